What follows belongs to an exercise in optimizing a design on an open flow for small area, a short achievable clock period and few clock cycles; a production flow would make more cautious choices.
The RTL was checked by simulation tests, not by an equivalence proof against the original design.
The runs stand in the order in which they began. Some may have run side by side, so a run need not build on the results above it, and the first need not be the original design.
The series may have gaps, and a smaller design here may also do less where the tests do not look.
Power figures rest on the tool's default switching activity, not on a simulated workload.

==> design.v <==
module ahc (
  input  logic        clk,
  input  logic        rst,
  input  logic        cmd_valid,
  output logic        cmd_ready,
  input  logic [31:0] cmd_data,
  output logic        rsp_valid,
  input  logic        rsp_ready,
  output logic [3:0]  rsp_status,
  output logic [31:0] rsp_value,
  output logic        bout_valid,
  input  logic        bout_ready,
  output logic        bout_bit,
  output logic        bout_last,
  input  logic        bin_valid,
  output logic        bin_ready,
  input  logic        bin_bit,
  input  logic        bin_eos
);
  localparam int WB = 10;
  localparam int N  = 63;
  localparam logic [5:0] ROOT = 6'd62;
  localparam logic [5:0] NONE = 6'd63;
  localparam logic [9:0] MAXW = 10'h3ff;
  localparam logic [1:0] K_UNUSED = 2'd0, K_INT = 2'd1, K_LEAF = 2'd2, K_NYT = 2'd3;
  localparam logic [3:0] OP_NOP = 4'h0, OP_INIT = 4'h1, OP_ENCODE = 4'h2,
                         OP_DECODE = 4'h3, OP_UPDATE = 4'h4, OP_MAP = 4'h5,
                         OP_WALK = 4'h6, OP_CSR = 4'h7, OP_NRDW = 4'h8,
                         OP_NRDS = 4'h9;
  localparam logic [3:0] ST_OK = 4'd0, ST_ILLEGAL = 4'd1, ST_RANGE = 4'd2,
                         ST_OVERFLOW = 4'd3, ST_TRUNC = 4'd4, ST_STREAM = 4'd5,
                         ST_FATAL = 4'd7;
  logic [N-1:0][WB-1:0] w;
  logic [N-1:0]         isi;       
  logic [N-1:0][5:0]    sc;        
  logic [5:0]           lo;
  logic                 nytp;
  logic                 fatal;
  logic [3:0]           cause;
  logic [N-1:0] used, iint, ileaf;
  always_comb begin
    for (int j = 0; j < N; j++) begin
      used[j]  = (6'(j) > lo) || ((6'(j) == lo) && !nytp);
      iint[j]  = used[j] && isi[j];
      ileaf[j] = used[j] && !isi[j];
    end
  end
  typedef enum logic [2:0] {
    M_IDLE, M_DISP, M_CLIMB, M_EMIT, M_WALK, M_RAW, M_RESP
  } mstate_t;
  typedef enum logic [2:0] {
    U_IDLE, U_SPLIT1, U_SPLIT2, U_ABS, U_LEAD, U_SI, U_PAR
  } ustate_t;
  mstate_t     ms;
  ustate_t     us;
  logic [31:0] cmd;
  logic [3:0]  r_status;
  logic [31:0] r_value;
  logic [4:0]  s;           
  logic        newf;
  logic [5:0]  nb;          
  logic [35:0] ob;          
  logic [5:0]  oc;          
  logic [5:0]  cur;         
  logic [3:0]  rawv;
  logic [2:0]  rawcnt;
  logic [5:0]  mq;          
  logic [4:0]  u_s;
  logic [5:0]  u_q;         
  logic [5:0]  u_p;         
  logic [5:0]  u_x;         
  logic [5:0]  u_dfr;
  logic        u_dfrv;
  logic        u_indefer;
  logic        u_symovr;    
  wire [3:0]  opc  = cmd[31:28];
  wire [11:0] rsvd = cmd[27:16];
  wire [15:0] opnd = cmd[15:0];
  wire        ubusy = (us != U_IDLE);
  logic [5:0]  ra_idx;
  logic [N-1:0] ra_sel;
  logic [WB-1:0] ra_w;        
  logic        ra_int;       
  logic        ra_leaf;      
  logic [5:0]  ra_sc;
  always_comb begin
    case (us)
      U_SPLIT1: ra_idx = lo;
      U_SPLIT2: ra_idx = lo - 6'd1;
      U_ABS:    ra_idx = 6'd0;
      U_LEAD:   ra_idx = u_q;
      U_SI:     ra_idx = u_p;
      default:  ra_idx = cur;
    endcase
    for (int j = 0; j < N; j++) ra_sel[j] = (ra_idx == 6'(j));
    ra_w = '0; ra_int = 1'b0; ra_leaf = 1'b0; ra_sc = '0;
    for (int j = 0; j < N; j++) begin
      ra_w    = ra_w    | ({WB{ra_sel[j] && used[j]}} & w[j]);
      ra_int  = ra_int  | (ra_sel[j] && iint[j]);
      ra_leaf = ra_leaf | (ra_sel[j] && ileaf[j]);
      ra_sc   = ra_sc   | ({6{ra_sel[j]}} & sc[j]);
    end
  end
  logic [5:0]   px;
  logic [5:0]   par;
  logic         par_f;
  always_comb begin
    case (us)
      U_LEAD:  px = u_q;
      U_SI:    px = u_p;
      U_PAR:   px = u_x;
      default: px = cur;
    endcase
    par   = '0;
    par_f = 1'b0;
    for (int j = 0; j < N; j++) begin
      if (iint[j] && sc[j][5:1] == px[5:1]) begin
        par   = par | 6'(j);
        par_f = 1'b1;
      end
    end
    if (!par_f) par = NONE;
  end
  logic [3:0]  sy4;
  logic        sy0;
  logic        sf0, sf1, sf;
  logic [5:0]  sidx;
  always_comb begin
    sy4 = (ms == M_RAW) ? rawv : opnd[4:1];
    sy0 = opnd[0];
    sf0 = 1'b0; sf1 = 1'b0; sidx = '0;
    for (int j = 0; j < N; j++) begin
      if (ileaf[j] && sc[j][4:1] == sy4) begin
        if (sc[j][0]) sf1 = 1'b1; else sf0 = 1'b1;
        if (sc[j][0] == sy0) sidx = sidx | 6'(j);
      end
    end
    sf = sy0 ? sf1 : sf0;
  end
  logic [WB-1:0] cv;            
  logic [N-1:0]  lt, eq, ge, lessk, shf, tsel, eql, lsel;
  logic          c_int;
  logic [5:0]    tbin, lbin;
  logic [5:0]    lsc;           
  always_comb begin
    cv    = ra_w + WB'(us == U_SI);
    c_int = ra_int;
    for (int j = 0; j < N; j++) begin
      lt[j]    = w[j] < cv;
      eq[j]    = w[j] == cv;
      ge[j]    = 6'(j) >= ra_idx;
      lessk[j] = lt[j] || (eq[j] && !isi[j] && c_int);
      eql[j]   = eq[j] && !isi[j];
    end
    for (int j = 0; j < N; j++) begin
      if (j < N - 1) begin
        shf[j]  = ge[j] && lessk[j+1];
        tsel[j] = ge[j] && lessk[j] && !lessk[j+1];
        lsel[j] = ge[j] && eql[j] && !eql[j+1];
      end else begin
        shf[j]  = 1'b0;
        tsel[j] = ge[j] && lessk[j];
        lsel[j] = ge[j] && eql[j];
      end
    end
    tbin = '0; lbin = '0; lsc = '0;
    for (int j = 0; j < N; j++) begin
      if (tsel[j]) tbin = tbin | 6'(j);
      if (lsel[j]) begin
        lbin = lbin | 6'(j);
        lsc  = lsc | sc[j];
      end
    end
  end
  logic [N-1:0] ld;         
  logic [N-1:0] sh;         
  logic         b_int;
  logic [5:0]   b_sc;
  always_comb begin
    ld = '0; sh = '0;
    b_int = 1'b0; b_sc = '0;
    case (us)
      U_SPLIT1: begin                  
        ld    = ra_sel;
        b_int = 1'b1;
        b_sc  = lo - 6'd1;
      end
      U_SPLIT2, U_ABS: begin           
        ld    = ra_sel;
        b_int = 1'b0;
        b_sc  = {1'b0, u_s};
      end
      U_LEAD: begin                    
        if (!lsel[u_q]) ld = ra_sel;
        b_int = 1'b0;
        b_sc  = lsc;
      end
      U_SI: begin                      
        sh    = shf;
        ld    = tsel;
        b_int = c_int;
        b_sc  = u_symovr ? {1'b0, u_s} : ra_sc;
      end
      default: ;
    endcase
  end
  always_ff @(posedge clk) begin
    for (int j = 0; j < N; j++) begin
      if (j < N - 1 && sh[j]) begin
        w[j]   <= w[j+1];
        isi[j] <= isi[j+1];
        sc[j]  <= sc[j+1];
      end else if (ld[j]) begin
        w[j]   <= cv;
        isi[j] <= b_int;
        sc[j]  <= b_sc;
      end
    end
  end
  logic illegal, tree_cmd, range_err, ovf, w_root_max;
  always_comb begin
    w_root_max = used[62] && (w[62] == MAXW);
    illegal   = (opc >= 4'hA) || (rsvd != 12'd0) ||
                ((opc == OP_NOP || opc == OP_INIT || opc == OP_DECODE || opc == OP_WALK) &&
                 (opnd != 16'd0));
    tree_cmd  = (opc == OP_ENCODE) || (opc == OP_DECODE) || (opc == OP_UPDATE) ||
                (opc == OP_MAP) || (opc == OP_WALK);
    range_err = ((opc == OP_ENCODE || opc == OP_UPDATE || opc == OP_MAP) && (opnd >= 16'd32)) ||
                ((opc == OP_NRDW || opc == OP_NRDS) && (opnd >= 16'd63)) ||
                ((opc == OP_CSR) && (opnd > 16'd5));
    ovf       = (opc == OP_ENCODE || opc == OP_DECODE || opc == OP_UPDATE) && w_root_max;
  end
  function automatic logic [31:0] result(input logic [5:0] n, input logic nw, input logic [4:0] y);
    result = {14'd0, 8'(y), nw, 9'(n)};
  endfunction
  logic [31:0] csr_val;
  logic [6:0]  nodes;
  always_comb begin
    nodes = 7'd63 - {1'b0, lo};
    case (opnd[2:0])
      3'd0:    csr_val = 32'h4148010A;
      3'd1:    csr_val = {24'd0, cause, 1'b0, (lo == ROOT), nytp, fatal};
      3'd2:    csr_val = 32'(used[62] ? w[62] : 10'd0);
      3'd3:    csr_val = 32'(nodes);
      3'd4:    csr_val = 32'((ROOT - lo) >> 1) + 32'(!nytp);
      default: csr_val = 32'(lo);
    endcase
  end
  logic [1:0]  rd_kind;
  logic [31:0] nrds_val;
  always_comb begin
    if (ra_int)       rd_kind = K_INT;
    else if (ra_leaf) rd_kind = K_LEAF;
    else if (nytp && cur == lo) rd_kind = K_NYT;
    else              rd_kind = K_UNUSED;
    nrds_val = {4'd0, 9'(ra_int ? ra_sc : NONE), 9'(par), 3'd0, (ra_leaf ? ra_sc[4:0] : 5'd0), rd_kind};
  end
  logic [4:0]  wpair;
  logic [1:0]  wp_int, wp_leaf;
  logic [4:0]  wp_sym0, wp_sym1;
  logic        root_nyt;
  always_comb begin
    wpair = ra_sc[5:1];
    wp_int = '0; wp_leaf = '0; wp_sym0 = '0; wp_sym1 = '0;
    for (int k = 0; k < 31; k++) begin
      if (wpair == 5'(k)) begin
        wp_int  = {iint[2*k+1], iint[2*k]};
        wp_leaf = {ileaf[2*k+1], ileaf[2*k]};
        wp_sym0 = sc[2*k][4:0];
        wp_sym1 = sc[2*k+1][4:0];
      end
    end
    root_nyt = nytp && (lo == ROOT);
  end
  wire disp_ok   = !illegal && !(tree_cmd && fatal) && !range_err && !ovf;
  wire disp_walk = (ms == M_DISP) && !ubusy && disp_ok &&
                   (opc == OP_DECODE || opc == OP_WALK) && !root_nyt;
  wire walking   = (ms == M_WALK) || disp_walk;
  wire [5:0] nbw = (ms == M_WALK) ? nb : 6'd0;    
  assign cmd_ready  = !rst && (ms == M_IDLE);
  assign rsp_valid  = !rst && (ms == M_RESP);
  assign rsp_status = r_status;
  assign rsp_value  = r_value;
  assign bout_valid = !rst && (ms == M_EMIT);
  assign bout_bit   = ob[0];
  assign bout_last  = (oc == 6'd1);
  assign bin_ready  = !rst && (walking || (ms == M_RAW));
  logic        u_start, u_new;
  logic [4:0]  u_sym;
  logic [5:0]  u_slot;
  task automatic respond(input logic [3:0] st, input logic [31:0] val);
    r_status <= st;
    r_value  <= val;
    ms       <= M_RESP;
    if (st == ST_TRUNC || st == ST_STREAM) begin
      fatal <= 1'b1;
      cause <= st;
    end
  endtask
  always_comb begin
    u_start = 1'b0; u_new = 1'b0; u_sym = s; u_slot = cur;
    if (walking) begin
      if (opc == OP_DECODE && bin_valid && !bin_eos && (bin_bit ? wp_leaf[1] : wp_leaf[0])) begin
        u_start = 1'b1; u_new = 1'b0;
        u_sym   = bin_bit ? wp_sym1 : wp_sym0;
        u_slot  = {wpair, bin_bit};
      end
    end else if (ms == M_DISP) begin
      if (!ubusy && disp_ok) begin
        if (opc == OP_UPDATE) begin
          u_start = 1'b1; u_new = !sf; u_sym = opnd[4:0]; u_slot = sidx;
        end else if (opc == OP_ENCODE && !sf && root_nyt) begin
          u_start = 1'b1; u_new = 1'b1; u_sym = opnd[4:0];
        end
      end
    end else if (ms == M_CLIMB) begin
      if (opc == OP_ENCODE && par == ROOT) begin
        u_start = 1'b1; u_new = newf; u_sym = s; u_slot = mq;
      end
    end else if (ms == M_RAW) begin
      if (opc == OP_DECODE && bin_valid && !bin_eos && rawcnt == 3'd4 && !(bin_bit ? sf1 : sf0)) begin
        u_start = 1'b1; u_new = 1'b1; u_sym = {rawv, bin_bit};
      end
    end
  end
  always_ff @(posedge clk) begin
    if (rst) begin
      ms       <= M_IDLE;
      r_status <= '0;
      r_value  <= '0;
      lo       <= ROOT;
      nytp     <= 1'b1;
      fatal    <= 1'b0;
      cause    <= 4'd0;
      cur      <= ROOT;
    end else begin
      case (ms)
        M_IDLE: begin
          if (cmd_valid) begin
            cmd <= cmd_data;
            cur <= (cmd_data[31:28] == OP_NRDW || cmd_data[31:28] == OP_NRDS) ? cmd_data[5:0] : ROOT;
            ms  <= M_DISP;
          end
        end
        M_DISP: begin
          if (!ubusy) begin
            nb <= '0;
            s  <= opnd[4:0];
            if (illegal)                     respond(ST_ILLEGAL, 32'd0);
            else if (tree_cmd && fatal)      respond(ST_FATAL, 32'd0);
            else if (range_err)              respond(ST_RANGE, 32'd0);
            else if (ovf)                    respond(ST_OVERFLOW, 32'd0);
            else begin
              case (opc)
                OP_NOP:  respond(ST_OK, 32'd0);
                OP_INIT: begin
                  lo    <= ROOT;
                  nytp  <= 1'b1;
                  fatal <= 1'b0;
                  cause <= 4'd0;
                  respond(ST_OK, 32'd0);
                end
                OP_CSR:  respond(ST_OK, csr_val);
                OP_NRDW: respond(ST_OK, 32'(ra_w));
                OP_NRDS: respond(ST_OK, nrds_val);
                OP_ENCODE, OP_MAP: begin
                  newf <= !sf;
                  mq   <= sidx;
                  if (!sf) begin
                    cur <= lo;
                    ob  <= {31'd0, opnd[0], opnd[1], opnd[2], opnd[3], opnd[4]};
                    oc  <= 6'd5;
                    nb  <= 6'd5;
                    ms  <= root_nyt ? M_EMIT : M_CLIMB;
                  end else begin
                    cur <= sidx;
                    ob  <= '0;
                    oc  <= '0;
                    ms  <= M_CLIMB;
                  end
                end
                OP_UPDATE: respond(ST_OK, result(6'd0, !sf, opnd[4:0]));
                default: begin              
                  if (root_nyt) begin
                    rawcnt <= '0;
                    ms     <= M_RAW;
                  end
                end
              endcase
            end
          end
        end
        M_CLIMB: begin
          ob  <= {ob[34:0], cur[0]};
          oc  <= oc + 6'd1;
          nb  <= nb + 6'd1;
          cur <= par;
          if (par == ROOT) ms <= M_EMIT;
        end
        M_EMIT: begin
          if (bout_ready) begin
            ob <= {1'b0, ob[35:1]};
            oc <= oc - 6'd1;
            if (oc == 6'd1) respond(ST_OK, result(nb, newf, s));
          end
        end
        M_RAW: begin
          if (bin_valid) begin
            if (bin_eos) respond(ST_TRUNC, result(nb, 1'b1, '0));
            else begin
              rawv   <= {rawv[2:0], bin_bit};
              rawcnt <= rawcnt + 3'd1;
              nb     <= nb + 6'd1;
              if (rawcnt == 3'd4) begin
                if (bin_bit ? sf1 : sf0)
                  respond(ST_STREAM, result(nb + 6'd1, 1'b1, {rawv, bin_bit}));
                else
                  respond(ST_OK, result(nb + 6'd1, 1'b1, {rawv, bin_bit}));
              end
            end
          end
        end
        M_RESP: begin
          if (rsp_ready) ms <= M_IDLE;
        end
        default: ;
      endcase
      if (walking && bin_valid) begin
        if (bin_eos) respond(ST_TRUNC, result(nbw, 1'b0, '0));
        else begin
          nb <= nbw + 6'd1;
          if (bin_bit ? wp_int[1] : wp_int[0]) begin
            cur <= {wpair, bin_bit};
            ms  <= M_WALK;
          end else if (bin_bit ? wp_leaf[1] : wp_leaf[0]) begin
            respond(ST_OK, result(nbw + 6'd1, 1'b0, bin_bit ? wp_sym1 : wp_sym0));
          end else begin                    
            rawcnt <= '0;
            ms     <= M_RAW;
          end
        end
      end else if (ms == M_DISP && disp_walk) begin
        ms <= M_WALK;                       
      end
      if (us == U_SPLIT2) lo <= lo - 6'd2;
      if (us == U_ABS)    nytp <= 1'b0;
    end
  end
  always_ff @(posedge clk) begin
    if (rst) begin
      us <= U_IDLE;
    end else begin
      case (us)
        U_IDLE: begin
          if (u_start) begin
            u_s       <= u_sym;
            u_q       <= u_slot;
            u_indefer <= 1'b0;
            u_symovr  <= 1'b0;
            u_dfrv    <= 1'b0;
            if (u_new) us <= (lo != 6'd0) ? U_SPLIT1 : U_ABS;
            else       us <= U_LEAD;
          end
        end
        U_SPLIT1: us <= U_SPLIT2;
        U_SPLIT2: begin
          u_p    <= lo;
          u_dfr  <= lo - 6'd1;
          u_dfrv <= 1'b1;
          us     <= U_SI;
        end
        U_ABS: begin
          u_p <= 6'd0;
          us  <= U_SI;
        end
        U_LEAD: begin
          if (nytp && lsel[u_q] && u_q == lo + 6'd1) begin
            u_dfr  <= u_q;
            u_dfrv <= 1'b1;
            u_p    <= par;
          end else begin
            u_p      <= lbin;
            u_symovr <= 1'b1;
          end
          us <= U_SI;
        end
        U_SI: begin
          u_symovr <= 1'b0;
          if (c_int) begin
            if (par_f) u_p <= par;
            else if (u_dfrv) begin
              u_p       <= u_dfr;
              u_dfrv    <= 1'b0;
              u_indefer <= 1'b1;
            end else us <= U_IDLE;
          end else begin
            if (u_indefer) us <= U_IDLE;
            else begin
              u_x <= tbin;
              us  <= U_PAR;
            end
          end
        end
        U_PAR: begin
          if (par_f) begin
            u_p <= par;
            us  <= U_SI;
          end else if (u_dfrv) begin
            u_p       <= u_dfr;
            u_dfrv    <= 1'b0;
            u_indefer <= 1'b1;
            us        <= U_SI;
          end else us <= U_IDLE;
        end
        default: us <= U_IDLE;
      endcase
    end
  end
endmodule
==> run.sh <==
#!/bin/bash
# synth_recipe.tcl (not shown) runs the flow's synth.tcl, then flattens the netlist and writes it again
# the make line also repeats each setting of config.mk as NAME=value (left out here)
make -C /OpenROAD-flow-scripts/flow DESIGN_CONFIG=/design/flow/config.mk WORK_HOME=/design/flow/orfs CLKGATE_MAP_FILE= SYNTH_SCRIPT=/design/flow/synth_recipe.tcl finish
==> config.mk <==
export PLATFORM = sky130hd
export DESIGN_NAME = ahc
export DESIGN_NICKNAME = ahc
export VERILOG_FILES = /design/flow/design.v
export SDC_FILE = /design/flow/constraint.sdc
export NUM_CORES = 4
export LEC_CHECK = 0
export CAP_MARGIN = 20
export CORE_MARGIN = 2
export CORE_UTILIZATION = 30
export PLACE_DENSITY = 0.4
export SLEW_MARGIN = 20
==> constraint.sdc <==
create_clock -name core_clock -period 10.0 [get_ports {clk}]
set_input_delay 2.0000 -clock core_clock [delete_from_list [all_inputs] [get_ports {clk}]]
set_output_delay 2.0000 -clock core_clock [all_outputs]
set_load 0.01 [all_outputs]
==> notes.md, run 1 <==
Status:
- The run stopped with a tool error.
- Progress stopped at global routing.
- The tool reported: "[ERROR GRT-0116] Global routing finished with congestion. Check the congestion regions in the DRC Viewer".

Die:
- The starting utilization of the core area is 30.1%.
- In this run the vertical extent of the chip is 579 um.
- The number of top-level design ports is 82.
- The floorplan step set the die width to 579 um.
- The row count is 211.

Yosys:
- The synthesis-stage register bit count is 1260.
- After synthesis, the netlist uses 117 different library cells.
- For this run, the number of Yosys warnings is 4.
- The number of flops mapped to enable cells by yosys is 1201.
- The post-synthesis cell count is 10700.
- The combinational family with the most area after synthesis is compound AO/OA/AOI/OAI gates.
- In the synthesized netlist the async set-or-reset flop fraction comes to 0%.
- Summing the areas of all compound-gate instances in the mapped netlist gives 20.2% of the synthesized area.
- For this run, the leading register cell type out of synthesis is sky130_fd_sc_hd__edfxtp_1.
- The mux cell area share after synthesis is 6.56%.
- The post-synthesis area per instance is 9.30 sq um.
- The synthesized netlist devotes 5.59% of its cell area to XOR and XNOR gates.
- After Yosys synthesis, and, or, nand and nor cells account for 17.8% of the synthesized area.
- The synthesized netlist devotes 8.24% of its cell area to adder and majority cells.
- After synthesis the cells add up to 99200 sq um.
- The sequential-to-total area share from yosys stat is 37.5%.

Global route:
- The first global-routing pass estimated 1460000 um of wire.
- The via count of the first global-routing pass is 125000.
- Entering global routing, the biggest net connects 79 pins.
- The all-layer global routing usage is 66.9%.
- The total congestion overflow is 76.

CTS:
- Clock tree synthesis selected as its root buffer the cell sky130_fd_sc_hd__clkbuf_16.
- The maximum buffer depth of the clock tree is 4.
- The number of clock sinks is 1260.
- The depth of the CTS H-tree is 4.
- The number of buffers inserted during clock tree synthesis is 162.
- In this run, post-CTS hold repair placed 0 buffers.

Placement:
- The setup slack after placement is -3.65 ns.
- The count of buffers from port buffering is 81.
- Routability-driven placement finished with a final weighted congestion of 1.28.
- The standard cell area after detailed placement is 124000 sq um.
- Once detailed placement completed, the half-perimeter wirelength came to 832000 um.
through the flow:
| stage | instances | utilization, % |
|---|---|---|
| after CTS | 17000 | 39.8 |
| after detailed placement | 16600 | 37.5 |
| after global placement | 16600 | 37.5 |
| after floorplan | 10700 | - |
metal layers:
layer / global-route usage [%] / overflow
met1: 69.4 / 0
met2: 83.0 / 39
met3: 49.3 / 3
met4: 65.3 / 34
met5: 18.5 / 0
how the worst min path moves through the flow:
stage / end / slack (ns) / cells past startpoint
after detailed placement: cause[3]$_SDFF_PP0_ / 0.43 / 2
after floorplan: cause[3]$_SDFF_PP0_ / 0.41 / 2
after global placement: cause[3]$_SDFF_PP0_ / 0.42 / 2
after CTS: cause[3]$_SDFF_PP0_ / 0.45 / 2
cells by family after synthesis:
logic type	after synthesis
simple gates	3531
compound gates	3012
flops	1260
buf+inv	1008
fa+ha+maj	653
xor+xnor	631
mux	570
other cells	2
power by group through the flow:
stage	logic [mW]	clock network, mW	registers [mW]
3_5_place_dp	29.1	0	6.17
3_3_place_gp	29.4	0	6.17
4_1_cts	29.7	6.04	6.07
2_1_floorplan	12.3	0	6.07
cells in the mapped netlist, types with 119 or more instances:
cell / n / area [sq um]
sky130_fd_sc_hd__mux2_2: 449 / 5060
sky130_fd_sc_hd__o21ai_0: 957 / 4790
sky130_fd_sc_hd__a221oi_1: 125 / 1090
sky130_fd_sc_hd__xnor2_1: 379 / 3320
sky130_fd_sc_hd__nor2_1: 530 / 1990
sky130_fd_sc_hd__ha_1: 653 / 8170
sky130_fd_sc_hd__nor4_1: 158 / 988
sky130_fd_sc_hd__nor2b_1: 147 / 920
sky130_fd_sc_hd__nor3_1: 271 / 1360
sky130_fd_sc_hd__inv_1: 210 / 788
sky130_fd_sc_hd__nand3_1: 284 / 1420
sky130_fd_sc_hd__buf_2: 119 / 596
sky130_fd_sc_hd__nand2_1: 1192 / 4470
sky130_fd_sc_hd__and3_1: 125 / 782
sky130_fd_sc_hd__a22oi_1: 310 / 2330
sky130_fd_sc_hd__nand4_1: 372 / 2330
sky130_fd_sc_hd__xor2_1: 251 / 2200
sky130_fd_sc_hd__edfxtp_1: 1201 / 36100
sky130_fd_sc_hd__a21oi_1: 436 / 2180
sky130_fd_sc_hd__a21o_1: 161 / 1210
sky130_fd_sc_hd__clkbuf_1: 568 / 2130
timing repair:
item,CTS
gates cloned,9
pin swaps,79
endpoints found under the setup margin,1852
endpoints found under the hold margin,0
resized for setup,289
setup buffers,84
Testbench counts, summed over its fixed seeds: cycles 58,037.
==> run 2, diff against run 1 <==
==> design.v (replaced) <==
module ahc (
  input  logic        clk,
  input  logic        rst,
  input  logic        cmd_valid,
  output logic        cmd_ready,
  input  logic [31:0] cmd_data,
  output logic        rsp_valid,
  input  logic        rsp_ready,
  output logic [3:0]  rsp_status,
  output logic [31:0] rsp_value,
  output logic        bout_valid,
  input  logic        bout_ready,
  output logic        bout_bit,
  output logic        bout_last,
  input  logic        bin_valid,
  output logic        bin_ready,
  input  logic        bin_bit,
  input  logic        bin_eos
);
  localparam int WB = 10;
  localparam int N  = 63;
  localparam logic [5:0] ROOT = 6'd62;
  localparam logic [5:0] NONE = 6'd63;
  localparam logic [9:0] MAXW = 10'h3ff;
  localparam logic [1:0] K_UNUSED = 2'd0, K_INT = 2'd1, K_LEAF = 2'd2, K_NYT = 2'd3;
  localparam logic [3:0] OP_NOP = 4'h0, OP_INIT = 4'h1, OP_ENCODE = 4'h2,
                         OP_DECODE = 4'h3, OP_UPDATE = 4'h4, OP_MAP = 4'h5,
                         OP_WALK = 4'h6, OP_CSR = 4'h7, OP_NRDW = 4'h8,
                         OP_NRDS = 4'h9;
  localparam logic [3:0] ST_OK = 4'd0, ST_ILLEGAL = 4'd1, ST_RANGE = 4'd2,
                         ST_OVERFLOW = 4'd3, ST_TRUNC = 4'd4, ST_STREAM = 4'd5,
                         ST_FATAL = 4'd7;
  logic [N-1:0][WB-1:0] w;
  logic [N-1:0]         isi;       
  logic [N-1:0][4:0]    sc;        
  logic [5:0]           lo;
  logic                 nytp;
  logic                 fatal;
  logic [3:0]           cause;
  logic [N-1:0] used, iint, ileaf;
  function automatic logic [N-1:0] sc_b0();
    for (int j = 0; j < N; j++) sc_b0[j] = sc[j][0];
  endfunction
  always_comb begin
    for (int j = 0; j < N; j++) begin
      used[j]  = (6'(j) > lo) || ((6'(j) == lo) && !nytp);
      iint[j]  = used[j] && isi[j];
      ileaf[j] = used[j] && !isi[j];
    end
  end
  typedef enum logic [2:0] {
    M_IDLE, M_DISP, M_CLIMB, M_EMIT, M_WALK, M_RAW, M_RESP
  } mstate_t;
  typedef enum logic [2:0] {
    U_IDLE, U_SPLIT1, U_SPLIT2, U_ABS, U_LEAD, U_SI, U_PAR
  } ustate_t;
  mstate_t     ms;
  logic [3:0]  opc;         
  logic [5:0]  opnd;        
  logic        c_illegal, c_range;
  logic        rmax;        
  logic [3:0]  r_status;
  logic [31:0] r_value;
  logic [4:0]  s;           
  logic        newf;
  logic [5:0]  nb;          
  logic [35:0] ob;          
  logic [5:0]  oc;          
  logic [5:0]  cur;         
  logic [4:0]  wsc;         
  logic [3:0]  rawv;
  logic [2:0]  rawcnt;
  logic [5:0]  mq;          
  logic [WB-1:0] mw;        
  ustate_t       us;
  logic [4:0]    e_s;       
  logic [5:0]    e_q;       
  logic [5:0]    e_p;       
  logic [5:0]    e_x;       
  logic [WB-1:0] e_w;       
  logic [WB-1:0] e_cv;      
  logic          e_c;       
  logic [4:0]    e_sc;      
  logic [5:0]    e_dfr;     
  logic [WB-1:0] e_dfw;     
  logic          e_dfrv;
  logic          e_indefer;
  logic          e_swap;    
  logic [4:0]    e_swsym;
  wire        ubusy = (us != U_IDLE);
  logic illegal, tree_cmd, range_err, ovf, root_nyt;
  logic [3:0]  n_opc;
  logic [11:0] n_rsvd;
  logic [15:0] n_opnd;
  logic        n_illegal, n_range;
  always_comb begin
    n_opc     = cmd_data[31:28];
    n_rsvd    = cmd_data[27:16];
    n_opnd    = cmd_data[15:0];
    n_illegal = (n_opc >= 4'hA) || (n_rsvd != 12'd0) ||
                ((n_opc == OP_NOP || n_opc == OP_INIT || n_opc == OP_DECODE || n_opc == OP_WALK) &&
                 (n_opnd != 16'd0));
    n_range   = ((n_opc == OP_ENCODE || n_opc == OP_UPDATE || n_opc == OP_MAP) && (n_opnd >= 16'd32)) ||
                ((n_opc == OP_NRDW || n_opc == OP_NRDS) && (n_opnd >= 16'd63)) ||
                ((n_opc == OP_CSR) && (n_opnd > 16'd5));
    illegal   = c_illegal;
    range_err = c_range;
    tree_cmd  = (opc == OP_ENCODE) || (opc == OP_DECODE) || (opc == OP_UPDATE) ||
                (opc == OP_MAP) || (opc == OP_WALK);
    ovf       = (opc == OP_ENCODE || opc == OP_DECODE || opc == OP_UPDATE) && rmax;
    root_nyt  = nytp && (lo == ROOT);
  end
  wire disp_ok   = !illegal && !(tree_cmd && fatal) && !range_err && !ovf;
  wire disp_walk = (ms == M_DISP) && !ubusy && disp_ok &&
                   (opc == OP_DECODE || opc == OP_WALK) && !root_nyt;
  wire walking   = (ms == M_WALK) || disp_walk;
  wire [5:0] nbw = (ms == M_WALK) ? nb : 6'd0;    
  logic [4:0]   key;
  logic [N-1:0] m4, pm, sm;
  logic [5:0]   par, sidx;
  logic         par_f, sf0, sf1, sf;
  always_comb begin
    case (us)
      U_LEAD:  key = e_q[5:1];
      U_SI:    key = e_p[5:1];
      U_PAR:   key = e_x[5:1];
      default: begin
        if (ms == M_RAW)                                         key = {rawv, 1'b0};
        else if (ms == M_CLIMB || opc == OP_NRDW || opc == OP_NRDS) key = cur[5:1];
        else                                                     key = opnd[4:0];
      end
    endcase
    par = '0; sidx = '0;
    for (int j = 0; j < N; j++) begin
      m4[j] = (sc[j][4:1] == key[4:1]);
      pm[j] = iint[j] && m4[j] && (sc[j][0] == key[0]);
      sm[j] = ileaf[j] && m4[j] && (sc[j][0] == key[0]);
      if (pm[j]) par = par | 6'(j);
      if (sm[j]) sidx = sidx | 6'(j);
    end
    par_f = |pm;
    if (!par_f) par = NONE;
    sf0 = |(ileaf & m4 & ~sc_b0());
    sf1 = |(ileaf & m4 & sc_b0());
    sf  = |sm;
  end
  logic [4:0]   wpair;
  logic [30:0]  wpoh;
  logic [1:0]   wp_int, wp_leaf;
  logic [N-1:0] wsel;
  always_comb begin
    wpair = (ms == M_DISP) ? sc[62] : wsc;
    wp_int = '0; wp_leaf = '0;
    for (int k = 0; k < 31; k++) begin
      wpoh[k] = (wpair == 5'(k));
      if (wpoh[k]) begin
        wp_int  = {iint[2*k+1], iint[2*k]};
        wp_leaf = {ileaf[2*k+1], ileaf[2*k]};
      end
    end
    for (int j = 0; j < N - 1; j++) wsel[j] = wpoh[j/2] && ((j % 2 == 1) == bin_bit);
    wsel[N-1] = 1'b0;                   
  end
  logic [N-1:0] ge, lessk, shf, tsel, lsel, q_oh;
  logic [5:0]   tbin, lbase;
  logic [4:0]   lsym;           
  logic         lead, q_is_l, t_is_q, t_is_p;
  logic [N-1:0] p_oh;
  always_comb begin
    lead  = (us == U_LEAD);
    lbase = lead ? e_q : e_p;
    for (int j = 0; j < N; j++) begin
      ge[j]    = 6'(j) >= lbase;
      q_oh[j]  = (e_q == 6'(j));
      p_oh[j]  = (e_p == 6'(j));
      lessk[j] = {w[j], isi[j]} < {e_cv, e_c};
    end
    for (int j = 0; j < N; j++) begin
      if (j < N - 1) begin
        shf[j]  = ge[j] && lessk[j+1] && (isi[j+1] || !lead);
        tsel[j] = ge[j] && lessk[j] && !lessk[j+1];
        lsel[j] = ge[j] && lessk[j] && !isi[j] && (isi[j+1] || !lessk[j+1]);
      end else begin
        shf[j]  = 1'b0;
        tsel[j] = ge[j] && lessk[j];
        lsel[j] = ge[j] && lessk[j] && !isi[j];
      end
    end
    tbin = '0; lsym = '0;
    for (int j = 0; j < N; j++) begin
      if (tsel[j]) tbin = tbin | 6'(j);
      lsym = lsym | ({5{lsel[j]}} & sc[j]);
    end
    q_is_l = |(lsel & q_oh);
    t_is_q = |(tsel & q_oh);
    t_is_p = |(tsel & p_oh);
  end
  logic [N-1:0]  ra_sel, cur_oh;
  logic [WB-1:0] ra_w;
  logic          ra_isi, ra_used;
  logic [4:0]    ra_sc;
  always_comb begin
    for (int j = 0; j < N; j++) cur_oh[j] = (cur == 6'(j));
    if (us == U_SI || us == U_PAR || us == U_LEAD)  ra_sel = pm;
    else if (walking)                               ra_sel = wsel;
    else if (opc == OP_NRDW || opc == OP_NRDS)      ra_sel = cur_oh;
    else                                            ra_sel = sm;
    ra_w = '0; ra_isi = 1'b0; ra_used = 1'b0; ra_sc = '0;
    for (int j = 0; j < N; j++) begin
      ra_w    = ra_w    | ({WB{ra_sel[j]}} & w[j]);
      ra_isi  = ra_isi  | (ra_sel[j] && isi[j]);
      ra_used = ra_used | (ra_sel[j] && used[j]);
      ra_sc   = ra_sc   | ({5{ra_sel[j]}} & sc[j]);
    end
  end
  wire lead_defer = nytp && (e_q == lo + 6'd1) && q_is_l;
  logic [N-1:0]  ld, sh, ix_oh;
  logic [5:0]    ix;
  logic [WB-1:0] b_w;
  logic          b_int;
  logic [4:0]    b_sc;
  always_comb begin
    case (us)
      U_SPLIT1: ix = lo;
      U_SPLIT2: ix = lo - 6'd1;
      U_ABS:    ix = 6'd0;
      default:  ix = e_q;
    endcase
    for (int j = 0; j < N; j++) ix_oh[j] = (ix == 6'(j));
    ld = '0; sh = '0;
    b_w = '0; b_int = 1'b0; b_sc = e_s;
    case (us)
      U_SPLIT1: begin                  
        ld    = ix_oh;
        b_int = 1'b1;
        b_sc  = 5'((lo - 6'd1) >> 1);
      end
      U_SPLIT2, U_ABS: ld = ix_oh;     
      U_LEAD: if (!lead_defer) begin   
        sh  = shf;
        ld  = tsel;
        b_w = e_cv;
      end
      U_PAR: begin                     
        if (e_swap) ld = ix_oh;
        b_w  = e_w;
        b_sc = e_swsym;
      end
      U_SI: begin                      
        sh    = shf;
        ld    = tsel;
        b_w   = e_cv;
        b_int = e_c;
        b_sc  = e_sc;
      end
      default: ;
    endcase
  end
  logic [N-1:0][WB-1:0] w_n;
  logic [N-1:0]         isi_n;
  logic [N-1:0][4:0]    sc_n;
  always_comb begin
    for (int j = 0; j < N; j++) begin
      logic hold;
      hold = !(sh[j] || ld[j]);
      w_n[j]   = ({WB{ld[j]}} & b_w)   | ({WB{hold}} & w[j]);
      isi_n[j] = (ld[j] & b_int)       | (hold & isi[j]);
      sc_n[j]  = ({5{ld[j]}} & b_sc)   | ({5{hold}} & sc[j]);
      if (j < N - 1) begin
        w_n[j]   = w_n[j]   | ({WB{sh[j]}} & w[j+1]);
        isi_n[j] = isi_n[j] | (sh[j] & isi[j+1]);
        sc_n[j]  = sc_n[j]  | ({5{sh[j]}} & sc[j+1]);
      end
    end
  end
  always_ff @(posedge clk) begin
    if (rst || (ms == M_DISP && !ubusy && opc == OP_INIT && !illegal)) rmax <= 1'b0;
    else if (ld[62])                                                      rmax <= (b_w == MAXW);
  end
  always_ff @(posedge clk) begin
    w   <= w_n;
    isi <= isi_n;
    sc  <= sc_n;
  end
  function automatic logic [31:0] result(input logic [5:0] n, input logic nw, input logic [4:0] y);
    result = {14'd0, 8'(y), nw, 9'(n)};
  endfunction
  logic [31:0] csr_val;
  logic [6:0]  nodes;
  always_comb begin
    nodes = 7'd63 - {1'b0, lo};
    case (opnd[2:0])
      3'd0:    csr_val = 32'h4148010A;
      3'd1:    csr_val = {24'd0, cause, 1'b0, (lo == ROOT), nytp, fatal};
      3'd2:    csr_val = 32'(used[62] ? w[62] : 10'd0);
      3'd3:    csr_val = 32'(nodes);
      3'd4:    csr_val = 32'((ROOT - lo) >> 1) + 32'(!nytp);
      default: csr_val = 32'(lo);
    endcase
  end
  logic [1:0]  rd_kind;
  logic [31:0] nrds_val;
  always_comb begin
    if (ra_used && ra_isi)       rd_kind = K_INT;
    else if (ra_used)            rd_kind = K_LEAF;
    else if (nytp && cur == lo)  rd_kind = K_NYT;
    else                         rd_kind = K_UNUSED;
    nrds_val = {4'd0, 9'(rd_kind == K_INT ? {ra_sc, 1'b1} : NONE), 9'(par), 3'd0,
                (rd_kind == K_LEAF ? ra_sc : 5'd0), rd_kind};
  end
  assign cmd_ready  = !rst && (ms == M_IDLE);
  assign rsp_valid  = !rst && (ms == M_RESP);
  assign rsp_status = r_status;
  assign rsp_value  = r_value;
  assign bout_valid = !rst && (ms == M_EMIT);
  assign bout_bit   = ob[0];
  assign bout_last  = (oc == 6'd1);
  assign bin_ready  = !rst && (walking || (ms == M_RAW));
  logic          u_start, u_new;
  logic [4:0]    u_sym;
  logic [5:0]    u_slot;
  logic [WB-1:0] u_w;
  always_comb begin
    u_start = 1'b0; u_new = 1'b0; u_sym = s; u_slot = mq; u_w = mw;
    if (walking) begin
      if (opc == OP_DECODE && bin_valid && !bin_eos && (bin_bit ? wp_leaf[1] : wp_leaf[0])) begin
        u_start = 1'b1;
        u_sym   = ra_sc;
        u_slot  = {wpair, bin_bit};
        u_w     = ra_w;
      end
    end else if (ms == M_DISP) begin
      if (!ubusy && disp_ok) begin
        if (opc == OP_UPDATE) begin
          u_start = 1'b1; u_new = !sf; u_sym = opnd[4:0]; u_slot = sidx; u_w = ra_w;
        end else if (opc == OP_ENCODE && !sf && root_nyt) begin
          u_start = 1'b1; u_new = 1'b1; u_sym = opnd[4:0];
        end
      end
    end else if (ms == M_CLIMB) begin
      if (opc == OP_ENCODE && par == ROOT) begin
        u_start = 1'b1; u_new = newf;
      end
    end else if (ms == M_RAW) begin
      if (opc == OP_DECODE && bin_valid && !bin_eos && rawcnt == 3'd4 && !(bin_bit ? sf1 : sf0)) begin
        u_start = 1'b1; u_new = 1'b1; u_sym = {rawv, bin_bit};
      end
    end
  end
  task automatic respond(input logic [3:0] st, input logic [31:0] val);
    r_status <= st;
    r_value  <= val;
    ms       <= M_RESP;
    if (st == ST_TRUNC || st == ST_STREAM) begin
      fatal <= 1'b1;
      cause <= st;
    end
  endtask
  wire start_dfr = e_dfrv && !par_f && (us == U_PAR || (us == U_SI && e_c));
  wire [WB-1:0] f_w = start_dfr ? e_dfw : ra_w;
  always_ff @(posedge clk) begin
    if (rst) begin
      ms       <= M_IDLE;
      us       <= U_IDLE;
      r_status <= '0;
      r_value  <= '0;
      lo       <= ROOT;
      nytp     <= 1'b1;
      fatal    <= 1'b0;
      cause    <= 4'd0;
    end else begin
      case (ms)
        M_IDLE: begin
          if (cmd_valid) begin
            opc       <= n_opc;
            opnd      <= n_opnd[5:0];
            c_illegal <= n_illegal;
            c_range   <= n_range;
            cur <= cmd_data[5:0];
            ms  <= M_DISP;
          end
        end
        M_DISP: begin
          if (!ubusy) begin
            nb <= '0;
            s  <= opnd[4:0];
            if (illegal)                     respond(ST_ILLEGAL, 32'd0);
            else if (tree_cmd && fatal)      respond(ST_FATAL, 32'd0);
            else if (range_err)              respond(ST_RANGE, 32'd0);
            else if (ovf)                    respond(ST_OVERFLOW, 32'd0);
            else begin
              case (opc)
                OP_NOP:  respond(ST_OK, 32'd0);
                OP_INIT: begin
                  lo    <= ROOT;
                  nytp  <= 1'b1;
                  fatal <= 1'b0;
                  cause <= 4'd0;
                  respond(ST_OK, 32'd0);
                end
                OP_CSR:  respond(ST_OK, csr_val);
                OP_NRDW: respond(ST_OK, 32'(ra_used ? ra_w : 10'd0));
                OP_NRDS: respond(ST_OK, nrds_val);
                OP_ENCODE, OP_MAP: begin
                  newf <= !sf;
                  mq   <= sidx;
                  mw   <= ra_w;
                  if (!sf) begin
                    cur <= lo;
                    ob  <= {31'd0, opnd[0], opnd[1], opnd[2], opnd[3], opnd[4]};
                    oc  <= 6'd5;
                    nb  <= 6'd5;
                    ms  <= root_nyt ? M_EMIT : M_CLIMB;
                  end else begin
                    cur <= sidx;
                    ob  <= '0;
                    oc  <= '0;
                    ms  <= M_CLIMB;
                  end
                end
                OP_UPDATE: respond(ST_OK, result(6'd0, !sf, opnd[4:0]));
                default: begin              
                  if (root_nyt) begin
                    rawcnt <= '0;
                    ms     <= M_RAW;
                  end
                end
              endcase
            end
          end
        end
        M_CLIMB: begin
          ob  <= {ob[34:0], cur[0]};
          oc  <= oc + 6'd1;
          nb  <= nb + 6'd1;
          cur <= par;
          if (par == ROOT) ms <= M_EMIT;
        end
        M_EMIT: begin
          if (bout_ready) begin
            ob <= {1'b0, ob[35:1]};
            oc <= oc - 6'd1;
            if (oc == 6'd1) respond(ST_OK, result(nb, newf, s));
          end
        end
        M_RAW: begin
          if (bin_valid) begin
            if (bin_eos) respond(ST_TRUNC, result(nb, 1'b1, '0));
            else begin
              rawv   <= {rawv[2:0], bin_bit};
              rawcnt <= rawcnt + 3'd1;
              nb     <= nb + 6'd1;
              if (rawcnt == 3'd4) begin
                if (bin_bit ? sf1 : sf0)
                  respond(ST_STREAM, result(nb + 6'd1, 1'b1, {rawv, bin_bit}));
                else
                  respond(ST_OK, result(nb + 6'd1, 1'b1, {rawv, bin_bit}));
              end
            end
          end
        end
        M_RESP: begin
          if (rsp_ready) ms <= M_IDLE;
        end
        default: ;
      endcase
      if (walking) begin
        if (bin_valid) begin
          if (bin_eos) respond(ST_TRUNC, result(nbw, 1'b0, '0));
          else begin
            nb <= nbw + 6'd1;
            if (bin_bit ? wp_int[1] : wp_int[0]) begin
              wsc <= ra_sc;
              ms  <= M_WALK;
            end else if (bin_bit ? wp_leaf[1] : wp_leaf[0]) begin
              respond(ST_OK, result(nbw + 6'd1, 1'b0, ra_sc));
            end else begin                  
              rawcnt <= '0;
              ms     <= M_RAW;
            end
          end
        end else if (ms == M_DISP) begin
          wsc <= sc[62];
          ms  <= M_WALK;
        end
      end
      if (us == U_LEAD || us == U_PAR || us == U_SI) begin
        e_p  <= start_dfr ? e_dfr : par;
        e_cv <= f_w + WB'(1);
        e_c  <= start_dfr ? 1'b0 : ra_isi;
        e_sc <= start_dfr ? e_s : ra_sc;
        if (start_dfr) begin
          e_dfrv    <= 1'b0;
          e_indefer <= 1'b1;
        end
      end
      case (us)
        U_IDLE: begin
          if (u_start) begin
            e_s       <= u_sym;
            e_q       <= u_slot;
            e_w       <= u_w;
            e_cv      <= u_w + WB'(1);
            e_c       <= 1'b0;
            e_indefer <= 1'b0;
            e_dfrv    <= 1'b0;
            e_swap    <= 1'b0;
            if (u_new) us <= (lo != 6'd0) ? U_SPLIT1 : U_ABS;
            else       us <= U_LEAD;
          end
        end
        U_SPLIT1: us <= U_SPLIT2;
        U_SPLIT2: begin
          lo     <= lo - 6'd2;
          e_p    <= lo;
          e_cv   <= WB'(1);
          e_c    <= 1'b1;
          e_sc   <= 5'((lo - 6'd1) >> 1);
          e_dfr  <= lo - 6'd1;
          e_dfw  <= '0;
          e_dfrv <= 1'b1;
          us     <= U_SI;
        end
        U_ABS: begin
          nytp <= 1'b0;
          e_p  <= 6'd0;
          e_cv <= WB'(1);
          e_c  <= 1'b0;
          e_sc <= e_s;
          us   <= U_SI;
        end
        U_LEAD: begin
          if (lead_defer) begin
            e_dfr  <= e_q;
            e_dfw  <= e_w;
            e_dfrv <= 1'b1;
            us     <= U_SI;
          end else if (t_is_q) begin      
            us <= U_SI;
          end else begin
            e_swap  <= !q_is_l;
            e_swsym <= lsym;
            e_x     <= tbin;
            us      <= U_PAR;
          end
        end
        U_PAR: begin
          if (!par_f && !e_dfrv) us <= U_IDLE;
          else                   us <= U_SI;
        end
        U_SI: begin
          if (e_c) begin
            if (!par_f && !e_dfrv) us <= U_IDLE;
          end else begin
            if (e_indefer)    us <= U_IDLE;
            else if (!t_is_p) begin       
              e_x <= tbin;
              us  <= U_PAR;
            end
          end
        end
        default: us <= U_IDLE;
      endcase
    end
  end
endmodule
--- a/config.mk
+++ b/config.mk
@@ -7,6 +7,7 @@
 export LEC_CHECK = 0
 export CAP_MARGIN = 20
 export CORE_MARGIN = 2
-export CORE_UTILIZATION = 30
-export PLACE_DENSITY = 0.4
+export CORE_UTILIZATION = 25
+export PLACE_DENSITY = 0.35
+export SETUP_SLACK_MARGIN = 3
 export SLEW_MARGIN = 20
==> run 2 against run 1 <==
The flow again stops in global routing; synthesized area is 1.2% lower; synthesized cell count grew 13%.
==> notes.md, run 2 <==
Status:
- The run stopped with a tool error.
- The terminating stage of the flow is global routing.
- The tool reported: "[ERROR GRT-0116] Global routing finished with congestion. Check the congestion regions in the DRC Viewer".

Die:
- For this configuration, the core starts out at a cell density of 25.2%.
- In this run the count of I/O pins placed on the die edge is 82.
- The row count is 229.
- The die height is 630 um.
- The die is 630 um wide.

Yosys:
- Counting instances in the post-synthesis netlist gives the leading cell types as sky130_fd_sc_hd__nor2_1, sky130_fd_sc_hd__dfxtp_1, sky130_fd_sc_hd__a221o_1, sky130_fd_sc_hd__nand2_1, sky130_fd_sc_hd__ha_1.
- The synthesized netlist occupies a cell area of 98000 sq um.
- The number of flops mapped to enable cells by yosys is 187.
- The adder-cell share of the synthesized area is 8.31%.
- After synthesis, the share of cell area in mux cells is 1.14%.
- Among all cell types in the netlist, the one instantiated most often is sky130_fd_sc_hd__nor2_1.
- The combinational family with the most area after synthesis is compound AO/OA/AOI/OAI gates.
- The most used flip-flop cell after synthesis is sky130_fd_sc_hd__dfxtp_1.
- The share of flip-flops with an asynchronous set or reset after synthesis is 0%.
- The count of yosys warnings during synthesis is 1.
- In this run, distinct cell masters in the synthesized netlist total 125.
- The synthesis-stage register bit count is 1233.
- The top-area cell type share of the netlist area is 21.4%.
- The post-synthesis area per instance is 8.12 sq um.
- The sequential-to-total area share from yosys stat is 27.1%.
- The synthesized design spends more area on one cell type than any other, namely sky130_fd_sc_hd__dfxtp_1.
- Ranked by total cell area, the synthesized netlist is headed by sky130_fd_sc_hd__dfxtp_1, sky130_fd_sc_hd__a221o_1, sky130_fd_sc_hd__ha_1.
- Of the total synthesized cell area, the portion taken by XOR and XNOR cells is 2.59%.
- Of the total synthesized cell area, the portion taken by AND, OR, NAND and NOR gates is 21.8%.
- After technology mapping, the gate count stands at 12100.
- The compound-gate portion of the synthesized area is 34.1%.

Placement:
- The placed instances occupy a cell area of 117000 sq um.
- Detailed placement ended at an HPWL of 1130000 um.
- The count of buffers from port buffering is 81.
- The final estimated routing congestion in global placement is 1.41.

Global route:
- After global routing the overflow that remains totals 2467.
- The all-layer global routing usage is 79.3%.
- The wire length of the first global-routing pass is 2140000 um.
- The pin count of the biggest net entering global routing is 65.
- The via count of the first global-routing pass is 168000.

CTS:
- In this run the deepest clock path goes through 4 buffers.
- In this run the number of H-tree levels came out at 4.
- The tree is rooted in a sky130_fd_sc_hd__clkbuf_16.
- CTS saw 1233 sinks.
- The number of buffers inserted during clock tree synthesis is 165.
- The hold-fix buffer count after cts is 0.
-- run 2: cells by family after synthesis --
kind of cell	Yosys count
simple gates	4348
compound gates	4276
flops	1233
buf+inv	1172
fa+ha+maj	651
xor+xnor	290
mux	107
other cells	2
-- run 2: repair_timing --
action,in CTS
pin swaps,67
endpoints found under the setup margin,1133
gates cloned,8
resized for setup,307
setup buffers,143
-- run 2: routing by layer --
| layer | GRT usage, % | GRT overflow |
|---|---|---|
| met4 | 75.9 | 911 |
| met1 | 81.4 | 19 |
| met5 | 43.0 | 5 |
| met3 | 69.4 | 52 |
| met2 | 89.6 | 1480 |
-- run 2: stage by stage --
step                      setup WS [ns]  TNS [ns]  instances
after CTS                          2.90         0      18600
after detailed placement          0.733         0      18100
after global placement            -1.34    -11.26      18100
after floorplan                    3.53         0      12100
-- run 2: worst max path at each step --
stage / cells past startpoint / slack [ns] / from / end
2_1_floorplan: 20 / 3.53 / e_cv[5]$_DFFE_PN_ / rmax$_SDFFE_PP0P_
3_3_place_gp: 19 / -1.34 / bin_bit / e_cv[8]$_DFFE_PN_
3_5_place_dp: 18 / 0.73 / bin_bit / r_value[3]$_SDFF_PP0_
4_1_cts: 22 / 2.90 / ms[2]$_SDFF_PP0_ / e_cv[9]$_DFFE_PN_
-- run 2: power groups by stage --
| stage | sequential, mW | combinational [mW] | clock (mW) |
|---|---|---|---|
| 3_3_place_gp | 5.36 | 2.85 | 0 |
| 3_5_place_dp | 5.36 | 2.87 | 0 |
| 2_1_floorplan | 5.26 | 1.32 | 0 |
| 4_1_cts | 5.24 | 3.13 | 6.48 |
Testbench counts for the RTL of run 2, summed over its fixed seeds: cycles 53,013.
==> run 3, diff against run 2 <==
--- a/design.v
+++ b/design.v
@@ -78,6 +78,7 @@
   logic [5:0]    e_p;       
   logic [5:0]    e_x;       
   logic [WB-1:0] e_w;       
+  logic [WB-1:0] e_wq;      
   logic [WB-1:0] e_cv;      
   logic          e_c;       
   logic [4:0]    e_sc;      
@@ -144,23 +145,20 @@
     sf1 = |(ileaf & m4 & sc_b0());
     sf  = |sm;
   end
-  logic [4:0]   wpair;
-  logic [30:0]  wpoh;
-  logic [1:0]   wp_int, wp_leaf;
-  logic [N-1:0] wsel;
+  logic [5:0] par2;
   always_comb begin
-    wpair = (ms == M_DISP) ? sc[62] : wsc;
-    wp_int = '0; wp_leaf = '0;
-    for (int k = 0; k < 31; k++) begin
-      wpoh[k] = (wpair == 5'(k));
-      if (wpoh[k]) begin
-        wp_int  = {iint[2*k+1], iint[2*k]};
-        wp_leaf = {ileaf[2*k+1], ileaf[2*k]};
+    logic f;
+    par2 = '0;
+    f    = 1'b0;
+    for (int j = 0; j < N; j++) begin
+      if (iint[j] && sc[j] == par[5:1]) begin
+        par2 = par2 | 6'(j);
+        f    = 1'b1;
       end
     end
-    for (int j = 0; j < N - 1; j++) wsel[j] = wpoh[j/2] && ((j % 2 == 1) == bin_bit);
-    wsel[N-1] = 1'b0;                   
+    if (!f) par2 = NONE;
   end
+  wire [4:0] wpair = (ms == M_DISP) ? sc[62] : wsc;
   logic [N-1:0] ge, lessk, shf, tsel, lsel, q_oh;
   logic [5:0]   tbin, lbase;
   logic [4:0]   lsym;           
@@ -173,7 +171,7 @@
       ge[j]    = 6'(j) >= lbase;
       q_oh[j]  = (e_q == 6'(j));
       p_oh[j]  = (e_p == 6'(j));
-      lessk[j] = {w[j], isi[j]} < {e_cv, e_c};
+      lessk[j] = (w[j] == e_w) || ((w[j] == e_cv) && !isi[j] && e_c);
     end
     for (int j = 0; j < N; j++) begin
       if (j < N - 1) begin
@@ -195,23 +193,48 @@
     t_is_q = |(tsel & q_oh);
     t_is_p = |(tsel & p_oh);
   end
-  logic [N-1:0]  ra_sel, cur_oh;
-  logic [WB-1:0] ra_w;
-  logic          ra_isi, ra_used;
-  logic [4:0]    ra_sc;
+  logic [31:0]   psel, pm_p, sm_p, cur_p, wp_p;
+  logic          rd_odd;
+  logic [WB-1:0] pe_w, po_w, ra_w;
+  logic [1:0]    wp_int, wp_leaf;    
+  logic          pe_isi, po_isi, pe_used, po_used, ra_isi, ra_used;
+  logic [4:0]    pe_sc, po_sc, ra_sc;
   always_comb begin
-    for (int j = 0; j < N; j++) cur_oh[j] = (cur == 6'(j));
-    if (us == U_SI || us == U_PAR || us == U_LEAD)  ra_sel = pm;
-    else if (walking)                               ra_sel = wsel;
-    else if (opc == OP_NRDW || opc == OP_NRDS)      ra_sel = cur_oh;
-    else                                            ra_sel = sm;
-    ra_w = '0; ra_isi = 1'b0; ra_used = 1'b0; ra_sc = '0;
-    for (int j = 0; j < N; j++) begin
-      ra_w    = ra_w    | ({WB{ra_sel[j]}} & w[j]);
-      ra_isi  = ra_isi  | (ra_sel[j] && isi[j]);
-      ra_used = ra_used | (ra_sel[j] && used[j]);
-      ra_sc   = ra_sc   | ({5{ra_sel[j]}} & sc[j]);
+    for (int k = 0; k < 32; k++) begin
+      pm_p[k]  = pm[2*k] || (k < 31 && pm[2*k+1]);
+      sm_p[k]  = sm[2*k] || (k < 31 && sm[2*k+1]);
+      cur_p[k] = (cur[5:1] == 5'(k));
+      wp_p[k]  = (wpair == 5'(k)) && (k < 31);
+    end
+    if (us == U_SI || us == U_PAR || us == U_LEAD) begin
+      psel = pm_p;  rd_odd = par[0];
+    end else if (walking) begin
+      psel = wp_p;  rd_odd = bin_bit;
+    end else if (opc == OP_NRDW || opc == OP_NRDS) begin
+      psel = cur_p; rd_odd = cur[0];
+    end else begin
+      psel = sm_p;  rd_odd = sidx[0];
     end
+    pe_w = '0; po_w = '0; pe_isi = 1'b0; po_isi = 1'b0; pe_used = 1'b0; po_used = 1'b0;
+    pe_sc = '0; po_sc = '0;
+    for (int k = 0; k < 32; k++) begin
+      pe_w    = pe_w    | ({WB{psel[k]}} & w[2*k]);
+      pe_isi  = pe_isi  | (psel[k] && isi[2*k]);
+      pe_used = pe_used | (psel[k] && used[2*k]);
+      pe_sc   = pe_sc   | ({5{psel[k]}} & sc[2*k]);
+      if (k < 31) begin
+        po_w    = po_w    | ({WB{psel[k]}} & w[2*k+1]);
+        po_isi  = po_isi  | (psel[k] && isi[2*k+1]);
+        po_used = po_used | (psel[k] && used[2*k+1]);
+        po_sc   = po_sc   | ({5{psel[k]}} & sc[2*k+1]);
+      end
+    end
+    ra_w    = rd_odd ? po_w    : pe_w;
+    ra_isi  = rd_odd ? po_isi  : pe_isi;
+    ra_used = rd_odd ? po_used : pe_used;
+    ra_sc   = rd_odd ? po_sc   : pe_sc;
+    wp_int  = {po_used && po_isi,  pe_used && pe_isi};
+    wp_leaf = {po_used && !po_isi, pe_used && !pe_isi};
   end
   wire lead_defer = nytp && (e_q == lo + 6'd1) && q_is_l;
   logic [N-1:0]  ld, sh, ix_oh;
@@ -243,7 +266,7 @@
       end
       U_PAR: begin                     
         if (e_swap) ld = ix_oh;
-        b_w  = e_w;
+        b_w  = e_wq;
         b_sc = e_swsym;
       end
       U_SI: begin                      
@@ -275,7 +298,7 @@
   end
   always_ff @(posedge clk) begin
     if (rst || (ms == M_DISP && !ubusy && opc == OP_INIT && !illegal)) rmax <= 1'b0;
-    else if (ld[62])                                                      rmax <= (b_w == MAXW);
+    else if (us == U_SI && e_p == ROOT)                                   rmax <= (e_cv == MAXW);
   end
   always_ff @(posedge clk) begin
     w   <= w_n;
@@ -338,7 +361,7 @@
         end
       end
     end else if (ms == M_CLIMB) begin
-      if (opc == OP_ENCODE && par == ROOT) begin
+      if (opc == OP_ENCODE && (par == ROOT || par2 == ROOT)) begin
         u_start = 1'b1; u_new = newf;
       end
     end else if (ms == M_RAW) begin
@@ -429,12 +452,19 @@
             end
           end
         end
-        M_CLIMB: begin
-          ob  <= {ob[34:0], cur[0]};
-          oc  <= oc + 6'd1;
-          nb  <= nb + 6'd1;
-          cur <= par;
-          if (par == ROOT) ms <= M_EMIT;
+        M_CLIMB: begin                      
+          if (par == ROOT) begin
+            ob <= {ob[34:0], cur[0]};
+            oc <= oc + 6'd1;
+            nb <= nb + 6'd1;
+            ms <= M_EMIT;
+          end else begin
+            ob  <= {ob[33:0], cur[0], par[0]};
+            oc  <= oc + 6'd2;
+            nb  <= nb + 6'd2;
+            cur <= par2;
+            if (par2 == ROOT) ms <= M_EMIT;
+          end
         end
         M_EMIT: begin
           if (bout_ready) begin
@@ -486,6 +516,7 @@
       end
       if (us == U_LEAD || us == U_PAR || us == U_SI) begin
         e_p  <= start_dfr ? e_dfr : par;
+        e_w  <= f_w;
         e_cv <= f_w + WB'(1);
         e_c  <= start_dfr ? 1'b0 : ra_isi;
         e_sc <= start_dfr ? e_s : ra_sc;
@@ -495,16 +526,17 @@
         end
       end
       case (us)
-        U_IDLE: begin
+        U_IDLE: begin                       
+          e_s       <= u_sym;
+          e_q       <= u_slot;
+          e_w       <= u_w;
+          e_wq      <= u_w;
+          e_cv      <= u_w + WB'(1);
+          e_c       <= 1'b0;
+          e_indefer <= 1'b0;
+          e_dfrv    <= 1'b0;
+          e_swap    <= 1'b0;
           if (u_start) begin
-            e_s       <= u_sym;
-            e_q       <= u_slot;
-            e_w       <= u_w;
-            e_cv      <= u_w + WB'(1);
-            e_c       <= 1'b0;
-            e_indefer <= 1'b0;
-            e_dfrv    <= 1'b0;
-            e_swap    <= 1'b0;
             if (u_new) us <= (lo != 6'd0) ? U_SPLIT1 : U_ABS;
             else       us <= U_LEAD;
           end
@@ -513,6 +545,7 @@
         U_SPLIT2: begin
           lo     <= lo - 6'd2;
           e_p    <= lo;
+          e_w    <= '0;
           e_cv   <= WB'(1);
           e_c    <= 1'b1;
           e_sc   <= 5'((lo - 6'd1) >> 1);
@@ -524,6 +557,7 @@
         U_ABS: begin
           nytp <= 1'b0;
           e_p  <= 6'd0;
+          e_w  <= '0;
           e_cv <= WB'(1);
           e_c  <= 1'b0;
           e_sc <= e_s;
@@ -532,7 +566,7 @@
         U_LEAD: begin
           if (lead_defer) begin
             e_dfr  <= e_q;
-            e_dfw  <= e_w;
+            e_dfw  <= e_wq;
             e_dfrv <= 1'b1;
             us     <= U_SI;
           end else if (t_is_q) begin      
--- a/config.mk
+++ b/config.mk
@@ -7,7 +7,7 @@
 export LEC_CHECK = 0
 export CAP_MARGIN = 20
 export CORE_MARGIN = 2
-export CORE_UTILIZATION = 25
-export PLACE_DENSITY = 0.35
-export SETUP_SLACK_MARGIN = 3
+export CORE_UTILIZATION = 20
+export PLACE_DENSITY = 0.3
+export SETUP_SLACK_MARGIN = 2
 export SLEW_MARGIN = 20
==> run 3 against run 2 <==
Now clean on timing, DRC and antenna; synthesized cell count is 4.5% lower; synthesized area is 4.9% lower.
==> notes.md, run 3 <==
STA:
- The clock period minus worst slack is 8.23 ns.
- Headroom to the max-slew limit came out at 7.42%.
- Timing would allow up to 122 MHz.
- Setup repair after global routing could not meet its margin everywhere.
- The count of pins over their slew limit is 0.
- The transition at the pin with the smallest max-transition slack is 1.38 ns.
- The worst path uses 82.3% of the clock period.
- The count of endpoints failing setup in the final report is 0.
- The final hold violation count is 0.
- The final clock skew is 0.0948 ns.
- The summed negative setup slack over all endpoints is 0 ns.

Global route:
- For met3 alone, demand over resource in global routing was 17.5%.
- The all-layer global routing usage is 46.7%.
- The most used routing layer in global routing is met2.
- The met1 track demand over resource is 59.8%.
- The initial antenna violation count is 264.
- The via count of the first global-routing pass was 107000.
- In the global route stage, met2 resource usage came out at 65.1%.
- The first global-routing pass estimated 1400000 um of wire.
- The pin count of the biggest net entering global routing is 81.
- The total congestion overflow is 0.

Die:
- The die height is 687 um.
- The initial utilization of the core area, before any placement, comes to 20.1%.
- The total area inside the core boundary comes to 464000 sq um.
- The width of the die is 687 um.
- The row count is 250.
- The area of the die is 472000 sq um.
- Pin placement for this block handled 82 I/O pins.

Final layout:
- Leaving out fill and tap cells, the most frequent cells in the layout are sky130_fd_sc_hd__buf_4, sky130_fd_sc_hd__nor2_1, sky130_fd_sc_hd__xnor2_1, sky130_fd_sc_hd__dfxtp_1, sky130_fd_sc_hd__a221o_1.
- The register with the most flip-flops is w.
- The register with the most flip-flops in the layout has 630 of them.
- Leaving out fill and tap cells, the most frequent cell in the layout is sky130_fd_sc_hd__buf_4.
- Compared with the post-synthesis result, the final layout area differs by 29.4%.
- The largest registers in the layout are w: 630 flops, sc: 315 flops, isi: 63 flops.
- The number of nets at the end of the flow is 12400.
- The post-route netlist has 20.7% of its cells at a drive strength greater than 1.
- The area of all placed cells without fillers is 121000 sq um.

Power and ir drop:
- The clock network accounts for 15.9% of the total power.
- The internal portion of the total power is 17.2 mW.
- VDD sags by at most 0.345 mV.
- The share of total power consumed by net switching is 58.4%.
- Power spread over the standard cell area amounts to 344 nW/um^2.
- The net switching power is 24.2 mW.
- The static leakage power is 43.3 nW.
- The sequential fraction of design power is 19.2%.
- The combinational fraction of design power is 64.9%.

Route:
- The vias per cell is 6.44.
- In this run the remaining antenna-violating nets after routing total 0.
- The length of the first detailed-routing pass in iterations is 10.
- The final route contains 121000 vias.
- The DRC violation total after the first TritonRoute iteration is 23600.
- For this block, the routed nets add up to 1150000 um of wire.
- The wire length per cell is 61.4 um.
- After detailed routing, the number of remaining DRC violations is 0.

Worst setup path:
- STA classifies the critical path startpoint as a flop.
- The endpoint of the worst register-to-register path is e_cv[7]$_SDFFCE_PN0P_.
- Along the worst path, the maximum fanout reaches 52.
- Counting cells, the worst reg-to-reg path comes to 28.
- Data arrives at the worst endpoint at 8.92 ns.
- The most used cell along the critical path is sky130_fd_sc_hd__buf_4.
- The worst setup path startpoint is lo[5]$_SDFFE_PP1P_.
- The critical setup path kind is reg -> reg.
- The largest single stage delay on the critical path is 0.65 ns.
- The most critical setup path has its endpoint at e_cv[7]$_SDFFCE_PN0P_.
- The worst register-to-register path begins at lo[5]$_SDFFE_PP1P_.
- The setup check on the worst reg-to-reg path leaves a slack of 1.77 ns.
- The critical path's slowest cell is sky130_fd_sc_hd__nor2_1.
- The worst setup path is captured at a flop.
- The required time at the endpoint of the critical path is 10.69 ns.

CTS:
- The H-tree generated during clock tree synthesis spans 4 levels.
- The clock passes through at most 4 buffers.
- Buffers inserted during clock tree synthesis total 175.
- The hold-fix buffer count after cts is 0.
- After clock tree synthesis, the clock-pin slew on the worst setup and hold paths is 0.06 ns.
- Clock latency on the worst-skew pair, taken at its later pin, is 0.96 ns.
- TritonCTS built the clock tree.
- The number of clock sinks is 1243.
- The root buffer cell chosen for the clock tree is sky130_fd_sc_hd__clkbuf_16.

Yosys:
- The average instance in the mapped netlist occupies 8.09 sq um.
- After synthesis, the cell types taking the most area are sky130_fd_sc_hd__dfxtp_1, sky130_fd_sc_hd__xnor2_1, sky130_fd_sc_hd__a221o_1.
- The number of distinct library cells after synthesis is 111.
- In the synthesized netlist, the number of instances is 11500.
- Yosys mapped a number of flops with a built-in enable equal to 197.
- Of all cell types, the one taking the most synthesized area is sky130_fd_sc_hd__dfxtp_1.
- During synthesis, Yosys emitted a total of 3 warnings.
- The top cell type by area accounts for 22.5% of the synthesized area.
- The most frequent cell after synthesis is sky130_fd_sc_hd__nor2_1.
- By count the netlist is led by sky130_fd_sc_hd__nor2_1, sky130_fd_sc_hd__xnor2_1, sky130_fd_sc_hd__dfxtp_1, sky130_fd_sc_hd__a221o_1, sky130_fd_sc_hd__clkbuf_1.
- Synthesis inferred 1243 register bits.
- The share of flip-flops with an asynchronous set or reset after synthesis is 0%.
- For this run, the register share of the synthesized area comes to 28.8%.
- Among all flip-flop cells after synthesis, the most frequent one is sky130_fd_sc_hd__dfxtp_1.
- The netlist area before placement is 93300 sq um.

Hold path:
- The path class of the lowest-slack min-delay path is reg -> reg.

Flow run:
- The tool flagged a number of max-cap violations equal to 0.

Placement:
- The final estimated routing congestion in global placement is 1.08.
- During placement, the flow inserted port buffers numbering 81.
- The standard cell area after detailed placement is 112000 sq um.
- The total half-perimeter wirelength after legalization and detailed placement is 916000 um.

Status:
- The flow ran to the end and the layout has no timing, DRC or antenna violations.
[run 3: worst min path at each step]
| stage | cells after the start | slack [ns] | endpoint | from |
|---|---|---|---|---|
| finish | 2 | 0.46 | r_value[19]$_SDFF_PP0_ | r_value[19]$_SDFF_PP0_ |
| global route | 1 | 0.50 | cause[3]$_SDFF_PP0_ | cause[3]$_SDFF_PP0_ |
| CTS | 2 | 0.47 | r_value[19]$_SDFF_PP0_ | r_value[19]$_SDFF_PP0_ |
| detailed placement | 1 | 0.45 | cause[3]$_SDFF_PP0_ | cause[3]$_SDFF_PP0_ |
| global placement | 2 | 0.45 | r_value[19]$_SDFF_PP0_ | r_value[19]$_SDFF_PP0_ |
| floorplan | 0 | 0.42 | s[1]$_DFFE_PP_ | opnd[1]$_DFFE_PP_ |
[run 3: kinds of logic after synthesis]
logic type      after synthesis  share of synthesized area (%)
simple gates               3909                           20.5
compound gates             3002                           25.6
xor+xnor                   1792                           16.8
buf+inv                    1418                           6.34
flops                      1243                           28.8
mux                         141                           1.55
fa+ha+maj                    25                          0.335
other cells                   2                        0.00805
[run 3: area by class of cell]
cell class | instances | area [sq um]
fillers | 50100 | 343000
well taps | 6174 | 7720
flip-flops and latches | 1243 | 26900
diodes | 119 | 298
repair buffers | 1823 | 15900
multi-input cells | 8885 | 63400
clock inverters | 73 | 810
inverters | 194 | 728
clock buffers | 245 | 4880
[run 3: worst max-delay path, delay by kind of cell (launching register included)]
| kind | cells | cell delay, ns |
|---|---|---|
| flops | 1 | 0.33 |
| compound gates | 6 | 1.91 |
| simple gates | 12 | 3.54 |
| mux | 1 | 0.20 |
| xor+xnor | 1 | 0.13 |
| buf+inv | 8 | 1.50 |
[run 3: per-layer routing]
metal | wire [um] | part of all wire (%) | vias to the layer above
li1 | - | - | 44700
met5 | 937 | 0.081 | -
met4 | 89800 | 7.8 | 82
met2 | 454000 | 39 | 10400
met1 | 471000 | 41 | 63200
met3 | 136000 | 12 | 2414
[run 3: per-stage QoR]
step	instances	utilization (%)	total power, mW	hold slack [ns]	setup WS (ns)
floorplan	11500	-	17.2	0.424	3.86
global placement	18200	24.1	32.3	0.450	-1.39
detailed placement	18200	24.2	32.2	0.453	0.895
CTS	18600	25.7	39.4	0.466	1.85
global route	18700	26.0	40.9	0.496	1.93
finish	18800	26.0	41.5	0.463	1.77
[run 3: power groups by stage]
| stage | clock (mW) | sequential [mW] | combinational, mW |
|---|---|---|---|
| floorplan | 0 | 6.61 | 10.6 |
| finish | 6.59 | 7.96 | 26.9 |
| CTS | 6.62 | 7.81 | 25.0 |
| global placement | 0 | 7.94 | 24.3 |
| global route | 6.78 | 7.86 | 26.3 |
| detailed placement | 0 | 7.91 | 24.3 |
[run 3: timing repair]
item	in CTS	in global routing
pin swaps	21	47
gates resized for setup	99	101
setup endpoints to repair	298	148
setup buffers	31	68
cloned	7	3
endpoints found under the hold margin	0	0
Testbench counts for the RTL of run 3, summed over its fixed seeds: cycles 48,514.
==> run 4, diff against run 3 <==
--- a/design.v
+++ b/design.v
@@ -72,6 +72,8 @@
   logic [2:0]  rawcnt;
   logic [5:0]  mq;          
   logic [WB-1:0] mw;        
+  logic        upd_pend;    
+  logic        k_cur;       
   ustate_t       us;
   logic [4:0]    e_s;       
   logic [5:0]    e_q;       
@@ -127,7 +129,7 @@
       U_PAR:   key = e_x[5:1];
       default: begin
         if (ms == M_RAW)                                         key = {rawv, 1'b0};
-        else if (ms == M_CLIMB || opc == OP_NRDW || opc == OP_NRDS) key = cur[5:1];
+        else if (ms == M_CLIMB || k_cur)                         key = cur[5:1];
         else                                                     key = opnd[4:0];
       end
     endcase
@@ -166,7 +168,7 @@
   logic [N-1:0] p_oh;
   always_comb begin
     lead  = (us == U_LEAD);
-    lbase = lead ? e_q : e_p;
+    lbase = e_p;                      
     for (int j = 0; j < N; j++) begin
       ge[j]    = 6'(j) >= lbase;
       q_oh[j]  = (e_q == 6'(j));
@@ -262,7 +264,7 @@
       U_LEAD: if (!lead_defer) begin   
         sh  = shf;
         ld  = tsel;
-        b_w = e_cv;
+        b_w = e_wq + WB'(1);
       end
       U_PAR: begin                     
         if (e_swap) ld = ix_oh;
@@ -354,12 +356,14 @@
       end
     end else if (ms == M_DISP) begin
       if (!ubusy && disp_ok) begin
-        if (opc == OP_UPDATE) begin
-          u_start = 1'b1; u_new = !sf; u_sym = opnd[4:0]; u_slot = sidx; u_w = ra_w;
-        end else if (opc == OP_ENCODE && !sf && root_nyt) begin
+        if (opc == OP_ENCODE && !sf && root_nyt) begin
           u_start = 1'b1; u_new = 1'b1; u_sym = opnd[4:0];
         end
       end
+    end else if (ms == M_RESP) begin
+      if (upd_pend) begin               
+        u_start = 1'b1; u_new = newf;
+      end
     end else if (ms == M_CLIMB) begin
       if (opc == OP_ENCODE && (par == ROOT || par2 == ROOT)) begin
         u_start = 1'b1; u_new = newf;
@@ -385,6 +389,7 @@
     if (rst) begin
       ms       <= M_IDLE;
       us       <= U_IDLE;
+      upd_pend <= 1'b0;
       r_status <= '0;
       r_value  <= '0;
       lo       <= ROOT;
@@ -399,6 +404,7 @@
             opnd      <= n_opnd[5:0];
             c_illegal <= n_illegal;
             c_range   <= n_range;
+            k_cur     <= (n_opc == OP_NRDW || n_opc == OP_NRDS);
             cur <= cmd_data[5:0];
             ms  <= M_DISP;
           end
@@ -441,7 +447,13 @@
                     ms  <= M_CLIMB;
                   end
                 end
-                OP_UPDATE: respond(ST_OK, result(6'd0, !sf, opnd[4:0]));
+                OP_UPDATE: begin
+                  newf     <= !sf;
+                  mq       <= sidx;
+                  mw       <= ra_w;
+                  upd_pend <= 1'b1;
+                  respond(ST_OK, result(6'd0, !sf, opnd[4:0]));
+                end
                 default: begin              
                   if (root_nyt) begin
                     rawcnt <= '0;
@@ -490,6 +502,7 @@
           end
         end
         M_RESP: begin
+          upd_pend <= 1'b0;
           if (rsp_ready) ms <= M_IDLE;
         end
         default: ;
@@ -529,10 +542,10 @@
         U_IDLE: begin                       
           e_s       <= u_sym;
           e_q       <= u_slot;
+          e_p       <= u_slot;
           e_w       <= u_w;
           e_wq      <= u_w;
-          e_cv      <= u_w + WB'(1);
-          e_c       <= 1'b0;
+          e_c       <= 1'b0;             
           e_indefer <= 1'b0;
           e_dfrv    <= 1'b0;
           e_swap    <= 1'b0;
--- a/config.mk
+++ b/config.mk
@@ -9,5 +9,5 @@
 export CORE_MARGIN = 2
 export CORE_UTILIZATION = 20
 export PLACE_DENSITY = 0.3
-export SETUP_SLACK_MARGIN = 2
+export SETUP_SLACK_MARGIN = 3
 export SLEW_MARGIN = 20
==> run 4 against run 3 <==
Register-to-register slack gained 0.78 ns; critical path depth shrank 1; clock-buffer cell count increased by 9; worst hold slack worse by 0.034 ns; via count rose by 4.7%; design area is 5.1% higher; synthesized area is 2.8% higher; sequential share of layout area is 1.0 points lower; non-clock buffer count rose by 38; synthesized cell count rose by 2.3%; cell count rose by 2.5%; combinational power fell by 7.4%; largest cell class unchanged; largest power group unchanged.
==> notes.md, run 4 <==
CTS:
- The clock tree from TritonCTS is built.
- After clock tree synthesis, the clock-pin slew on the worst setup and hold paths is 0.07 ns.
- Clock tree synthesis found a total of 1245 sinks.
- No sink is reached through more buffers than the 4 on the longest clock path.
- The cell sitting at the root of the clock tree is a sky130_fd_sc_hd__clkbuf_16.
- The clock tree synthesis step divided the H-tree into 4 levels.
- The clock reaches the later pin of the worst-skew pair after 0.97 ns.
- The hold-fix buffer count after cts is 0.
- The number of buffers inserted during clock tree synthesis is 175.

Placement:
- The total half-perimeter wirelength after legalization and detailed placement is 872000 um.
- The congestion estimate from routability-driven global placement came to 1.11.
- The standard cell area after detailed placement is 112000 sq um.
- Including well taps, the total number of placed cells is 18300.
- The count of buffers from port buffering is 81.

Flow run:
- The max capacitance violation total is 0.

Yosys:
- Counting distinct cell types in the post-synthesis netlist gives 127.
- The share of synthesized area in the top cell type comes to 21.9%.
- The most frequent cell after synthesis is sky130_fd_sc_hd__nor2_1.
- The largest total area in the synthesized netlist belongs to sky130_fd_sc_hd__dfxtp_1.
- The commonest cells after synthesis are sky130_fd_sc_hd__nor2_1, sky130_fd_sc_hd__dfxtp_1, sky130_fd_sc_hd__xnor2_1, sky130_fd_sc_hd__a221o_1, sky130_fd_sc_hd__clkbuf_1.
- During synthesis, Yosys emitted a total of 3 warnings.
- Counting flops with an async set or reset pin after synthesis yields a share of 0%.
- By area the synthesized netlist is led by sky130_fd_sc_hd__dfxtp_1, sky130_fd_sc_hd__a221o_1, sky130_fd_sc_hd__xnor2_1.
- The post-synthesis area per instance is 8.13 sq um.
- The sequential-to-total area share from yosys stat is 28.1%.
- The synthesis-stage register bit count is 1245.
- Counting flops with a built-in enable in the synthesized netlist gives 198.
- In the synthesized netlist the dominant register cell turns out to be sky130_fd_sc_hd__dfxtp_1.
- The cell area that synthesis handed to floorplanning was 95900 sq um.
- Synthesis produced 11800 cells.

Die:
- The starting utilization of the core area is 20.1%.
- During I/O placement, the number of pins put on the boundary was 82.
- The width of the die is 696 um.
- The area of the die is 485000 sq um.
- The die height is 696 um.
- The row count is 254.
- The floorplan core area is 478000 sq um.

Worst setup path:
- The length in cells of the worst reg-to-reg path is 27.
- The number of buffers and inverters on the critical path is 7.
- The slowest stage of the critical path belongs to the cell sky130_fd_sc_hd__or4_4.
- In this design, the stage delay of the slowest critical-path cell is 0.80 ns.
- Of all nets on the critical path, the largest fanout is 34.
- The kind of cell adding the most delay to the critical path is simple AND/OR/NAND/NOR gates.
- Data on the critical path is required at its endpoint by 10.68 ns.
- STA classifies the critical path startpoint as a flop.
- The worst setup path is captured at a flop.
- The critical setup path kind is reg -> reg.
- The count of cell instances traversed by the critical path is 27.
- The arrival time reported for the critical path endpoint is 8.13 ns.

Route:
- The length of the first detailed-routing pass in iterations is 13.
- The remaining routing DRC violations is 0.
- In this run, the number of DRC markers left after iteration 0 of detailed routing was 23600.
- After detailed routing, the number of vias per cell comes to 6.58.
- The post-detailed-route count of antenna-violating nets is 0.
- The routed wire length is 1160000 um.
- The wire length per cell is 60.3 um.
- Detailed routing inserted a total of 126000 vias.

Final layout:
- The finished layout holds 19200 standard cells, fillers aside.
- In the final design database the tool counted 12600 nets.
- The area of all placed cells without fillers is 127000 sq um.
- The number of filler instances in the final layout is 51600.
- The register with the most flip-flops in the layout has 630 of them.
- In the layout the commonest cells are sky130_fd_sc_hd__buf_4, sky130_fd_sc_hd__nor2_1, sky130_fd_sc_hd__dfxtp_1, sky130_fd_sc_hd__xnor2_1, sky130_fd_sc_hd__a221o_1.
- The area overhead of the layout relative to synthesis is 32.3%.
- The library cell used most frequently in the layout, excluding fill and tap cells, is sky130_fd_sc_hd__buf_4.
- The largest registers in the layout are w: 630 flops, sc: 315 flops, isi: 63 flops.
- The post-route netlist has 22.7% of its cells at a drive strength greater than 1.
- The register with the most flip-flops in the final layout is w.

STA:
- Setup repair after global routing could not meet its margin everywhere.
- The count of pins over their slew limit is 0.
- The count of endpoints failing setup in the final report is 0.
- The final hold violation count is 0.
- The summed negative setup slack over all endpoints is 0 ns.
- The final clock skew is 0.0974 ns.
- The worst hold margin is 0.430 ns.
- Static timing analysis puts the maximum clock frequency at 134 MHz.
- Measured against its own limit, the worst slew margin works out to 5.68%.
- The final clock period utilization by the worst path is 74.5%.
- The routed design could run at a clock period as short as 7.45 ns.
- The transition at the pin with the smallest max-transition slack is 1.41 ns.

Global route:
- The pin count of the biggest net entering global routing is 64.
- The all-layer global routing usage is 45.6%.
- The first global-routing pass estimated 1410000 um of wire.
- After global routing the overflow that remains totals 0.
- The via count of the first global-routing pass was 111000.
- The initial antenna violation count was 234.

Power and ir drop:
- The static leakage power is 45.4 nW.
- In this run the power density over the cells is 318 nW/um^2.
- Across the VDD grid, the largest voltage drop is 0.178 mV.
- Summing internal, switching and leakage power gives 40.3 mW.

Status:
- The flow ran to the end and the layout has no timing, DRC or antenna violations.

Hold path:
- The worst hold path passes through 2 cells.
- The path class of the lowest-slack min-delay path is reg -> reg.
[run 4: cell types whose count changed in the layout (fill, tap and decap cells not counted), sizes merged, moves of 53 or more]
cell,previous run,this run
o2111a,3,56
a211o,3,61
xnor2,1168,1000
xor2,624,688
nand2,602,708
nand4,375,435
a21oi,398,301
a22oi,431,308
nor2,1492,1373
a222oi,125,203
nand3,238,358
[run 4: cells by family after synthesis]
kind of cell,share of synthesized area [%]
compound gates,27.6
mux,1.47
simple gates,20.2
fa+ha+maj,0.326
other cells,0.00783
buf+inv,6.85
flops,28.1
xor+xnor,15.4
[run 4: cell type report]
| type | instances | area [sq um] | area share [%] |
|---|---|---|---|
| antenna | 166 | 415 | 0.328 |
| clock buffer | 254 | 5190 | 4.10 |
| clock inverter | 59 | 800 | 0.630 |
| inverter | 178 | 706 | 0.556 |
| multi-input combinational | 9068 | 67700 | 53.4 |
| sequential | 1245 | 27000 | 21.3 |
| tap | 6400 | 8010 | 6.31 |
| timing repair buffer | 1861 | 17100 | 13.5 |
[run 4: metal layers]
layer	global-route usage, %	wire length [um]	up-vias
met5	0.297	400	-
met4	44.2	138000	34
met3	16.1	121000	3899
met2	66.0	474000	11100
met1	51.5	425000	65100
li1	-	-	46400
[run 4: per-stage QoR]
step / util (%) / worst slack, ns
finish: 26.5 / 2.55
global route: 26.5 / 2.67
global placement: 23.3 / 0.427
floorplan: - / 4.61
detailed placement: 23.4 / 0.610
CTS: 25.7 / 2.93
[run 4: worst paths after layout]
path                       start                    end  slack (ns)
min          cause[3]$_SDFF_PP0_    cause[3]$_SDFF_PP0_        0.43
max             ms[2]$_SDFF_PP0_  e_cv[8]$_SDFFCE_PN0P_        2.55
max reg2reg     ms[2]$_SDFF_PP0_  e_cv[8]$_SDFFCE_PN0P_        2.55
min reg2reg  cause[3]$_SDFF_PP0_    cause[3]$_SDFF_PP0_        0.43
[run 4: worst reg2reg max path: stages, from the launching register on]
cell and delay, ns:
sky130_fd_sc_hd__dfxtp_4 0.38, sky130_fd_sc_hd__or3b_4 0.43, sky130_fd_sc_hd__buf_12 0.17, sky130_fd_sc_hd__a21oi_4 0.30
sky130_fd_sc_hd__nor2_4 0.13, sky130_fd_sc_hd__buf_4 0.20, sky130_fd_sc_hd__a311oi_2 0.47, sky130_fd_sc_hd__a2111oi_4 0.16
sky130_fd_sc_hd__nand3b_1 0.25, sky130_fd_sc_hd__a21oi_1 0.17, sky130_fd_sc_hd__o311ai_2 0.37, sky130_fd_sc_hd__o21ai_4 0.11
sky130_fd_sc_hd__buf_12 0.18, sky130_fd_sc_hd__a222oi_1 0.79, sky130_fd_sc_hd__and3_4 0.38, sky130_fd_sc_hd__nand4_1 0.72
sky130_fd_sc_hd__or4_4 0.81, sky130_fd_sc_hd__o31ai_4 0.09, sky130_fd_sc_hd__buf_12 0.16, sky130_fd_sc_hd__inv_4 0.05
sky130_fd_sc_hd__a21oi_4 0.13, sky130_fd_sc_hd__nor4_2 0.07, sky130_fd_sc_hd__buf_4 0.15, sky130_fd_sc_hd__nand2b_4 0.07
sky130_fd_sc_hd__buf_4 0.10, sky130_fd_sc_hd__nor2_1 0.04, sky130_fd_sc_hd__xor2_1 0.21, sky130_fd_sc_hd__nor2_1 0.08
[run 4: timing repair]
item	CTS	global route
endpoints found under the hold margin	0	0
pin swaps	140	146
cloned	24	6
endpoints found under the setup margin	1208	891
gates resized for setup	476	293
setup buffers	231	184
[run 4: where the power goes]
group          internal, mW  leakage, nW  switching [mW]
Clock                  3.97         2.92            2.95
Combinational          7.28         32.2            17.6
Sequential             6.09         10.3            2.47
Testbench counts for the RTL of run 4, summed over its fixed seeds: cycles 48,514.
==> run 5, diff against run 4 <==
--- a/design.v
+++ b/design.v
@@ -78,7 +78,8 @@
   logic [4:0]    e_s;       
   logic [5:0]    e_q;       
   logic [5:0]    e_p;       
-  logic [5:0]    e_x;       
+  logic [4:0]    ekey;      
+  logic [4:0]    mkey;      
   logic [WB-1:0] e_w;       
   logic [WB-1:0] e_wq;      
   logic [WB-1:0] e_cv;      
@@ -123,16 +124,7 @@
   logic [5:0]   par, sidx;
   logic         par_f, sf0, sf1, sf;
   always_comb begin
-    case (us)
-      U_LEAD:  key = e_q[5:1];
-      U_SI:    key = e_p[5:1];
-      U_PAR:   key = e_x[5:1];
-      default: begin
-        if (ms == M_RAW)                                         key = {rawv, 1'b0};
-        else if (ms == M_CLIMB || k_cur)                         key = cur[5:1];
-        else                                                     key = opnd[4:0];
-      end
-    endcase
+    key = ubusy ? ekey : mkey;
     par = '0; sidx = '0;
     for (int j = 0; j < N; j++) begin
       m4[j] = (sc[j][4:1] == key[4:1]);
@@ -405,6 +397,7 @@
             c_illegal <= n_illegal;
             c_range   <= n_range;
             k_cur     <= (n_opc == OP_NRDW || n_opc == OP_NRDS);
+            mkey      <= (n_opc == OP_NRDW || n_opc == OP_NRDS) ? cmd_data[5:1] : cmd_data[4:0];
             cur <= cmd_data[5:0];
             ms  <= M_DISP;
           end
@@ -434,6 +427,7 @@
                   newf <= !sf;
                   mq   <= sidx;
                   mw   <= ra_w;
+                  mkey <= sf ? sidx[5:1] : lo[5:1];
                   if (!sf) begin
                     cur <= lo;
                     ob  <= {31'd0, opnd[0], opnd[1], opnd[2], opnd[3], opnd[4]};
@@ -474,7 +468,8 @@
             ob  <= {ob[33:0], cur[0], par[0]};
             oc  <= oc + 6'd2;
             nb  <= nb + 6'd2;
-            cur <= par2;
+            cur  <= par2;
+            mkey <= par2[5:1];
             if (par2 == ROOT) ms <= M_EMIT;
           end
         end
@@ -490,6 +485,7 @@
             if (bin_eos) respond(ST_TRUNC, result(nb, 1'b1, '0));
             else begin
               rawv   <= {rawv[2:0], bin_bit};
+              mkey   <= {rawv[2:0], bin_bit, 1'b0};
               rawcnt <= rawcnt + 3'd1;
               nb     <= nb + 6'd1;
               if (rawcnt == 3'd4) begin
@@ -529,6 +525,7 @@
       end
       if (us == U_LEAD || us == U_PAR || us == U_SI) begin
         e_p  <= start_dfr ? e_dfr : par;
+        ekey <= start_dfr ? e_dfr[5:1] : par[5:1];
         e_w  <= f_w;
         e_cv <= f_w + WB'(1);
         e_c  <= start_dfr ? 1'b0 : ra_isi;
@@ -543,6 +540,7 @@
           e_s       <= u_sym;
           e_q       <= u_slot;
           e_p       <= u_slot;
+          ekey      <= u_slot[5:1];
           e_w       <= u_w;
           e_wq      <= u_w;
           e_c       <= 1'b0;             
@@ -558,6 +556,7 @@
         U_SPLIT2: begin
           lo     <= lo - 6'd2;
           e_p    <= lo;
+          ekey   <= lo[5:1];
           e_w    <= '0;
           e_cv   <= WB'(1);
           e_c    <= 1'b1;
@@ -570,6 +569,7 @@
         U_ABS: begin
           nytp <= 1'b0;
           e_p  <= 6'd0;
+          ekey <= 5'd0;
           e_w  <= '0;
           e_cv <= WB'(1);
           e_c  <= 1'b0;
@@ -587,7 +587,7 @@
           end else begin
             e_swap  <= !q_is_l;
             e_swsym <= lsym;
-            e_x     <= tbin;
+            ekey    <= tbin[5:1];
             us      <= U_PAR;
           end
         end
@@ -601,7 +601,7 @@
           end else begin
             if (e_indefer)    us <= U_IDLE;
             else if (!t_is_p) begin       
-              e_x <= tbin;
+              ekey <= tbin[5:1];
               us  <= U_PAR;
             end
           end
--- a/config.mk
+++ b/config.mk
@@ -9,5 +9,5 @@
 export CORE_MARGIN = 2
 export CORE_UTILIZATION = 20
 export PLACE_DENSITY = 0.3
-export SETUP_SLACK_MARGIN = 3
+export SETUP_SLACK_MARGIN = 3.5
 export SLEW_MARGIN = 20
==> run 5 against run 4 <==
Flip-flop and latch count rose by 4; critical path type unchanged; critical endpoint is now r_value[6]$_SDFF_PP0_; clock-buffer cell count rose by 1; clock power fell by 0.9%.
==> notes.md, run 5 <==
Status:
- The run finished with no timing, DRC or antenna violations.

Final layout:
- In the layout the commonest cells are sky130_fd_sc_hd__buf_4, sky130_fd_sc_hd__nor2_1, sky130_fd_sc_hd__dfxtp_1, sky130_fd_sc_hd__nand2_1, sky130_fd_sc_hd__xor2_1.
- The number of filler instances in the final layout is 50700.
- The library cell used most frequently in the layout, excluding fill and tap cells, is sky130_fd_sc_hd__buf_4.
- Measured on the finished design, the core utilization comes to 27.8%.
- The number of flip-flops in the largest register is 630.
- After the flow finishes, the layout carries non-filler instances totaling 19600.
- Compared with the post-synthesis result, the final layout area differs by 38.2%.
- The register with the most flip-flops is w.
- The final layout contains 13000 nets.
- The fraction of final layout cells with drive strength greater than 1 is 25.3%.
- The largest registers in the layout are w: 630 flops, sc: 315 flops, isi: 63 flops.

Worst setup path:
- Setup slack on the worst reg-to-reg path comes out at 2.93 ns.
- On the critical path the largest part of the delay comes from compound AO/OA/AOI/OAI gates.
- The number of buffers and inverters on the critical path is 10.
- The required time at the endpoint of the critical path is 10.79 ns.
- The length in cells of the worst reg-to-reg path is 26.
- The worst register-to-register path ends at r_value[6]$_SDFF_PP0_.
- The critical path is of the reg -> reg type.
- STA classifies the critical path startpoint as a flop.
- The most numerous cell type found on the critical path is sky130_fd_sc_hd__buf_6.
- For the worst setup path, the data arrival time is 7.87 ns.
- The capturing element type of the critical path is a flop.
- The largest stage delay on the critical path is 0.83 ns.
- In this run the number of cells on the critical path is 26.
- The highest net fanout along the worst path is 9.
- The startpoint of the lowest-slack register-to-register path is us[1]$_SDFFE_PP0P_.
- Among all stages on the critical path, the largest delay is contributed by sky130_fd_sc_hd__a222oi_1.

Power and ir drop:
- Per report_power, the sequential group accounts for 18.5% of the total.
- The share of total power consumed by net switching is 54.1%.
- In this run the power spent charging and discharging nets is 20.0 mW.
- Power spread over the standard cell area amounts to 280 nW/um^2.
- In this run, the clock network consumes 18.6% of the power.
- The static leakage power is 49.3 nW.
- The share of total power dissipated in combinational logic is 62.9%.
- The internal portion of total power is 17.0 mW.
- The worst-case IR drop observed on VDD is 0.223 mV.

Placement:
- After legalization and detailed placement, the total HPWL measured 823000 um.
- The count of buffers from port buffering is 81.
- At the placement stage, the worst setup path has a slack of 0.302 ns.
- The instance count after placement with tap cells included is 18400.
- The final estimated routing congestion in global placement is 1.08.

Route:
- The routed layout has 126000 vias.
- The DRC violation total after the first TritonRoute iteration is 21700.
- The first detailed-routing pass took 12 iterations.
- For this run, design rule violations remaining after detail routing come to 0.
- After detailed routing, the average wire length per cell comes to 57.2 um.
- The post-detailed-route count of antenna-violating nets is 0.
- The final layout contains routed wiring with a total length of 1120000 um.
- In the routed layout, each cell is associated on average with a via count of 6.43.

Yosys:
- Ranked by total cell area, the synthesized netlist is headed by sky130_fd_sc_hd__dfxtp_1, sky130_fd_sc_hd__a221o_1, sky130_fd_sc_hd__xnor2_1.
- In this run, distinct cell masters in the synthesized netlist total 130.
- The top-area cell type share of the netlist area is 22.0%.
- The post-synthesis area per instance is 8.05 sq um.
- The share of flip-flops with an asynchronous set or reset after synthesis is 0%.
- Summing every instance area after synthesis gives 95500 sq um.
- sky130_fd_sc_hd__nor2_1 is the most common cell in the netlist.
- Counting flops with a built-in enable in the synthesized netlist gives 202.
- After synthesis, flip-flops and latches occupy 28.3% of the total area.
- The count of yosys warnings during synthesis is 3.
- Synthesis handed over a netlist of 11900 instances.
- The synthesized design contains 1249 register bits.
- After synthesis, the most frequently instantiated cells are sky130_fd_sc_hd__nor2_1, sky130_fd_sc_hd__dfxtp_1, sky130_fd_sc_hd__nand2_1, sky130_fd_sc_hd__xnor2_1, sky130_fd_sc_hd__xor2_1.
- The cell taking the most area after synthesis is sky130_fd_sc_hd__dfxtp_1.
- In the synthesized netlist the dominant register cell turns out to be sky130_fd_sc_hd__dfxtp_1.

STA:
- The count of pins over their slew limit is 0.
- Counting I/O delays and the setup requirement, the final critical path takes 7.07 ns.
- The relative slew slack is 4.21%.
- The worst hold margin is 0.471 ns.
- The transition at the pin with the smallest max-transition slack is 1.44 ns.
- Setup violations remaining at the end of the flow were counted as 0.
- Timing would allow up to 141 MHz.
- The worst path meets setup with 2.93 ns of slack.
- Clock skew on the completed layout was measured at 0.114 ns.
- The final clock period utilization by the worst path is 70.7%.
- Setup repair after global routing could not meet its margin everywhere.
- The final hold violation count is 0.
- The summed negative setup slack over all endpoints is 0 ns.

CTS:
- The clock passes through at most 4 buffers.
- For this design, the CTS-stage hold fixing added 0 buffers.
- Clock tree synthesis inserted a total of 178 buffers.
- Clock latency on the worst-skew pair, taken at its later pin, is 0.99 ns.
- The clock tree root driver cell is sky130_fd_sc_hd__clkbuf_16.
- The number of clock sinks is 1249.
- The depth of the CTS H-tree is 4.
- The clock tree from TritonCTS is built.
- The register clock-pin slew on the reported worst setup and hold paths is 0.06 ns.

Global route:
- The most used routing layer in global routing is met2.
- Global routing consumed, on the met1 layer, 50.7% of the routing resources.
- Entering global routing, the biggest net connects 71 pins.
- The first global-routing pass estimated 1370000 um of wire.
- The initial antenna violation count is 206.
- Global routing consumed, on the met2 layer, 64.3% of the routing resources.
- The via count of the first global-routing pass is 111000.
- For this run, the total global-route usage over all layers was measured as 44.0%.
- The met3 demand-to-capacity share in global routing is 13.3%.
- After global routing the overflow that remains totals 0.

Hold path:
- The worst hold path belongs to the class reg -> reg.
- Counting instances, the worst hold path has a depth of 1.
- The worst hold path terminates at cause[1]$_SDFF_PP0_.
- The critical hold path startpoint is cause[1]$_SDFF_PP0_.

Die:
- The initialized floorplan defines 253 standard-cell rows.
- Once the floorplan was initialized, standard cells occupied 20.1% of the core.
- The die covers 483000 sq um.
- The width of the die is 695 um.
- The region available for standard cell placement spans 475000 sq um.
- The number of top-level design ports is 82.
- The floorplan step set the die height to 695 um.

Flow run:
- The max capacitance violation total is 0.
## run 5: cell types whose count changed in the layout (fill, tap and decap cells not counted), moves of 48 or more
cell	change
sky130_fd_sc_hd__a211o_1	-49
sky130_fd_sc_hd__a21oi_1	+102
sky130_fd_sc_hd__a22o_1	+48
sky130_fd_sc_hd__buf_12	+100
sky130_fd_sc_hd__buf_6	+91
sky130_fd_sc_hd__mux2i_1	-85
sky130_fd_sc_hd__nand2_1	+231
sky130_fd_sc_hd__nand3_1	-133
sky130_fd_sc_hd__nand4_1	-119
sky130_fd_sc_hd__o211ai_1	+99
sky130_fd_sc_hd__o21ai_0	-65
sky130_fd_sc_hd__xnor2_1	-144
sky130_fd_sc_hd__xor2_1	+185
## run 5: power groups by stage
stage / logic, mW / clock network (mW) / registers (mW)
finish: 23.2 / 6.86 / 6.83
global route: 22.7 / 7.06 / 6.76
CTS: 19.9 / 6.90 / 6.73
detailed placement: 16.6 / 0 / 6.94
global placement: 16.7 / 0 / 6.96
floorplan: 7.38 / 0 / 6.12
## run 5: per-layer routing
metal  up-vias  share of wire, %
li1      46800                 -
met4        48                12
met5         -             0.091
met1     64800                37
met3      3679               9.7
met2     10700                41
## run 5: through the flow
stage / cell area (sq um) / power [mW]
2_1_floorplan: 95500 / 13.5
3_3_place_gp: 111000 / 23.6
3_5_place_dp: 111000 / 23.6
4_1_cts: 126000 / 33.5
5_1_grt: 132000 / 36.6
6_report: 132000 / 36.9
## run 5: worst max path at each step
stage / endpoint / start / slack [ns]
after global routing: e_cv[8]$_SDFFCE_PN0P_ / us[0]$_SDFFE_PP0P_ / 3.12
final: r_value[6]$_SDFF_PP0_ / us[1]$_SDFFE_PP0P_ / 2.93
after floorplan: mkey[4]$_DFFE_PP_ / us[2]$_SDFFE_PP0P_ / 4.84
after detailed placement: e_cv[8]$_SDFFCE_PN0P_ / us[2]$_SDFFE_PP0P_ / 0.30
after global placement: e_cv[7]$_SDFFCE_PN0P_ / us[2]$_SDFFE_PP0P_ / -0.53
after CTS: r_value[3]$_SDFF_PP0_ / us[0]$_SDFFE_PP0P_ / 3.31
## run 5: cell families after synthesis
family                   Yosys count  synth area share (%)
XOR/XNOR                        1749                  16.1
AO/OA/AOI/OAI                   3213                  26.8
flip-flops                      1249                  28.3
AND/OR/NAND/NOR                 4184                  21.5
buffers and inverters           1390                  6.41
adder cells (fa/ha/maj)           30                 0.393
other                              2               0.00787
multiplexers                      46                 0.503
## run 5: area by class of cell
type | instances | area [sq um] | area share (%)
multi-input cells | 9246 | 68900 | 52.2
flip-flops and latches | 1249 | 27100 | 20.5
repair buffers | 2095 | 21000 | 15.9
well taps | 6375 | 7980 | 6.04
clock buffers | 255 | 5090 | 3.85
clock inverters | 66 | 837 | 0.634
inverters | 179 | 733 | 0.556
diodes | 155 | 388 | 0.294
## run 5: what timing repair did
| action | in CTS | in global routing |
|---|---|---|
| resized for setup | 826 | 571 |
| setup buffers | 417 | 258 |
| pin swaps | 210 | 257 |
| setup endpoints to repair | 1222 | 1054 |
| cloned | 36 | 18 |
Testbench counts for the RTL of run 5, summed over its fixed seeds: cycles 48,514.
==> run 6, diff against run 5 <==
--- a/config.mk
+++ b/config.mk
@@ -9,5 +9,5 @@
 export CORE_MARGIN = 2
 export CORE_UTILIZATION = 20
 export PLACE_DENSITY = 0.3
-export SETUP_SLACK_MARGIN = 3.5
+export SETUP_SLACK_MARGIN = 4.0
 export SLEW_MARGIN = 20
==> run 6 against run 5 <==
Core utilization grew 0.87 points; still clean on timing, DRC and antenna; via count grew 2.0%; die area is the same; cell count grew 1.5%; critical path type unchanged; clock-buffer cell count is the same; combinational power grew 3%; sequential share of layout area shrank 0.62 points; routed wire length grew 2.5%; worst hold slack lost 0.00070 ns; flip-flop and latch count is the same; global-route usage grew 0.90 points; design area grew 3.1%.
==> notes.md, run 6 <==
Status:
- The run finished with no timing, DRC or antenna violations.

Route:
- In the routed layout, each cell is associated on average with a via count of 6.46.
- Before antenna repair, the detailed router went through 15 iterations.
- The post-detailed-route count of antenna-violating nets is 0.
- The detailed router finished its first iteration with 22200 violations.
- The routed design has 1150000 um of wire.
- Dividing the detail-routed wire length by the instance count gives 57.8 um.
- Summing over every cut layer, the via total after detailed routing is 129000.
- After detailed routing, the number of remaining DRC violations is 0.

STA:
- The clock period minus worst slack is 7.26 ns.
- For the pin with the worst max-slew slack, the measured transition is 1.44 ns.
- The maximum clock frequency is 138 MHz.
- Setup repair after global routing could not meet its margin everywhere.
- The count of pins over their slew limit is 0.
- The final clock skew is 0.119 ns.
- The final clock period utilization by the worst path is 72.6%.
- Measured against its own limit, the worst slew margin works out to 4.20%.
- The count of endpoints failing setup in the final report is 0.
- The final hold violation count is 0.

CTS:
- The clock tree from TritonCTS is built.
- The number of clock sinks is 1249.
- The clock tree root driver cell is sky130_fd_sc_hd__clkbuf_16.
- No sink is reached through more buffers than the 4 on the longest clock path.
- CTS built an H-tree with a depth of 4.
- The hold-fix buffer count after cts is 0.
- Clock-pin slew was measured on the worst setup and hold paths at 0.06 ns.
- The clock insertion delay at the later pin of the skew report is 1.00 ns.
- The number of buffers inserted during clock tree synthesis is 178.

Yosys:
- The share of the Yosys chip area taken by registers is 28.3%.
- The synthesized design spends more area on one cell type than any other, namely sky130_fd_sc_hd__dfxtp_1.
- The number of flops mapped to enable cells by yosys is 202.
- Synthesis handed over a netlist of 11900 instances.
- The synthesized netlist occupies a cell area of 95500 sq um.
- After synthesis, the netlist uses 130 different library cells.
- The synthesized design contains 1249 register bits.
- Among all flip-flop cells after synthesis, the most frequent one is sky130_fd_sc_hd__dfxtp_1.
- The most common cell in the synthesized netlist is sky130_fd_sc_hd__nor2_1.
- In the post-synthesis netlist, the biggest area contributors are sky130_fd_sc_hd__dfxtp_1, sky130_fd_sc_hd__a221o_1, sky130_fd_sc_hd__xnor2_1.
- During synthesis, Yosys emitted a total of 3 warnings.
- The post-synthesis area per instance is 8.05 sq um.
- The top-area cell type share of the netlist area is 22.0%.
- After synthesis, the most frequently instantiated cells are sky130_fd_sc_hd__nor2_1, sky130_fd_sc_hd__dfxtp_1, sky130_fd_sc_hd__nand2_1, sky130_fd_sc_hd__xnor2_1, sky130_fd_sc_hd__xor2_1.
- In the synthesized netlist the async set-or-reset flop fraction comes to 0%.

Die:
- The die height is 695 um.
- The core region is 475000 sq um.
- Once the floorplan was initialized, standard cells occupied 20.1% of the core.
- The width of the die is 695 um.
- Pin placement for this block handled 82 I/O pins.
- The area of the die is 483000 sq um.
- The row count is 253.

Worst setup path:
- The largest stage delay on the critical path is 0.83 ns.
- At the worst endpoint, the arrival time is 8.02 ns.
- STA classifies the critical path startpoint as a flop.
- The critical path's slowest cell is sky130_fd_sc_hd__nand4_1.
- Along the worst path, the maximum fanout reaches 8.
- The critical setup path kind is reg -> reg.
- The startpoint of the lowest-slack register-to-register path is us[1]$_SDFFE_PP0P_.
- The capturing element type of the critical path is a flop.
- The required time at the endpoint of the critical path is 10.76 ns.
- The kind of cell adding the most delay to the critical path is compound AO/OA/AOI/OAI gates.
- Traced cell by cell, the critical path runs through buf_4 > nor4b_4 > buf_12 > buf_4 > nor3_1 > o221ai_2 > or4_4 > a21boi_4 > buf_6 > o221a_4 > o22ai_4 > buf_6 > a222oi_1 > a21boi_2 > nand4_1 > nor3_4 > nand3_4 > o21ai_4 > buf_12 > clkinvlp_4 > a221o_1 > o221ai_2 > o32ai_2.
- The worst setup path startpoint is us[1]$_SDFFE_PP0P_.
- The number of buffers and inverters on the critical path is 7.

Placement:
- The final estimated routing congestion in global placement is 1.08.
- The count of buffers from port buffering is 81.
- The standard cell area after detailed placement is 111000 sq um.
- The total half-perimeter wirelength after legalization and detailed placement is 823000 um.

Final layout:
- The sequential standard cell area is 27100 sq um.
- The number of filler instances in the final layout is 50500.
- The area of all placed cells without fillers is 136000 sq um.
- Of the cells placed in the final design, the portion with a size suffix greater than 1 is 27.7%.
- The number of nets at the end of the flow is 13300.
- The most common library cell in the layout ignoring fill and taps is sky130_fd_sc_hd__buf_4.
- The register with the most flip-flops in the layout has 630 of them.
- Leaving out fill and tap cells, the most frequent cells in the layout are sky130_fd_sc_hd__buf_4, sky130_fd_sc_hd__nor2_1, sky130_fd_sc_hd__dfxtp_1, sky130_fd_sc_hd__nand2_1, sky130_fd_sc_hd__xor2_1.
- The multi-input combinational cells in the finished layout cover a total of 69800 sq um.
- Compared with the post-synthesis result, the final layout area differs by 42.6%.
- The largest registers in the layout are w: 630 flops, sc: 315 flops, isi: 63 flops.
- Counting flops per register, the top entry is w.

Global route:
- The wire length of the first global-routing pass is 1400000 um.
- The initial antenna violation count is 216.
- The pin count of the biggest net entering global routing is 71.
- The via count of the first global-routing pass is 113000.
- For this run the aggregate overflow at the end of global routing stands at 0.
- The all-layer global routing usage is 44.9%.

Power and ir drop:
- The total power consumption of the routed design is 37.5 mW.
- The worst-case IR drop observed on VDD is 0.233 mV.
- Summed over all cells, the static leakage comes to 51.4 nW.
- The power per cell area is 276 nW/um^2.

Hold path:
- In this run the most critical hold path is launched from cause[1]$_SDFF_PP0_.
- The path class of the lowest-slack min-delay path is reg -> reg.

Flow run:
- The tool flagged a number of max-cap violations equal to 0.
-- run 6: cell counts after synthesis --
No cell type changed its count.
-- run 6: routing by layer --
| layer | vias up | global-route usage [%] | wire length (um) |
|---|---|---|---|
| met4 | 59 | 44.3 | 144000 |
| met1 | 65800 | 51.0 | 418000 |
| met3 | 3971 | 14.6 | 118000 |
| met2 | 11400 | 65.0 | 470000 |
| met5 | - | 2.46 | 1890 |
| li1 | 47400 | - | - |
-- run 6: path summary, 6_finish.rpt --
| kind | end | slack, ns | cells after the start |
|---|---|---|---|
| setup / recovery | r_value[3]$_SDFF_PP0_ | 2.74 | 23 |
| hold / removal | cause[1]$_SDFF_PP0_ | 0.47 | 1 |
| setup reg to reg | r_value[3]$_SDFF_PP0_ | 2.74 | 23 |
| hold reg to reg | cause[1]$_SDFF_PP0_ | 0.47 | 1 |
-- run 6: kinds of logic after synthesis --
family / share of synthesized area (%)
mux: 0.503
xor+xnor: 16.1
compound gates: 26.8
fa+ha+maj: 0.393
flops: 28.3
other cells: 0.00787
buf+inv: 6.41
simple gates: 21.5
-- run 6: layout make-up --
class                      count  share of cell area (%)
inverter                     179                   0.545
timing repair buffer        2344                    17.8
clock inverter                66                   0.615
sequential                  1249                    19.9
tap                         6375                    5.86
antenna                      193                   0.355
clock buffer                 255                    3.74
multi-input combinational   9247                    51.2
-- run 6: timing repair --
item,in CTS,in global routing
setup endpoints to repair,1241,1180
pin swaps,372,157
setup buffers,617,283
cloned,55,22
gates resized for setup,1364,394
-- run 6: through the flow --
stage | std cells | util [%] | hold slack [ns] | setup TNS (ns) | setup WS (ns)
final | 19900 | 28.7 | 0.471 | 0 | 2.74
after global routing | 19800 | 28.6 | 0.486 | 0 | 3.03
after CTS | 19400 | 27.5 | 0.471 | 0 | 3.41
after detailed placement | 18400 | 23.4 | 0.452 | 0 | 0.302
after global placement | 18400 | 23.3 | 0.457 | -2.21 | -0.534
after floorplan | 11900 | - | 0.424 | 0 | 4.84
-- run 6: report_power, final --
group          total [mW]  internal (mW)  switching, mW
clock network        6.88           3.94           2.94
registers            6.84           5.72           1.12
logic                23.8           7.45           16.3

-- static timing again, ports no longer ideal --
The results above use ideal ports. As a check the final layouts listed here were re-extracted and re-timed, cells and wires unchanged. Step 1 (the two cells are an assumption about what drives the block):
set clk [get_ports {clk}]
set_driving_cell -lib_cell sky130_fd_sc_hd__clkbuf_16 $clk
set_driving_cell -lib_cell sky130_fd_sc_hd__buf_2 [delete_from_list [all_inputs] $clk]
Step 2 moves the port delays by t, midway between the first and last clock arrival at a register: inputs arrive t later, outputs are due t later. That takes back most of the time a late clock gives input paths. Three values: ideal, step 1, step 2; two values: the first two.
run | t, ns | setup WS [ns] | worst setup path after step 2 | slew at the worst register clock pin (ns) | cell pins on the clock port's net
run 3 | 1.042 | 1.773 / 1.773 / 1.773 | register to register | 0.07 / 0.07 | 1
run 4 | 1.051 | 2.555 / 2.555 / 2.555 | register to register | 0.07 / 0.07 | 1
run 5 | 1.074 | 2.926 / 2.926 / 2.836 | input to register | 0.07 / 0.07 | 1
run 6 | 1.071 | 2.741 / 2.741 / 2.741 | register to register | 0.07 / 0.07 | 1
After both steps setup and hold are still met in every run listed. The setup slack of run 5, which loses most, moves by 0.000 ns with the drivers and by -0.090 ns with both steps.
